From an optimization exercise on the open Yosys and OpenROAD flow, aimed at small area, a short achievable clock period and few clock cycles per item; shortcuts taken in it are not production practice.
Only simulation tests tie the RTL to the original design; equivalence was not proved.
The runs stand in the order in which they began. Some may have run side by side, so a run need not build on the results above it, and the first need not be the original design.
Some runs may be left out. An edit can pass the tests and still lose a function that they never use.
Power figures rest on the tool's default switching activity, not on a simulated workload.

==> design/flow/design.v <==
module cvdsp_env (
    input  wire        clk,
    input  wire        rst,           
    input  wire        start,
    input  wire        trig,          
    input  wire        cvmod,         
    input  wire [31:0] now,           
    input  wire [7:0]  att_pot,
    input  wire [7:0]  dec_pot,
    input  wire [7:0]  shape_pot,
    input  wire [31:0] cv,            
    input  wire [31:0] cfg_tmin,      
    input  wire [31:0] cfg_tmax,      
    input  wire [12:0] cfg_dz,        
    output reg         done,
    output reg  [13:0] out_mv,        
    output reg         eoc,
    output reg  [1:0]  env_stage,     
    output reg  [15:0] env_value,     
    output reg  [31:0] env_start,
    output reg  [31:0] env_dur
);
    localparam [1:0] ST_IDLE   = 2'd0;
    localparam [1:0] ST_ATTACK = 2'd1;
    localparam [1:0] ST_DECAY  = 2'd2;
    localparam [4:0] S_WAIT   = 5'd0,
                     S_EL     = 5'd1,    
                     S_DIV    = 5'd2,    
                     S_XY     = 5'd3,    
                     S_VAL    = 5'd4,    
                     S_OUT    = 5'd5,    
                     S_ELDONE = 5'd6,    
                     S_AC1    = 5'd7,    
                     S_T1     = 5'd8,    
                     S_CVD    = 5'd9,    
                     S_CVE    = 5'd10,
                     S_SQ1    = 5'd11,
                     S_SQ2    = 5'd12,
                     S_SPAN   = 5'd13,
                     S_SPANN  = 5'd14,
                     S_SPANN2 = 5'd15,
                     S_P1     = 5'd16,
                     S_P2     = 5'd17,
                     S_P3     = 5'd18,
                     S_P4     = 5'd19,
                     S_CV1    = 5'd20,
                     S_CV2    = 5'd21,
                     S_CV3    = 5'd22,
                     S_CV4    = 5'd23,
                     S_CV5    = 5'd24,
                     S_CV6    = 5'd25,
                     S_CL1    = 5'd26,
                     S_CL2    = 5'd27,
                     S_FINT   = 5'd28,
                     S_FINAC  = 5'd29;
    function [15:0] u8q;
        input [7:0] v;
        begin
            u8q = {1'b0, v, 7'd0} + {8'd0, ({1'b0, v} + 9'd1) >> 1};
        end
    endfunction
    reg  [4:0]  state;
    reg  [2:0]  cnt;
    reg         r_cvm, r_neg, r_pos, r_lt, r_gt, r_ac, r_frac;
    reg  [32:0] R;
    reg  [15:0] Q;
    reg  [15:0] S;
    reg  [31:0] TMIN, TMAX;
    wire signed [31:0] cv_s   = env_dur;
    wire        cv_lo  = cv_s < -32'sd5000;
    wire        cv_hi  = cv_s >  32'sd5000;
    wire signed [13:0] cvc = cv_lo ? -14'sd5000 : cv_hi ? 14'sd5000 : cv_s[13:0];
    wire signed [14:0] dz_s = $signed({2'b00, out_mv[12:0]});
    wire signed [14:0] cvx  = $signed({cvc[13], cvc});
    wire        cv_above = (cvx > dz_s);
    wire        cv_below = (cvx < -dz_s);
    wire signed [14:0] cv_num = cv_above ? (cvx - dz_s) : (-cvx - dz_s);
    wire [12:0] cv_den = 13'd5000 - out_mv[12:0];
    localparam [2:0] B_START = 3'd0, B_DUR = 3'd1, B_TMIN = 3'd2, B_TMAX = 3'd3,
                     B_DEN = 3'd4, B_Q = 3'd5;
    reg  [2:0]  bsel;
    reg         inv, cin, zx;
    reg  [31:0] B;
    always @(*) begin
        case (bsel)
            B_START: B = env_start;
            B_DUR:   B = env_dur;
            B_TMIN:  B = TMIN;
            B_TMAX:  B = TMAX;
            B_DEN:   B = {19'd0, cv_den};
            default: B = {16'd0, Q};
        endcase
    end
    wire [33:0] alu = {1'b0, (zx ? 33'd0 : R)} + ({2'b0, B} ^ {34{inv}}) + {33'd0, cin};
    wire [33:0] d1   = {1'b0, R} - {2'b0, B};
    wire        sel1 = ~d1[33];
    wire [31:0] r1   = sel1 ? d1[31:0] : R[31:0];
    wire [33:0] d2   = {1'b0, r1, 1'b0} - {2'b0, B};
    wire        sel2 = ~d2[33];
    wire [31:0] r2   = sel2 ? d2[31:0] : {r1[30:0], 1'b0};
    wire [32:0] rdiv = {r2, 1'b0};
    wire [14:0] x   = Q[14:0];
    wire        dec = (env_stage == ST_DECAY);
    wire [15:0] zsel = dec ? (16'd32768 - {1'b0, x}) : {1'b0, x};
    wire [15:0] zw   = zsel - env_value;
    reg  [15:0] ma, mb;
    reg  [31:0] mc;
    always @(*) begin
        ma = env_value;
        mb = S;
        mc = 32'd0;
        case (state)
            S_XY: begin
                ma = {1'b0, x};
                mb = {1'b0, ~x};
                mc = {17'd0, x} + 32'd32767;    
            end
            S_VAL: begin
                mc = {1'b0, zw, {15{dec}}};
            end
            S_OUT: begin
                mb = 16'd10000;
            end
            S_P1, S_CV2: mb = R[15:0];
            S_P2, S_CV3: mb = R[31:16];
            default: ;
        endcase
    end
    wire [31:0] M = ma * mb + mc;
    wire [15:0] uq = u8q((state == S_AC1) ? S[15:8] : S[7:0]);
    always @(*) begin
        bsel = B_DUR; inv = 1'b1; cin = 1'b1; zx = 1'b0;
        case (state)
            S_EL:     begin bsel = B_START; end
            S_ELDONE: begin bsel = B_START; inv = 1'b0; cin = 1'b0; end
            S_AC1, S_T1, S_CVE:
                      begin bsel = B_TMAX; inv = 1'b0; cin = 1'b0; zx = 1'b1; end
            S_SPAN:   begin bsel = B_TMIN; end
            S_SPANN:  begin bsel = B_TMIN; inv = 1'b0; cin = 1'b0; zx = 1'b1; end
            S_SPANN2: begin bsel = B_TMAX; end
            S_P3:     begin bsel = B_Q; inv = r_neg; cin = r_neg; end
            S_P4:     begin bsel = B_TMIN; inv = 1'b0; cin = r_neg; end
            S_CV4:    begin bsel = B_Q; inv = 1'b0; cin = 1'b0; end
            S_CV6:    begin bsel = B_DUR; inv = 1'b0; cin = r_pos; end
            S_CL1:    begin bsel = B_TMIN; end
            S_CL2:    begin bsel = B_TMAX; cin = 1'b0; end
            S_CVD:    begin bsel = B_DEN; end
            default:  ;
        endcase
    end
    always @(posedge clk) begin
        if (rst) begin
            state     <= S_WAIT;
            done      <= 1'b0;
            out_mv    <= 14'd0;
            eoc       <= 1'b0;
            env_stage <= ST_IDLE;
            env_value <= 16'd0;
            env_start <= 32'd0;
            env_dur   <= 32'd0;
            cnt       <= 3'd0;
        end else begin
            done <= 1'b0;
            case (state)
            S_WAIT: begin
                if (start) begin
                    TMIN  <= cfg_tmin;
                    TMAX  <= cfg_tmax;
                    R     <= {1'b0, now};
                    r_cvm <= cvmod;
                    eoc   <= 1'b0;
                    S     <= {dec_pot, trig ? att_pot : ~shape_pot};
                    if (trig) begin
                        env_start <= now;
                        env_dur   <= cv;
                        out_mv    <= {1'b0, cfg_dz};
                        state     <= S_T1;
                    end else if (env_stage == ST_IDLE) begin
                        env_value <= 16'd0;
                        out_mv    <= 14'd0;
                        done      <= 1'b1;
                    end else begin
                        state <= S_EL;
                    end
                end
            end
            S_EL: begin
                R     <= {1'b0, alu[31:0]};
                cnt   <= 3'd0;
                state <= S_DIV;
            end
            S_DIV: begin
                if (cnt == 3'd0 && sel1) begin
                    state <= S_ELDONE;           
                end else begin
                    R   <= rdiv;
                    Q   <= {Q[13:0], sel1, sel2};
                    cnt <= cnt + 3'd1;
                    if (cnt == 3'd1) S <= uq;    
                    if (cnt == 3'd7) state <= S_XY;
                end
            end
            S_XY: begin
                env_value <= M[30:15];           
                state     <= S_VAL;
            end
            S_VAL: begin
                env_value <= M[30:15];           
                state     <= S_OUT;
            end
            S_OUT: begin
                out_mv <= M[28:15];
                done   <= 1'b1;
                state  <= S_WAIT;
            end
            S_ELDONE: begin
                if (env_stage == ST_DECAY) begin
                    env_value <= 16'd0;
                    out_mv    <= 14'd0;
                    env_stage <= ST_IDLE;
                    eoc       <= 1'b1;
                    done      <= 1'b1;
                    state     <= S_WAIT;
                end else begin
                    R     <= {1'b0, alu[31:0]};   
                    state <= S_AC1;
                end
            end
            S_AC1: begin
                env_start <= R[31:0];
                S         <= uq;                 
                env_value <= uq;
                R         <= alu[32:0];          
                r_cvm     <= 1'b0;
                r_ac      <= 1'b1;
                r_frac    <= 1'b0;
                r_lt      <= 1'b0;
                r_gt      <= 1'b0;
                state     <= S_SQ1;
            end
            S_T1: begin
                S         <= uq;
                env_value <= uq;
                r_lt      <= 1'b0;
                r_gt      <= 1'b0;
                r_pos     <= cv_above;
                r_ac      <= 1'b0;
                r_frac    <= r_cvm && (cv_above || cv_below);
                if (r_cvm && (cv_above || cv_below)) begin
                    R     <= {18'd0, cv_num[14:0]};
                    cnt   <= 3'd0;
                    state <= S_CVD;
                end else begin
                    R     <= alu[32:0];          
                    state <= S_SQ1;
                end
            end
            S_CVD: begin
                R   <= rdiv;
                Q   <= {Q[13:0], sel1, sel2};
                cnt <= cnt + 3'd1;
                if (cnt == 3'd0) env_value <= M[30:15];    
                if (cnt == 3'd1) env_value <= M[30:15];    
                if (cnt == 3'd7) state <= S_CVE;
            end
            S_CVE: begin
                S     <= Q;                      
                R     <= alu[32:0];              
                state <= S_SPAN;
            end
            S_SQ1: begin
                env_value <= M[30:15];
                state     <= S_SQ2;
            end
            S_SQ2: begin
                env_value <= M[30:15];
                state     <= S_SPAN;
            end
            S_SPAN: begin
                r_neg <= alu[33];
                if (alu[33]) begin
                    state <= S_SPANN;
                end else begin
                    R     <= alu[32:0];
                    state <= S_P1;
                end
            end
            S_SPANN: begin
                R     <= alu[32:0];              
                state <= S_SPANN2;
            end
            S_SPANN2: begin
                R     <= alu[32:0];              
                state <= S_P1;
            end
            S_P1: begin
                Q     <= M[30:15];
                state <= S_P2;
            end
            S_P2: begin
                R     <= {1'b0, M[30:0], 1'b0} ^ {33{r_neg}};
                state <= S_P3;
            end
            S_P3: begin
                R     <= alu[32:0];
                state <= S_P4;
            end
            S_P4: begin
                R <= {1'b0, alu[31:0]};          
                if (r_ac)        state <= S_FINAC;
                else if (r_frac) state <= S_CV1;
                else if (r_cvm)  state <= S_CL1;
                else             state <= S_FINT;
            end
            S_CV1: begin
                env_dur   <= R[31:0];            
                env_value <= S;                  
                state     <= S_CV2;
            end
            S_CV2: begin
                Q     <= M[30:15];
                state <= S_CV3;
            end
            S_CV3: begin
                R     <= {1'b0, M[30:0], 1'b0};
                state <= S_CV4;
            end
            S_CV4: begin
                R     <= alu[32:0];              
                state <= S_CV5;
            end
            S_CV5: begin
                if (r_pos) R <= ~{1'b0, R[32:1]};
                state <= S_CV6;
            end
            S_CV6: begin
                R     <= alu[32:0];              
                state <= S_CL1;
            end
            S_CL1: begin
                r_lt  <= alu[33];                
                state <= S_CL2;
            end
            S_CL2: begin
                r_gt  <= ~alu[33];               
                state <= S_FINT;
            end
            S_FINT: begin
                env_dur   <= r_lt ? TMIN : r_gt ? TMAX : R[31:0];
                env_stage <= ST_ATTACK;
                env_value <= 16'd0;
                out_mv    <= 14'd0;
                done      <= 1'b1;
                state     <= S_WAIT;
            end
            S_FINAC: begin
                env_dur   <= R[31:0];
                env_stage <= ST_DECAY;
                env_value <= 16'd32768;
                out_mv    <= 14'd10000;
                done      <= 1'b1;
                state     <= S_WAIT;
            end
            default: state <= S_WAIT;
            endcase
        end
    end
endmodule
==> design/flow/run.sh <==
#!/bin/bash
# synth_recipe.tcl (not shown) runs the flow's synth.tcl, then flattens the netlist and writes it again
# the make line also repeats each setting of config.mk as NAME=value (left out here)
make -C /OpenROAD-flow-scripts/flow DESIGN_CONFIG=/design/flow/config.mk WORK_HOME=/design/flow/orfs CLKGATE_MAP_FILE= SYNTH_SCRIPT=/design/flow/synth_recipe.tcl finish
==> design/flow/config.mk <==
export PLATFORM = sky130hd
export DESIGN_NAME = cvdsp_env
export DESIGN_NICKNAME = cvdsp_env
export VERILOG_FILES = /design/flow/design.v
export SDC_FILE = /design/flow/constraint.sdc
export NUM_CORES = 4
export LEC_CHECK = 0
export CAP_MARGIN = 20
export CORE_MARGIN = 2
export CORE_UTILIZATION = 40
export PLACE_DENSITY = 0.6
export SLEW_MARGIN = 20
==> design/flow/constraint.sdc <==
create_clock -name core_clock -period 18.0 [get_ports {clk}]
set_input_delay 3.6000 -clock core_clock [delete_from_list [all_inputs] [get_ports {clk}]]
set_output_delay 3.6000 -clock core_clock [all_outputs]
set_load 0.01 [all_outputs]
==> parameters.txt, run 1 <==
Parameter                              Value

Status
  Result of the run  timing/DRC/antenna clean

Setup path
  Library cell contributing the largest single delay on the critical path    sky130_fd_sc_hd__xor2_1
  Crit Reg-Reg Endpoint    R[28]
  Kind of critical path    reg -> reg
  Worst Path Arrival    11,030 ps
  Reg-to-reg setup timing slack    7310 ps
  Top fanout value on the critical path    51
  Critical Path RT    18,340 ps
  Endpoint kind of the worst setup timing path    register
  Most repeated library cell on the critical path    sky130_fd_sc_hd__fa_1
  Worst Setup Start Kind    register
  Delay of the slowest cell on the worst path    1020 ps
  Depth of the worst register-to-register path    27
  Reg-to-reg critical path startpoint    state[2]

Logic synthesis
  Most used flip-flop cell after synthesis    sky130_fd_sc_hd__edfxtp_1
  Post-synth net total    4,774
  Synth unique cells    101
  Synthesized instance count    4,106
  Flip-flop and latch count after synthesis    242
  Yosys synthesis warning count    1
  Mean area per synthesized cell    7.973 um^2
  Portion of the post-synthesis area used by sequential elements    0.1896
  Asr flop ratio synth    0
  Number of flops mapped to enable cells by yosys    136
  Post-synthesis instance area    32,740 um^2

Timing
  Setup repair after global routing missed its margin    no
  Maximum clock rate    0.09356 GHz
  Final setup TNS    0 ps
  Final max-slew violation count    0
  Relative max-transition margin    0.1489
  Setup Skew    19.65 ps
  Post-route fraction of the period consumed by the critical path    0.5938
  Slew @ Worst Pin    1272 ps
  Total count of hold-check failures in the final report    0
  Minimum period implied by the final worst setup slack    10,690 ps
  Number of failing setup endpoints in the final timing report    0

Final layout
  Commonest cells after routing, fill and taps aside    492 x sky130_fd_sc_hd__nand2_1, 454 x sky130_fd_sc_hd__nor2_1, 365 x sky130_fd_sc_hd__inv_1
  Post-route cell area    37,520 um^2
  Growth of design area from synthesis to finish    14.60%
  Net count of the finished layout    4,914
  Most common cell after layout, fill and taps aside    sky130_fd_sc_hd__nand2_1
  Ratio of cells with drive above 1 in the final layout    0.04496

Global routing
  Most used routing layer in global routing    met2
  Wire length of the first global-routing pass    210,800 um
  Overflow left after global routing    0
  Maximum number of pins on one net before global-route repair    69
  Met3 Use GR    0.06633
  Vias in the first global route    31,730
  Met1 track utilization from global routing    0.4541
  GRT Total Usage    0.3318
  Global-route met2 utilization    0.5067
  Antenna violations before repair    4

CTS
  Clk Tree Root Cell    sky130_fd_sc_hd__clkbuf_16
  Number of buffers inserted during clock tree synthesis    30
  H-tree depth    1
  Buffers inserted by post-CTS timing repair    0
  Clock slew seen by the registers of the worst setup and hold paths    60 ps
  CTS Sinks    242
  Skew-Pair Late Insertion Delay    620 ps
  Clock Path Buffers    3
  CTS tree    built
  Number of gates resized after CTS    0
  Post-CTS Hold Buffers    0

Placed design
  Area after DPL    36,480 um^2
  Buffers added on ports    267
  Dpl hpwl    114,400 um
  Last weighted congestion value of the routability-driven placer    1.062

Hold path
  Endpoint with the worst hold slack    eoc
  Kind of path behind the tightest hold check    reg -> reg
  Depth of the worst hold-timing path    2
  Worst Hold Launch    eoc

Routing
  Initial detailed-routing violation count    4,239
  Avg Vias per Cell    6.169
  Routed via count    32,890
  Remaining antenna violation count    0
  Drt wl/cell    26.90 um
  Total routed wirelength    143,400 um
  Remaining DRCs    0
  Number of detailed-routing iterations run before antenna repair    9

Job
  Max-cap violations    0

Floorplan
  # IOs    268
  Area of the core region    80,810 um^2
  Initial cell density of the core    0.4051
  Number of placement rows    104
  Die area    84,150 um^2
  Height of the die    290.1 um
  Width of the die    290.1 um
## cell families (layout without fill, tap and decap cells)
logic type,count (synthesis),in the layout,synth area share
xor+xnor,230,230,0.06196
flops,242,242,0.1896
compound gates,1097,1097,0.2266
buf+inv,602,766,0.07105
simple gates,1369,1369,0.1866
mux,68,68,0.02114
other cells,0,1,0
fa+ha+maj,498,498,0.2431
## worst max-delay path: cells and delay by family (launching register included)
family | cells | cell delay [ps]
AO/OA/AOI/OAI | 7 | 2300
buffers and inverters | 6 | 690
adder cells (fa/ha/maj) | 7 | 3370
AND/OR/NAND/NOR | 6 | 2680
flip-flops | 1 | 310
XOR/XNOR | 1 | 1020
## synthesized netlist by cell type (25+ instances only)
library cell,n,area share
sky130_fd_sc_hd__a211oi_1,78,0.018
sky130_fd_sc_hd__clkbuf_1,185,0.021
sky130_fd_sc_hd__o211ai_1,27,0.0062
sky130_fd_sc_hd__nor2_1,460,0.053
sky130_fd_sc_hd__nand2_1,494,0.057
sky130_fd_sc_hd__o21a_1,25,0.0057
sky130_fd_sc_hd__nor3_1,66,0.010
sky130_fd_sc_hd__and2_1,32,0.0061
sky130_fd_sc_hd__xnor2_1,155,0.041
sky130_fd_sc_hd__buf_2,26,0.0040
sky130_fd_sc_hd__xor2_1,74,0.020
sky130_fd_sc_hd__mux2i_1,62,0.019
sky130_fd_sc_hd__inv_1,365,0.042
sky130_fd_sc_hd__nand3_1,84,0.013
sky130_fd_sc_hd__a221oi_1,61,0.016
sky130_fd_sc_hd__a311oi_1,37,0.0099
sky130_fd_sc_hd__nor2b_1,63,0.012
sky130_fd_sc_hd__a21oi_1,295,0.045
sky130_fd_sc_hd__o21ai_0,204,0.031
sky130_fd_sc_hd__a222oi_1,31,0.0095
sky130_fd_sc_hd__a21o_1,82,0.019
sky130_fd_sc_hd__fa_1,230,0.14
sky130_fd_sc_hd__ha_1,268,0.10
sky130_fd_sc_hd__a31oi_1,33,0.0063
sky130_fd_sc_hd__a22oi_1,28,0.0064
sky130_fd_sc_hd__nand2b_1,34,0.0065
sky130_fd_sc_hd__dfxtp_1,106,0.065
sky130_fd_sc_hd__edfxtp_1,136,0.12
## state kept, by name (all words and copies together) (netlist names), 5 cells and up
signal     flops
env_start     32
Q             16
state          5
S             16
env_value     16
out_mv        14
R             33
TMAX          32
env_dur       32
TMIN          32
## metrics by stage
| stage | std cells | util | hold WS (ps) | setup slack, ps |
|---|---|---|---|---|
| after CTS | 5330 | 0.4642 | 461.1 | 7509 |
| after global routing | 5330 | 0.4642 | 493.1 | 6813 |
| final | 5331 | 0.4643 | 459.0 | 7311 |
| after detailed placement | 5274 | 0.4515 | 451.8 | 7513 |
| after floorplan | 4106 | - | 448.6 | 9810 |
| after global placement | 5272 | 0.4511 | 446.8 | 7764 |
## how the worst max path moves through the flow
stage	cells past startpoint	startpoint	slack, ps	endpoint
after floorplan	32	state[4]	9810	R[31]
after global placement	27	state[2]	7760	R[28]
after detailed placement	27	state[2]	7510	R[28]
after CTS	27	state[2]	7510	R[28]
after global routing	27	state[2]	6810	R[28]
final	27	state[2]	7310	R[28]
## area by class of cell
type | instances | area [um^2]
Multi-Input combinational cell | 3262 | 24340
Sequential cell | 242 | 6206
Timing Repair Buffer | 341 | 3226
Tap cell | 1060 | 1326
Antenna cell | 1 | 2.502
Clock inverter | 18 | 207.7
Clock buffer | 38 | 822.0
Fill cell | 8093 | 43290
Inverter | 369 | 1385
## layer usage
layer  routed length (um)  up-vias  part of all wire
li1                     -    14720                 -
met1                59540    15920              0.42
met2                61580     1912              0.43
met3                14770      331              0.10
met4                 7493        4             0.052
met5                   35        -           0.00024
Testbench counts, summed over its fixed seeds: cycles 138,379, ticks 12,000.
Power of run 1 is not shown: the default activity estimate is doubtful for this run.
==> run 2: changes to the inputs <==
==> design/flow/design.v (replaced) <==
module cvdsp_env (
    input  wire        clk,
    input  wire        rst,           
    input  wire        start,
    input  wire        trig,          
    input  wire        cvmod,         
    input  wire [31:0] now,           
    input  wire [7:0]  att_pot,
    input  wire [7:0]  dec_pot,
    input  wire [7:0]  shape_pot,
    input  wire [31:0] cv,            
    input  wire [31:0] cfg_tmin,      
    input  wire [31:0] cfg_tmax,      
    input  wire [12:0] cfg_dz,        
    output reg         done,
    output reg  [13:0] out_mv,        
    output reg         eoc,
    output reg  [1:0]  env_stage,     
    output reg  [15:0] env_value,     
    output reg  [31:0] env_start,
    output reg  [31:0] env_dur
);
    localparam [1:0] ST_IDLE   = 2'd0;
    localparam [1:0] ST_ATTACK = 2'd1;
    localparam [1:0] ST_DECAY  = 2'd2;
    localparam integer S_WAIT   = 0,
                     S_EL     = 1,    
                     S_DIV    = 2,    
                     S_XY     = 3,    
                     S_VAL    = 4,    
                     S_OUT    = 5,    
                     S_ELDONE = 6,    
                     S_AC1    = 7,    
                     S_T1     = 8,    
                     S_CVD    = 9,    
                     S_CVE    = 10,
                     S_SQ1    = 11,
                     S_SQ2    = 12,
                     S_SPAN   = 13,
                     S_SPANN  = 14,
                     S_SPANN2 = 15,
                     S_P1     = 16,
                     S_P2     = 17,
                     S_P3     = 18,
                     S_P4     = 19,
                     S_CV1    = 20,
                     S_CV2    = 21,
                     S_CV3    = 22,
                     S_CV4    = 23,
                     S_CV5    = 24,
                     S_CV6    = 25,
                     S_CL1    = 26,
                     S_CL2    = 27,
                     S_FINT   = 28,
                     S_FINAC  = 29;
    function [15:0] u8q;
        input [7:0] v;
        begin
            u8q = {1'b0, v, 7'd0} + {8'd0, ({1'b0, v} + 9'd1) >> 1};
        end
    endfunction
    reg  [29:0] state;        
    function [29:0] oh;
        input integer i;
        begin
            oh = 30'd1 << i;
        end
    endfunction
    reg  [2:0]  cnt;
    reg         r_cvm, r_neg, r_pos, r_lt, r_gt, r_ac, r_frac;
    reg  [32:0] R;
    reg  [17:0] Q;
    reg  [15:0] S;
    reg  [31:0] TMIN, TMAX;
    wire signed [31:0] cv_s   = env_dur;
    wire        cv_lo  = cv_s < -32'sd5000;
    wire        cv_hi  = cv_s >  32'sd5000;
    wire signed [13:0] cvc = cv_lo ? -14'sd5000 : cv_hi ? 14'sd5000 : cv_s[13:0];
    wire signed [14:0] dz_s = $signed({2'b00, out_mv[12:0]});
    wire signed [14:0] cvx  = $signed({cvc[13], cvc});
    wire        cv_above = (cvx > dz_s);
    wire        cv_below = (cvx < -dz_s);
    wire signed [14:0] cv_num = cv_above ? (cvx - dz_s) : (-cvx - dz_s);
    wire [12:0] cv_den = 13'd5000 - out_mv[12:0];
    wire b_start = state[S_EL];
    wire b_tmax  = state[S_AC1] | state[S_T1] | state[S_CVE] | state[S_SPANN2] | state[S_CL2];
    wire b_tmin  = state[S_SPAN] | state[S_SPANN] | state[S_P4] | state[S_CL1];
    wire b_q     = state[S_P3] | state[S_CV4];
    wire b_den   = state[S_CVD];
    wire b_dur   = ~(b_start | b_tmax | b_tmin | b_q | b_den);
    wire zx      = state[S_AC1] | state[S_T1] | state[S_CVE] | state[S_SPANN];
    wire addm    = zx | state[S_P4] | state[S_CV4] | state[S_CV6];    
    wire inv     = state[S_P3] ? r_neg : ~addm;
    wire cin     = state[S_P3] ? r_neg : state[S_P4] ? r_neg : state[S_CV6] ? r_pos :
                   ~(addm | state[S_CL2]);
    wire [31:0] B = ({32{b_start}} & env_start) | ({32{b_dur}} & env_dur) |
                    ({32{b_tmin}} & TMIN) | ({32{b_tmax}} & TMAX) |
                    ({32{b_den}} & {19'd0, cv_den}) | ({32{b_q}} & {16'd0, Q[15:0]});
    wire [32:0] x1  = zx ? 33'd0 : R;
    wire [33:0] alu = {1'b0, x1} + ({2'b0, B} ^ {34{inv}}) + {33'd0, cin};
    wire        sel1 = ~alu[33];
    wire [31:0] D   = state[S_CVD] ? {19'd0, cv_den} : env_dur;
    wire        elm = state[S_EL];
    wire [32:0] r1  = elm ? {1'b0, alu[31:0]} : (sel1 ? {alu[31:0], 1'b0} : {R[31:0], 1'b0});
    wire [33:0] d2  = {1'b0, r1} - {2'b0, D};
    wire        sel2 = ~d2[33];
    wire [32:0] r2  = sel2 ? {d2[31:0], 1'b0} : {r1[31:0], 1'b0};
    wire [33:0] d3  = {1'b0, r2} - {2'b0, D};
    wire        sel3 = ~d3[33];
    wire [32:0] rdiv = sel3 ? {d3[31:0], 1'b0} : {r2[31:0], 1'b0};
    wire [14:0] x   = Q[15:1];
    wire        dec = (env_stage == ST_DECAY);
    wire [15:0] zsel = dec ? (16'd32768 - {1'b0, x}) : {1'b0, x};
    wire [15:0] zw   = zsel - env_value;
    wire m_rlo = state[S_P1] | state[S_CV2];
    wire m_rhi = state[S_P2] | state[S_CV3];
    wire m_s   = ~(state[S_XY] | state[S_OUT] | m_rlo | m_rhi);
    wire [15:0] ma = state[S_XY] ? {1'b0, x} : env_value;
    wire [15:0] mb = ({16{state[S_XY]}} & {1'b0, ~x}) | ({16{state[S_OUT]}} & 16'd10000) |
                     ({16{m_rlo}} & R[15:0]) | ({16{m_rhi}} & R[31:16]) | ({16{m_s}} & S);
    wire [31:0] mc = ({32{state[S_XY]}} & ({17'd0, x} + 32'd32767)) |    
                     ({32{state[S_VAL]}} & {1'b0, zw, {15{dec}}});
    wire [31:0] M = ma * mb + mc;
    wire [15:0] uq = u8q(state[S_AC1] ? S[15:8] : S[7:0]);
    always @(posedge clk) begin
        if (rst) begin
            state <= oh(S_WAIT);
            done      <= 1'b0;
            out_mv    <= 14'd0;
            eoc       <= 1'b0;
            env_stage <= ST_IDLE;
            env_value <= 16'd0;
            env_start <= 32'd0;
            env_dur   <= 32'd0;
            cnt       <= 3'd0;
        end else begin
            done <= 1'b0;
            case (1'b1)
            state[S_WAIT]: begin
                if (start) begin
                    TMIN  <= cfg_tmin;
                    TMAX  <= cfg_tmax;
                    R     <= {1'b0, now};
                    r_cvm <= cvmod;
                    eoc   <= 1'b0;
                    S     <= {dec_pot, trig ? att_pot : ~shape_pot};
                    if (trig) begin
                        env_start <= now;
                        env_dur   <= cv;
                        out_mv    <= {1'b0, cfg_dz};
                        state <= oh(S_T1);
                    end else if (env_stage == ST_IDLE) begin
                        env_value <= 16'd0;
                        out_mv    <= 14'd0;
                        done      <= 1'b1;
                    end else begin
                        state <= oh(S_EL);
                    end
                end
            end
            state[S_EL]: begin
                cnt <= 3'd0;
                if (sel2) begin
                    state <= oh(S_ELDONE);           
                end else begin
                    R     <= rdiv;
                    Q     <= {Q[15:0], sel2, sel3};
                    state <= oh(S_DIV);
                end
            end
            state[S_DIV]: begin
                R   <= rdiv;
                Q   <= {Q[14:0], sel1, sel2, sel3};
                cnt <= cnt + 3'd1;
                if (cnt == 3'd0) S <= uq;        
                if (cnt == 3'd4) state <= oh(S_XY);
            end
            state[S_XY]: begin
                env_value <= M[30:15];           
                state <= oh(S_VAL);
            end
            state[S_VAL]: begin
                env_value <= M[30:15];           
                state <= oh(S_OUT);
            end
            state[S_OUT]: begin
                out_mv <= M[28:15];
                done   <= 1'b1;
                state <= oh(S_WAIT);
            end
            state[S_ELDONE]: begin
                if (env_stage == ST_DECAY) begin
                    env_value <= 16'd0;
                    out_mv    <= 14'd0;
                    env_stage <= ST_IDLE;
                    eoc       <= 1'b1;
                    done      <= 1'b1;
                    state <= oh(S_WAIT);
                end else begin
                    state <= oh(S_AC1);
                end
            end
            state[S_AC1]: begin
                env_start <= R[31:0];
                S         <= uq;                 
                env_value <= uq;
                R         <= alu[32:0];          
                r_cvm     <= 1'b0;
                r_ac      <= 1'b1;
                r_frac    <= 1'b0;
                r_lt      <= 1'b0;
                r_gt      <= 1'b0;
                state <= oh(S_SQ1);
            end
            state[S_T1]: begin
                S         <= uq;
                env_value <= uq;
                r_lt      <= 1'b0;
                r_gt      <= 1'b0;
                r_pos     <= cv_above;
                r_ac      <= 1'b0;
                r_frac    <= r_cvm && (cv_above || cv_below);
                if (r_cvm && (cv_above || cv_below)) begin
                    R     <= {18'd0, cv_num[14:0]};
                    cnt   <= 3'd0;
                    state <= oh(S_CVD);
                end else begin
                    R     <= alu[32:0];          
                    state <= oh(S_SQ1);
                end
            end
            state[S_CVD]: begin
                R   <= rdiv;
                Q   <= {Q[14:0], sel1, sel2, sel3};
                cnt <= cnt + 3'd1;
                if (cnt == 3'd0) env_value <= M[30:15];    
                if (cnt == 3'd1) env_value <= M[30:15];    
                if (cnt == 3'd5) state <= oh(S_CVE);
            end
            state[S_CVE]: begin
                S     <= Q[17:2];                
                R     <= alu[32:0];              
                state <= oh(S_SPAN);
            end
            state[S_SQ1]: begin
                env_value <= M[30:15];
                state <= oh(S_SQ2);
            end
            state[S_SQ2]: begin
                env_value <= M[30:15];
                state <= oh(S_SPAN);
            end
            state[S_SPAN]: begin
                r_neg <= alu[33];
                if (alu[33]) begin
                    state <= oh(S_SPANN);
                end else begin
                    R     <= alu[32:0];
                    state <= oh(S_P1);
                end
            end
            state[S_SPANN]: begin
                R     <= alu[32:0];              
                state <= oh(S_SPANN2);
            end
            state[S_SPANN2]: begin
                R     <= alu[32:0];              
                state <= oh(S_P1);
            end
            state[S_P1]: begin
                Q     <= {2'b00, M[30:15]};
                state <= oh(S_P2);
            end
            state[S_P2]: begin
                R     <= {1'b0, M[30:0], 1'b0} ^ {33{r_neg}};
                state <= oh(S_P3);
            end
            state[S_P3]: begin
                R     <= alu[32:0];
                state <= oh(S_P4);
            end
            state[S_P4]: begin
                R <= {1'b0, alu[31:0]};          
                if (r_ac)        state <= oh(S_FINAC);
                else if (r_frac) state <= oh(S_CV1);
                else if (r_cvm)  state <= oh(S_CL1);
                else             state <= oh(S_FINT);
            end
            state[S_CV1]: begin
                env_dur   <= R[31:0];            
                env_value <= S;                  
                state <= oh(S_CV2);
            end
            state[S_CV2]: begin
                Q     <= {2'b00, M[30:15]};
                state <= oh(S_CV3);
            end
            state[S_CV3]: begin
                R     <= {1'b0, M[30:0], 1'b0};
                state <= oh(S_CV4);
            end
            state[S_CV4]: begin
                R     <= alu[32:0];              
                state <= oh(S_CV5);
            end
            state[S_CV5]: begin
                if (r_pos) R <= ~{1'b0, R[32:1]};
                state <= oh(S_CV6);
            end
            state[S_CV6]: begin
                R     <= alu[32:0];              
                state <= oh(S_CL1);
            end
            state[S_CL1]: begin
                r_lt  <= alu[33];                
                state <= oh(S_CL2);
            end
            state[S_CL2]: begin
                r_gt  <= ~alu[33];               
                state <= oh(S_FINT);
            end
            state[S_FINT]: begin
                env_dur   <= r_lt ? TMIN : r_gt ? TMAX : R[31:0];
                env_stage <= ST_ATTACK;
                env_value <= 16'd0;
                out_mv    <= 14'd0;
                done      <= 1'b1;
                state <= oh(S_WAIT);
            end
            state[S_FINAC]: begin
                env_dur   <= R[31:0];
                env_stage <= ST_DECAY;
                env_value <= 16'd32768;
                out_mv    <= 14'd10000;
                done      <= 1'b1;
                state <= oh(S_WAIT);
            end
            default: state <= oh(S_WAIT);
            endcase
        end
    end
endmodule
==> parameters.txt, run 2 <==
Parameter                              Value

Status
  Result of the run  timing/DRC/antenna clean

Timing
  Relative max-transition margin    0.09369 (-0.05525)
  Post-route fraction of the period consumed by the critical path    0.7830 (+0.1892)
  Slew @ Worst Pin    1338 ps (+66.03 ps)
  Number of failing setup endpoints in the final timing report    0 (unchanged)
  Setup Skew    46.12 ps (+26.47 ps)
  Final critical-path setup slack    3906 ps (-3405 ps)
  Maximum clock rate    0.07095 GHz (-24%)
  Setup repair after global routing missed its margin    no
  Total count of hold-check failures in the final report    0 (unchanged)
  Hold_ws    457.4 ps (-1.612 ps)
  Minimum period implied by the final worst setup slack    14,090 ps (+3405 ps)
  Final setup TNS    0 ps (unchanged)
  Final max-slew violation count    0 (unchanged)

Final layout
  Growth of design area from synthesis to finish    15.52%
  Net count of the finished layout    5,544 (+13%)
  Register bank with the most flops    R
  Post-route cell area    41,860 um^2 (+12%)
  Max reg flops    33 (unchanged)
  Commonest cells after routing, fill and taps aside    586 x sky130_fd_sc_hd__nand2_1, 524 x sky130_fd_sc_hd__nor2_1, 413 x sky130_fd_sc_hd__a21oi_1
  Ratio of cells with drive above 1 in the final layout    0.06216 (+0.01719)
  Most common cell after layout, fill and taps aside    sky130_fd_sc_hd__nand2_1
  Core utilization of the finished layout    0.4658 (+0.001530)

Logic synthesis
  Top cell type's share of synthesized area    0.1271 (-0.01360)
  Asr flop ratio synth    0 (unchanged)
  Most used flip-flop cell after synthesis    sky130_fd_sc_hd__edfxtp_1
  Most area-hungry cell type in the Yosys netlist    sky130_fd_sc_hd__fa_1
  Top cells by area, synth    sky130_fd_sc_hd__fa_1 13%, sky130_fd_sc_hd__edfxtp_1 11%, sky130_fd_sc_hd__ha_1 9.2%
  Mean area per synthesized cell    7.730 um^2 (-3.0%)
  Synth unique cells    98 (-3.0%)
  Synthesized instance count    4,688 (+14%)
  Commonest cells in the synthesized netlist    586 x sky130_fd_sc_hd__nand2_1, 529 x sky130_fd_sc_hd__nor2_1, 414 x sky130_fd_sc_hd__a21oi_1
  Post-synthesis instance area    36,240 um^2 (+11%)
  Most common cell in the synthesized netlist    sky130_fd_sc_hd__nand2_1
  Yosys synthesis warning count    1 (unchanged)
  Flip-flop and latch count after synthesis    269 (+11%)
  Post-synth net total    5,354 (+12%)
  Number of flops mapped to enable cells by yosys    138 (+1.5%)
  Portion of the post-synthesis area used by sequential elements    0.1867 (-0.002859)

Routing
  Routed via count    38,950 (+18%)
  Drt wl/cell    31.61 um (+17%)
  Number of detailed-routing iterations run before antenna repair    10 (+1)
  Avg Vias per Cell    6.389 (+3.6%)
  Remaining DRCs    0 (unchanged)
  Remaining antenna violation count    0 (unchanged)
  Total routed wirelength    192,700 um (+34%)
  Initial detailed-routing violation count    5,124 (+21%)

Setup path
  Endpoint kind of the worst setup timing path    register
  Most repeated library cell on the critical path    sky130_fd_sc_hd__a21oi_1
  Critical Path RT    18,440 ps (+100 ps)
  Kind of critical path    reg -> reg
  Depth of the worst register-to-register path    49 (+81%)
  Top fanout value on the critical path    33 (-35%)
  Worst Path Arrival    14,530 ps (+3500 ps)
  Library cell contributing the largest single delay on the critical path    sky130_fd_sc_hd__or3_2
  Delay of the slowest cell on the worst path    780 ps (-240 ps)
  Worst Setup Start Kind    register

CTS
  CTS Sinks    269 (+11%)
  H-tree depth    2 (+1)
  Buffers inserted by post-CTS timing repair    0 (unchanged)
  Number of gates resized after CTS    0 (unchanged)
  Clock Path Buffers    3 (unchanged)
  Clock slew seen by the registers of the worst setup and hold paths    60 ps (about the same)
  Number of buffers inserted during clock tree synthesis    37 (+23%)
  Clk Tree Root Cell    sky130_fd_sc_hd__clkbuf_16
  CTS tree    built
  Post-CTS Hold Buffers    0 (unchanged)
  Skew-Pair Late Insertion Delay    630 ps (about the same)

Power and ir drop
  Leak    16.95 nW
  Power density over the cells    138.5 nW/um^2
  Worst VDD drop    0.1911 mV
  Switching share of power    0.5351
  Total net switching power    3.103 mW
  Comb power frac    0.733
  Reg power frac    0.135
  Internal Dissipation    2.696 mW
  Clock share of power    0.132

Floorplan
  # IOs    268 (unchanged)
  Initial cell density of the core    0.4032 (-0.001886)
  Number of placement rows    110 (+5.8%)
  Area of the core region    89,870 um^2 (+11%)
  Width of the die    305.0 um (+5.1%)
  Die area    93,020 um^2 (+11%)
  Height of the die    305.0 um (+5.1%)

Placed design
  Pre-CTS setup slack    4356 ps (-3157 ps)
  Area after DPL    40,620 um^2 (+11%)
  Dpl hpwl    152,200 um (+33%)
  Last weighted congestion value of the routability-driven placer    1.082 (+1.9%)
  Buffers added on ports    267 (unchanged)

Global routing
  Met1 track utilization from global routing    0.4901 (+0.03601)
  Maximum number of pins on one net before global-route repair    80 (+16%)
  GRT Total Usage    0.4025 (+0.07076)
  Most used routing layer in global routing    met2
  Vias in the first global route    37,060 (+17%)
  Met3 Use GR    0.1003 (+0.03401)
  Antenna violations before repair    17 (+13)
  Global-route met2 utilization    0.6107 (+0.1041)
  Wire length of the first global-routing pass    270,600 um (+28%)
  Overflow left after global routing    0 (unchanged)

Hold path
  Depth of the worst hold-timing path    2 (unchanged)
  Kind of path behind the tightest hold check    reg -> reg

Job
  Max-cap violations    0 (unchanged)
[run 2: cell count changes in the layout (fill, tap and decap cells not counted), sizes merged, moves of 23 or more]
cell    previous run  this run
a21oi            295       415
nand2            494       587
buf               74       154
nor2             461       530
a22oi             28        81
inv              366       408
a221oi            64        29
xnor2            155       189
a211oi            79       111
and2              32        63
nor2b             63        34
dfxtp            106       131
nand3             84        61
[run 2: metrics by stage]
step                      instances  power [mW]
after floorplan                4688       3.552
after global placement         6014       4.921
after detailed placement       6015       4.890
after CTS                      6083       5.667
after global routing           6087       6.079
final                          6096       5.800
[run 2: cells by family after synthesis]
family          synth area share
buf+inv                  0.07168
mux                      0.02931
flops                     0.1867
xor+xnor                 0.06211
fa+ha+maj                 0.2192
compound gates            0.2427
simple gates              0.1883
[run 2: area by class of cell]
class / count / area, um^2
Fill cell: 9222 / 48010
Multi-Input combinational cell: 3737 / 27000
Sequential cell: 269 / 6778
Timing Repair Buffer: 420 / 3822
Inverter: 413 / 1550
Tap cell: 1176 / 1471
Clock buffer: 46 / 991.0
Clock inverter: 22 / 215.2
Antenna cell: 13 / 32.53
[run 2: metal layers]
metal  up-vias  share of wire
li1      16930              -
met1     18800           0.37
met2      2511           0.43
met3       686           0.11
met4        14          0.094
met5         -        0.00040
[run 2: worst paths after layout]
| check | from | end | slack, ps |
|---|---|---|---|
| min reg2reg | out_mv[13] | out_mv[13] | 460 |
| max reg2reg | state[7] | R[30] | 3910 |
| max | state[7] | R[30] | 3910 |
| min | out_mv[13] | out_mv[13] | 460 |
[run 2: power by group through the flow]
stage,registers (mW),clock network (mW),logic (mW)
3_3_place_gp,0.790,0,4.13
6_report,0.783,0.765,4.25
3_5_place_dp,0.788,0,4.10
5_1_grt,0.780,0.786,4.51
4_1_cts,0.776,0.766,4.12
2_1_floorplan,0.757,0,2.79
[run 2: worst max-delay path: cells and delay by family, from the launching register on]
kind	cells	cell delay, ps
simple gates	9	2050
mux	1	290
flops	1	300
fa+ha+maj	3	1030
compound gates	26	6720
buf+inv	9	3160
xor+xnor	1	240
Testbench counts for the RTL of run 2, summed over its fixed seeds: cycles 107,636, ticks 12,000.
==> run 3: changes to the inputs <==
==> design/flow/design.v (replaced) <==
module cvdsp_env (
    input  wire        clk,
    input  wire        rst,           
    input  wire        start,
    input  wire        trig,          
    input  wire        cvmod,         
    input  wire [31:0] now,           
    input  wire [7:0]  att_pot,
    input  wire [7:0]  dec_pot,
    input  wire [7:0]  shape_pot,
    input  wire [31:0] cv,            
    input  wire [31:0] cfg_tmin,      
    input  wire [31:0] cfg_tmax,      
    input  wire [12:0] cfg_dz,        
    output reg         done,
    output reg  [13:0] out_mv,        
    output reg         eoc,
    output reg  [1:0]  env_stage,     
    output reg  [15:0] env_value,     
    output reg  [31:0] env_start,
    output reg  [31:0] env_dur
);
    localparam [1:0] ST_IDLE   = 2'd0;
    localparam [1:0] ST_ATTACK = 2'd1;
    localparam [1:0] ST_DECAY  = 2'd2;
    localparam [4:0] S_WAIT   = 5'd0,
                     S_EL     = 5'd1,    
                     S_DIV    = 5'd2,    
                     S_XY     = 5'd3,    
                     S_VAL    = 5'd4,    
                     S_OUT    = 5'd5,    
                     S_ELDONE = 5'd6,    
                     S_AC1    = 5'd7,    
                     S_T1     = 5'd8,    
                     S_CVD    = 5'd9,    
                     S_CVE    = 5'd10,
                     S_SQ1    = 5'd11,
                     S_SQ2    = 5'd12,
                     S_SPAN   = 5'd13,
                     S_SPANN  = 5'd14,
                     S_SPANN2 = 5'd15,
                     S_P1     = 5'd16,
                     S_P2     = 5'd17,
                     S_P3     = 5'd18,
                     S_P4     = 5'd19,
                     S_CV1    = 5'd20,
                     S_CV2    = 5'd21,
                     S_CV3    = 5'd22,
                     S_CV4    = 5'd23,
                     S_CV5    = 5'd24,
                     S_CV6    = 5'd25,
                     S_CL1    = 5'd26,
                     S_CL2    = 5'd27,
                     S_FINT   = 5'd28,
                     S_FINAC  = 5'd29;
    function [15:0] u8q;
        input [7:0] v;
        begin
            u8q = {1'b0, v, 7'd0} + {8'd0, ({1'b0, v} + 9'd1) >> 1};
        end
    endfunction
    reg  [4:0]  state;
    reg  [2:0]  cnt;
    reg         r_cvm, r_neg, r_pos, r_lt, r_gt, r_ac, r_frac;
    reg  [32:0] R;
    reg  [15:0] Q;
    reg  [15:0] S;
    reg  [31:0] TMIN, TMAX;
    wire signed [31:0] cv_s   = env_dur;
    wire        cv_lo  = cv_s < -32'sd5000;
    wire        cv_hi  = cv_s >  32'sd5000;
    wire signed [13:0] cvc = cv_lo ? -14'sd5000 : cv_hi ? 14'sd5000 : cv_s[13:0];
    wire signed [14:0] dz_s = $signed({2'b00, out_mv[12:0]});
    wire signed [14:0] cvx  = $signed({cvc[13], cvc});
    wire        cv_above = (cvx > dz_s);
    wire        cv_below = (cvx < -dz_s);
    wire signed [14:0] cv_num = cv_above ? (cvx - dz_s) : (-cvx - dz_s);
    wire [12:0] cv_den = 13'd5000 - out_mv[12:0];
    localparam [2:0] B_START = 3'd0, B_DUR = 3'd1, B_TMIN = 3'd2, B_TMAX = 3'd3,
                     B_DEN = 3'd4, B_Q = 3'd5;
    reg  [2:0]  bsel;
    reg         inv, cin, zx;
    reg  [31:0] B;
    always @(*) begin
        case (bsel)
            B_START: B = env_start;
            B_DUR:   B = env_dur;
            B_TMIN:  B = TMIN;
            B_TMAX:  B = TMAX;
            B_DEN:   B = {19'd0, cv_den};
            default: B = {16'd0, Q};
        endcase
    end
    wire [33:0] alu = {1'b0, (zx ? 33'd0 : R)} + ({2'b0, B} ^ {34{inv}}) + {33'd0, cin};
    wire [33:0] d1   = {1'b0, R} - {2'b0, B};
    wire        sel1 = ~d1[33];
    wire [31:0] r1   = sel1 ? d1[31:0] : R[31:0];
    wire [33:0] d2   = {1'b0, r1, 1'b0} - {2'b0, B};
    wire        sel2 = ~d2[33];
    wire [31:0] r2   = sel2 ? d2[31:0] : {r1[30:0], 1'b0};
    wire [32:0] rdiv = {r2, 1'b0};
    wire [14:0] x   = Q[14:0];
    wire        dec = (env_stage == ST_DECAY);
    wire [15:0] zsel = dec ? (16'd32768 - {1'b0, x}) : {1'b0, x};
    wire [15:0] zw   = zsel - env_value;
    reg  [15:0] ma, mb;
    reg  [31:0] mc;
    always @(*) begin
        ma = env_value;
        mb = S;
        mc = 32'd0;
        case (state)
            S_XY: begin
                ma = {1'b0, x};
                mb = {1'b0, ~x};
                mc = {17'd0, x} + 32'd32767;    
            end
            S_VAL: begin
                mc = {1'b0, zw, {15{dec}}};
            end
            S_OUT: begin
                mb = 16'd10000;
            end
            S_P1, S_CV2: mb = R[15:0];
            S_P2, S_CV3: mb = R[31:16];
            default: ;
        endcase
    end
    wire [31:0] M = ma * mb + mc;
    wire [15:0] uq = u8q((state == S_AC1) ? S[15:8] : S[7:0]);
    always @(*) begin
        bsel = B_DUR; inv = 1'b1; cin = 1'b1; zx = 1'b0;
        case (state)
            S_ELDONE: begin bsel = B_START; inv = 1'b0; cin = 1'b0; end
            S_AC1, S_T1, S_CVE:
                      begin bsel = B_TMAX; inv = 1'b0; cin = 1'b0; zx = 1'b1; end
            S_SPAN:   begin bsel = B_TMIN; end
            S_SPANN:  begin bsel = B_TMIN; inv = 1'b0; cin = 1'b0; zx = 1'b1; end
            S_SPANN2: begin bsel = B_TMAX; end
            S_P3:     begin bsel = B_Q; inv = r_neg; cin = r_neg; end
            S_P4:     begin bsel = B_TMIN; inv = 1'b0; cin = r_neg; end
            S_CV4:    begin bsel = B_Q; inv = 1'b0; cin = 1'b0; end
            S_CV6:    begin bsel = B_DUR; inv = 1'b0; cin = r_pos; end
            S_CL1:    begin bsel = B_TMIN; end
            S_CL2:    begin bsel = B_TMAX; cin = 1'b0; end
            S_CVD:    begin bsel = B_DEN; end
            default:  ;
        endcase
    end
    always @(posedge clk) begin
        if (rst) begin
            state     <= S_WAIT;
            done      <= 1'b0;
            out_mv    <= 14'd0;
            eoc       <= 1'b0;
            env_stage <= ST_IDLE;
            env_value <= 16'd0;
            env_start <= 32'd0;
            env_dur   <= 32'd0;
            cnt       <= 3'd0;
        end else begin
            done <= 1'b0;
            case (state)
            S_WAIT: begin
                if (start) begin
                    TMIN  <= cfg_tmin;
                    TMAX  <= cfg_tmax;
                    r_cvm <= cvmod;
                    eoc   <= 1'b0;
                    S     <= {dec_pot, trig ? att_pot : ~shape_pot};
                    if (trig) begin
                        env_start <= now;
                        env_dur   <= cv;
                        out_mv    <= {1'b0, cfg_dz};
                        state     <= S_T1;
                    end else if (env_stage == ST_IDLE) begin
                        env_value <= 16'd0;
                        out_mv    <= 14'd0;
                        done      <= 1'b1;
                    end else begin
                        R     <= {1'b0, now - env_start};    
                        cnt   <= 3'd0;
                        state <= S_DIV;
                    end
                end
            end
            S_DIV: begin
                if (cnt == 3'd0 && sel1) begin
                    state <= S_ELDONE;           
                end else begin
                    R   <= rdiv;
                    Q   <= {Q[13:0], sel1, sel2};
                    cnt <= cnt + 3'd1;
                    if (cnt == 3'd1) S <= uq;    
                    if (cnt == 3'd7) state <= S_XY;
                end
            end
            S_XY: begin
                env_value <= M[30:15];           
                state     <= S_VAL;
            end
            S_VAL: begin
                env_value <= M[30:15];           
                state     <= S_OUT;
            end
            S_OUT: begin
                out_mv <= M[28:15];
                done   <= 1'b1;
                state  <= S_WAIT;
            end
            S_ELDONE: begin
                if (env_stage == ST_DECAY) begin
                    env_value <= 16'd0;
                    out_mv    <= 14'd0;
                    env_stage <= ST_IDLE;
                    eoc       <= 1'b1;
                    done      <= 1'b1;
                    state     <= S_WAIT;
                end else begin
                    R     <= {1'b0, alu[31:0]};   
                    state <= S_AC1;
                end
            end
            S_AC1: begin
                env_start <= R[31:0];
                S         <= uq;                 
                env_value <= uq;
                R         <= alu[32:0];          
                r_cvm     <= 1'b0;
                r_ac      <= 1'b1;
                r_frac    <= 1'b0;
                r_lt      <= 1'b0;
                r_gt      <= 1'b0;
                state     <= S_SQ1;
            end
            S_T1: begin
                S         <= uq;
                env_value <= uq;
                r_lt      <= 1'b0;
                r_gt      <= 1'b0;
                r_pos     <= cv_above;
                r_ac      <= 1'b0;
                r_frac    <= r_cvm && (cv_above || cv_below);
                if (r_cvm && (cv_above || cv_below)) begin
                    R     <= {18'd0, cv_num[14:0]};
                    cnt   <= 3'd0;
                    state <= S_CVD;
                end else begin
                    R     <= alu[32:0];          
                    state <= S_SQ1;
                end
            end
            S_CVD: begin
                R   <= rdiv;
                Q   <= {Q[13:0], sel1, sel2};
                cnt <= cnt + 3'd1;
                if (cnt == 3'd0) env_value <= M[30:15];    
                if (cnt == 3'd1) env_value <= M[30:15];    
                if (cnt == 3'd7) state <= S_CVE;
            end
            S_CVE: begin
                S     <= Q;                      
                R     <= alu[32:0];              
                state <= S_SPAN;
            end
            S_SQ1: begin
                env_value <= M[30:15];
                state     <= S_SQ2;
            end
            S_SQ2: begin
                env_value <= M[30:15];
                state     <= S_SPAN;
            end
            S_SPAN: begin
                r_neg <= alu[33];
                if (alu[33]) begin
                    state <= S_SPANN;
                end else begin
                    R     <= alu[32:0];
                    state <= S_P1;
                end
            end
            S_SPANN: begin
                R     <= alu[32:0];              
                state <= S_SPANN2;
            end
            S_SPANN2: begin
                R     <= alu[32:0];              
                state <= S_P1;
            end
            S_P1: begin
                Q     <= M[30:15];
                state <= S_P2;
            end
            S_P2: begin
                R     <= {1'b0, M[30:0], 1'b0} ^ {33{r_neg}};
                state <= S_P3;
            end
            S_P3: begin
                R     <= alu[32:0];
                state <= S_P4;
            end
            S_P4: begin
                R <= {1'b0, alu[31:0]};          
                if (r_ac)        state <= S_FINAC;
                else if (r_frac) state <= S_CV1;
                else if (r_cvm)  state <= S_CL1;
                else             state <= S_FINT;
            end
            S_CV1: begin
                env_dur   <= R[31:0];            
                env_value <= S;                  
                state     <= S_CV2;
            end
            S_CV2: begin
                Q     <= M[30:15];
                state <= S_CV3;
            end
            S_CV3: begin
                R     <= {1'b0, M[30:0], 1'b0};
                state <= S_CV4;
            end
            S_CV4: begin
                R     <= alu[32:0];              
                state <= S_CV5;
            end
            S_CV5: begin
                if (r_pos) R <= ~{1'b0, R[32:1]};
                state <= S_CV6;
            end
            S_CV6: begin
                R     <= alu[32:0];              
                state <= S_CL1;
            end
            S_CL1: begin
                r_lt  <= alu[33];                
                state <= S_CL2;
            end
            S_CL2: begin
                r_gt  <= ~alu[33];               
                state <= S_FINT;
            end
            S_FINT: begin
                env_dur   <= r_lt ? TMIN : r_gt ? TMAX : R[31:0];
                env_stage <= ST_ATTACK;
                env_value <= 16'd0;
                out_mv    <= 14'd0;
                done      <= 1'b1;
                state     <= S_WAIT;
            end
            S_FINAC: begin
                env_dur   <= R[31:0];
                env_stage <= ST_DECAY;
                env_value <= 16'd32768;
                out_mv    <= 14'd10000;
                done      <= 1'b1;
                state     <= S_WAIT;
            end
            default: state <= S_WAIT;
            endcase
        end
    end
endmodule
==> design/flow/flow/run.sh (new file) <==
#!/bin/bash
# The standard ORFS layout (standard.sh), with repair_timing asked to
# leave extra setup slack at the design's clock period. Each tool's output
# goes to standard.log (make's log) and ORFS's own logs under orfs/logs.
set -euo pipefail
export SETUP_SLACK_MARGIN=10
bash standard.sh > standard.log 2>&1
==> design/flow/standard.sh (new file) <==
#!/bin/bash
# synth_recipe.tcl (not shown) runs the flow's synth.tcl, then flattens the netlist and writes it again
# the make line also repeats each setting of config.mk as NAME=value (left out here)
make -C /OpenROAD-flow-scripts/flow DESIGN_CONFIG=/design/flow/config.mk WORK_HOME=/design/flow/orfs CLKGATE_MAP_FILE= SYNTH_SCRIPT=/design/flow/synth_recipe.tcl "${@:-finish}"
removed: design/flow/run.sh
==> parameters.txt, run 3 <==
Parameter                              Value

Status
  Result of the run  timing/DRC/antenna clean

Timing
  Number of failing setup endpoints in the final timing report    0 (unchanged)
  Maximum clock rate    0.1250 GHz (+76%)
  Relative max-transition margin    0.2158 (+0.1221)
  Slew @ Worst Pin    1166 ps (-172.5 ps)
  Minimum period implied by the final worst setup slack    7998 ps (-6096 ps)
  Post-route fraction of the period consumed by the critical path    0.4443 (-0.3387)
  Total count of hold-check failures in the final report    0 (unchanged)
  Final critical-path setup slack    10,000 ps (+6096 ps)
  Final max-slew violation count    0 (unchanged)
  Final setup TNS    0 ps (unchanged)
  Setup Skew    50.63 ps (+4.505 ps)
  Setup repair after global routing missed its margin    yes

Logic synthesis
  Post-synthesis instance area    33,860 um^2 (-6.6%)
  Synthesized instance count    4,174 (-11%)
  Portion of the post-synthesis area used by sequential elements    0.1833 (-0.003438)
  Commonest cells in the synthesized netlist    431 x sky130_fd_sc_hd__nand2_1, 411 x sky130_fd_sc_hd__nor2_1, 403 x sky130_fd_sc_hd__inv_1
  Top cells by area, synth    sky130_fd_sc_hd__fa_1 14%, sky130_fd_sc_hd__edfxtp_1 12%, sky130_fd_sc_hd__ha_1 11%
  Flip-flop and latch count after synthesis    242 (-10%)
  Synth unique cells    90 (-8.2%)
  Yosys synthesis warning count    1 (unchanged)
  Most common cell in the synthesized netlist    sky130_fd_sc_hd__nand2_1
  Asr flop ratio synth    0 (unchanged)
  Most used flip-flop cell after synthesis    sky130_fd_sc_hd__edfxtp_1
  Top cell type's share of synthesized area    0.1366 (+0.009516)
  Most area-hungry cell type in the Yosys netlist    sky130_fd_sc_hd__fa_1
  Post-synth net total    4,874 (-9.0%)
  Mean area per synthesized cell    8.112 um^2 (+4.9%)
  Number of flops mapped to enable cells by yosys    136 (-1.4%)

Hold path
  Kind of path behind the tightest hold check    reg -> reg

Floorplan
  Number of placement rows    106 (-3.6%)
  # IOs    268 (unchanged)
  Die area    87,000 um^2 (-6.5%)
  Height of the die    295.0 um (-3.3%)
  Width of the die    295.0 um (-3.3%)
  Area of the core region    83,690 um^2 (-6.9%)
  Initial cell density of the core    0.4046 (+0.001384)

Final layout
  Register bank with the most flops    R
  Max reg flops    33 (unchanged)
  Net count of the finished layout    5,203 (-6.2%)
  Ratio of cells with drive above 1 in the final layout    0.1195 (+0.05732)
  Commonest cells after routing, fill and taps aside    414 x sky130_fd_sc_hd__nand2_1, 403 x sky130_fd_sc_hd__nor2_1, 394 x sky130_fd_sc_hd__inv_1
  Most common cell after layout, fill and taps aside    sky130_fd_sc_hd__nand2_1
  Area used by sequential logic in the layout    6222 um^2 (-8.2%)
  Growth of design area from synthesis to finish    23.66%
  Area of the multi-input gates    26,690 um^2 (-1.1%)
  Core utilization of the finished layout    0.5003 (+0.03455)
  Post-Layout Cell Count    5,663 (-7.1%)
  Number of inserted filler cells in the final layout    8,137 (-12%)

Placed design
  Last weighted congestion value of the routability-driven placer    0.9832 (-9.1%)
  Buffers added on ports    267 (unchanged)
  DP Cell Count    5,440 (-9.6%)
  Pre-CTS setup slack    8117 ps (+3761 ps)
  Dpl hpwl    110,700 um (-27%)

Setup path
  Total buffers and inverters traversed by the critical path    8 (-1)
  Most repeated library cell on the critical path    sky130_fd_sc_hd__fa_1
  Top fanout value on the critical path    12 (-64%)
  Kind of critical path    reg -> reg
  Library cell contributing the largest single delay on the critical path    sky130_fd_sc_hd__a222oi_1
  Worst Setup Start Kind    register
  Delay of the slowest cell on the worst path    620 ps (-160 ps)
  Endpoint kind of the worst setup timing path    register
  Dominant delay contributor by cell family on the critical path    adder cells
  Worst Path Arrival    8500 ps (-6030 ps)
  Critical Path RT    18,500 ps (+60 ps)

Global routing
  Overflow left after global routing    0 (unchanged)
  Vias in the first global route    32,970 (-11%)
  Maximum number of pins on one net before global-route repair    69 (-14%)
  Antenna violations before repair    1 (-16)
  GRT Total Usage    0.3256 (-0.07693)
  Wire length of the first global-routing pass    213,800 um (-21%)

Routing
  Avg Vias per Cell    6.127 (-4.1%)
  Total routed wirelength    147,200 um (-24%)
  Initial detailed-routing violation count    3,872 (-24%)
  Routed via count    34,700 (-11%)
  Remaining antenna violation count    0 (unchanged)
  Remaining DRCs    0 (unchanged)
  Drt wl/cell    26.00 um (-18%)
  Number of detailed-routing iterations run before antenna repair    7 (-3)

CTS
  Number of buffers inserted during clock tree synthesis    31 (-16%)
  Skew-Pair Late Insertion Delay    640 ps (about the same)
  CTS Sinks    242 (-10%)
  H-tree depth    1 (-1)
  Clock Path Buffers    3 (unchanged)
  Clk Tree Root Cell    sky130_fd_sc_hd__clkbuf_16
  Clock slew seen by the registers of the worst setup and hold paths    70 ps (about the same)
  CTS tree    built

Job
  Max-cap violations    0 (unchanged)
run 3: kinds of logic (layout without fill, tap and decap cells):
logic type	Yosys count	after routing	synth area share
mux	123	123	0.03751
other cells	0	1	0
compound gates	1136	1143	0.2262
xor+xnor	266	266	0.06880
buf+inv	622	969	0.07024
flops	242	242	0.1833
simple gates	1255	1255	0.1669
fa+ha+maj	530	530	0.2471
run 3: worst paths after layout:
path                        end  cells after the start     start  slack (ps)
setup / recovery  env_value[10]                     30  state[1]       10000
hold / removal           cnt[1]                      2    cnt[1]         490
setup reg to reg  env_value[10]                     30  state[1]       10000
hold reg to reg          cnt[1]                      2    cnt[1]         490
run 3: metrics by stage:
step | hold WS, ps | cell area, um^2
global placement | 467.4 | 37860
CTS | 493.0 | 40370
global route | 515.3 | 41870
floorplan | 448.5 | 33900
detailed placement | 485.7 | 37870
finish | 491.0 | 41870
run 3: layout make-up:
cell class	instances	area share
antenna	1	0.00005976
clock buffer	49	0.02134
clock inverter	9	0.001912
inverter	403	0.03645
multi-input combinational	3317	0.6375
sequential	242	0.1486
tap	1134	0.03389
timing repair buffer	508	0.1203
run 3: routing by layer:
metal	up-vias	track usage	wire, um
met5	-	0	13
li1	15450	-	-
met3	385	0.05300	14330
met1	16810	0.4463	61010
met4	2	0.1336	7855
met2	2058	0.5096	64020
run 3: worst reg2reg max path: cells and delay by family (launching register included):
family	cells	cell delay, ps
AOI/OAI and AO/OA	9	2140
xor gates and xnor gates	1	110
adders and majority gates	7	3440
buffers and inverters	8	1070
DFF	1	400
and+or+nand+nor	5	690
run 3: timing repair:
item / in CTS / in global routing
pin swaps: 28 / 54
gates cloned: 12 / 12
setup buffers: 61 / 79
setup endpoints to repair: 78 / 63
hold buffers: 0 / 0
resized for setup: 171 / 165
hold endpoints to repair: 0 / 0
Testbench counts for the RTL of run 3, summed over its fixed seeds: cycles 128,102, ticks 12,000.
Power of run 3 is not shown: the default activity estimate is doubtful for this run.
==> run 4: changes to the inputs <==
--- a/design/flow/design.v
+++ b/design/flow/design.v
@@ -66,14 +66,16 @@
     reg  [15:0] Q;
     reg  [15:0] S;
+    reg         c_cvd, c_first, c_xy, c_val, c_out, c_rlo, c_rhi;    
     reg  [31:0] TMIN, TMAX;
     wire signed [31:0] cv_s   = env_dur;
-    wire        cv_lo  = cv_s < -32'sd5000;
-    wire        cv_hi  = cv_s >  32'sd5000;
-    wire signed [13:0] cvc = cv_lo ? -14'sd5000 : cv_hi ? 14'sd5000 : cv_s[13:0];
-    wire signed [14:0] dz_s = $signed({2'b00, out_mv[12:0]});
-    wire signed [14:0] cvx  = $signed({cvc[13], cvc});
-    wire        cv_above = (cvx > dz_s);
-    wire        cv_below = (cvx < -dz_s);
-    wire signed [14:0] cv_num = cv_above ? (cvx - dz_s) : (-cvx - dz_s);
+    wire        cv_neg = cv_s[31];
+    wire        cv_big = cv_neg ? (cv_s < -32'sd5000) : (cv_s > 32'sd5000);
+    wire [13:0] cv_abs = cv_neg ? (14'd0 - cv_s[13:0]) : cv_s[13:0];
+    wire [13:0] cv_mag = cv_big ? 14'd5000 : cv_abs;
+    wire [14:0] cv_t   = {1'b0, cv_mag} - {2'b00, out_mv[12:0]};
+    wire        cv_act = ~cv_t[14] & (cv_t != 15'd0);       
+    wire        cv_above = cv_act & ~cv_neg;
+    wire        cv_below = cv_act & cv_neg;
+    wire [14:0] cv_num = cv_t;
     wire [12:0] cv_den = 13'd5000 - out_mv[12:0];
     localparam [2:0] B_START = 3'd0, B_DUR = 3'd1, B_TMIN = 3'd2, B_TMAX = 3'd3,
@@ -92,9 +94,12 @@
         endcase
     end
-    wire [33:0] alu = {1'b0, (zx ? 33'd0 : R)} + ({2'b0, B} ^ {34{inv}}) + {33'd0, cin};
-    wire [33:0] d1   = {1'b0, R} - {2'b0, B};
+    wire        xnow = (state == S_WAIT);                 
+    wire [32:0] ax   = xnow ? {1'b0, now} : (zx ? 33'd0 : R);
+    wire [33:0] alu  = {1'b0, ax} + ({2'b0, B} ^ {34{inv}}) + {33'd0, cin};
+    wire [31:0] D    = c_cvd ? {19'd0, cv_den} : env_dur;
+    wire [33:0] d1   = {1'b0, R} - {2'b0, D};
     wire        sel1 = ~d1[33];
     wire [31:0] r1   = sel1 ? d1[31:0] : R[31:0];
-    wire [33:0] d2   = {1'b0, r1, 1'b0} - {2'b0, B};
+    wire [33:0] d2   = {1'b0, r1, 1'b0} - {2'b0, D};
     wire        sel2 = ~d2[33];
     wire [31:0] r2   = sel2 ? d2[31:0] : {r1[30:0], 1'b0};
@@ -110,20 +115,13 @@
         mb = S;
         mc = 32'd0;
-        case (state)
-            S_XY: begin
-                ma = {1'b0, x};
-                mb = {1'b0, ~x};
-                mc = {17'd0, x} + 32'd32767;    
-            end
-            S_VAL: begin
-                mc = {1'b0, zw, {15{dec}}};
-            end
-            S_OUT: begin
-                mb = 16'd10000;
-            end
-            S_P1, S_CV2: mb = R[15:0];
-            S_P2, S_CV3: mb = R[31:16];
-            default: ;
-        endcase
+        if (c_xy) begin
+            ma = {1'b0, x};
+            mb = {1'b0, ~x};
+            mc = {17'd0, x} + 32'd32767;    
+        end
+        if (c_val) mc = {1'b0, zw, {15{dec}}};
+        if (c_out) mb = 16'd10000;
+        if (c_rlo) mb = R[15:0];
+        if (c_rhi) mb = R[31:16];
     end
     wire [31:0] M = ma * mb + mc;
@@ -132,4 +130,5 @@
         bsel = B_DUR; inv = 1'b1; cin = 1'b1; zx = 1'b0;
         case (state)
+            S_WAIT:   begin bsel = B_START; end
             S_ELDONE: begin bsel = B_START; inv = 1'b0; cin = 1'b0; end
             S_AC1, S_T1, S_CVE:
@@ -158,7 +157,11 @@
             env_start <= 32'd0;
             env_dur   <= 32'd0;
+            c_cvd     <= 1'b0; c_first <= 1'b0; c_xy <= 1'b0; c_val <= 1'b0;
+            c_out     <= 1'b0; c_rlo <= 1'b0; c_rhi <= 1'b0;
             cnt       <= 3'd0;
         end else begin
             done <= 1'b0;
+            c_cvd <= 1'b0; c_first <= 1'b0; c_xy <= 1'b0; c_val <= 1'b0;
+            c_out <= 1'b0; c_rlo <= 1'b0; c_rhi <= 1'b0;
             case (state)
             S_WAIT: begin
@@ -179,12 +182,12 @@
                         done      <= 1'b1;
                     end else begin
-                        R     <= {1'b0, now - env_start};    
+                        R     <= {1'b0, alu[31:0]};          
                         cnt   <= 3'd0;
-                        state <= S_DIV;
+                        state <= S_DIV; c_first <= 1'b1;
                     end
                 end
             end
             S_DIV: begin
-                if (cnt == 3'd0 && sel1) begin
+                if (c_first && sel1) begin
                     state <= S_ELDONE;           
                 end else begin
@@ -193,14 +196,14 @@
                     cnt <= cnt + 3'd1;
                     if (cnt == 3'd1) S <= uq;    
-                    if (cnt == 3'd7) state <= S_XY;
+                    if (cnt == 3'd7) begin state <= S_XY; c_xy <= 1'b1; end
                 end
             end
             S_XY: begin
                 env_value <= M[30:15];           
-                state     <= S_VAL;
+                state     <= S_VAL; c_val <= 1'b1;
             end
             S_VAL: begin
                 env_value <= M[30:15];           
-                state     <= S_OUT;
+                state     <= S_OUT; c_out <= 1'b1;
             end
             S_OUT: begin
@@ -243,7 +246,7 @@
                 r_frac    <= r_cvm && (cv_above || cv_below);
                 if (r_cvm && (cv_above || cv_below)) begin
-                    R     <= {18'd0, cv_num[14:0]};
+                    R     <= {18'd0, cv_num};
                     cnt   <= 3'd0;
-                    state <= S_CVD;
+                    state <= S_CVD; c_cvd <= 1'b1;
                 end else begin
                     R     <= alu[32:0];          
@@ -257,4 +260,5 @@
                 if (cnt == 3'd0) env_value <= M[30:15];    
                 if (cnt == 3'd1) env_value <= M[30:15];    
+                c_cvd <= (cnt != 3'd7);
                 if (cnt == 3'd7) state <= S_CVE;
             end
@@ -278,5 +282,5 @@
                 end else begin
                     R     <= alu[32:0];
-                    state <= S_P1;
+                    state <= S_P1; c_rlo <= 1'b1;
                 end
             end
@@ -287,9 +291,9 @@
             S_SPANN2: begin
                 R     <= alu[32:0];              
-                state <= S_P1;
+                state <= S_P1; c_rlo <= 1'b1;
             end
             S_P1: begin
                 Q     <= M[30:15];
-                state <= S_P2;
+                state <= S_P2; c_rhi <= 1'b1;
             end
             S_P2: begin
@@ -311,9 +315,9 @@
                 env_dur   <= R[31:0];            
                 env_value <= S;                  
-                state     <= S_CV2;
+                state     <= S_CV2; c_rlo <= 1'b1;
             end
             S_CV2: begin
                 Q     <= M[30:15];
-                state <= S_CV3;
+                state <= S_CV3; c_rhi <= 1'b1;
             end
             S_CV3: begin
==> parameters.txt, run 4 <==
Parameter                              Value

Timing
  Number of failing setup endpoints in the final timing report    0 (unchanged)
  Post-route fraction of the period consumed by the critical path    0.4382 (-0.006078)
  Final setup TNS    0 ps (unchanged)
  Maximum clock rate    0.1268 GHz (+1.4%)
  Hold_ws    492.5 ps (+1.470 ps)
  Setup Skew    26.81 ps (-23.81 ps)
  Relative max-transition margin    0.2391 (+0.02329)
  Minimum period implied by the final worst setup slack    7888 ps (-109.4 ps)
  Setup repair after global routing missed its margin    yes
  Slew @ Worst Pin    1141 ps (-24.47 ps)
  Total count of hold-check failures in the final report    0 (unchanged)
  Final max-slew violation count    0 (unchanged)

Logic synthesis
  Number of flops mapped to enable cells by yosys    136 (unchanged)
  Most area-hungry cell type in the Yosys netlist    sky130_fd_sc_hd__fa_1
  Top cell type's share of synthesized area    0.1430 (+0.006398)
  Yosys synthesis warning count    1 (unchanged)
  Asr flop ratio synth    0 (unchanged)
  Post-synthesis instance area    32,070 um^2 (-5.3%)
  Post-synth net total    4,635 (-4.9%)
  Top cells by area, synth    sky130_fd_sc_hd__fa_1 14%, sky130_fd_sc_hd__edfxtp_1 13%, sky130_fd_sc_hd__ha_1 8.9%
  Commonest cells in the synthesized netlist    537 x sky130_fd_sc_hd__nor2_1, 401 x sky130_fd_sc_hd__inv_1, 390 x sky130_fd_sc_hd__nand2_1
  Synthesized instance count    4,008 (-4.0%)
  Most common cell in the synthesized netlist    sky130_fd_sc_hd__nor2_1
  Flip-flop and latch count after synthesis    249 (+2.9%)
  Most used flip-flop cell after synthesis    sky130_fd_sc_hd__edfxtp_1
  Mean area per synthesized cell    8.000 um^2 (-1.4%)
  Synth unique cells    90 (unchanged)
  Portion of the post-synthesis area used by sequential elements    0.1979 (+0.01463)

Placed design
  Last weighted congestion value of the routability-driven placer    1.005 (+2.2%)
  DP Cell Count    5,181 (-4.8%)
  Buffers added on ports    267 (unchanged)
  Dpl hpwl    104,700 um (-5.5%)

Final layout
  Net count of the finished layout    4,844 (-6.9%)
  Register bank with the most flops    R
  Commonest cells after routing, fill and taps aside    534 x sky130_fd_sc_hd__nor2_1, 399 x sky130_fd_sc_hd__inv_1, 388 x sky130_fd_sc_hd__nand2_1
  Max reg flops    33 (unchanged)
  Core utilization of the finished layout    0.4801 (-0.02027)
  Growth of design area from synthesis to finish    18.47%
  Number of inserted filler cells in the final layout    7,781 (-4.4%)
  Most common cell after layout, fill and taps aside    sky130_fd_sc_hd__nor2_1
  Post-Layout Cell Count    5,294 (-6.5%)
  Ratio of cells with drive above 1 in the final layout    0.07826 (-0.04121)

Setup path
  Capturing element of the worst setup path    R[31]
  Depth of the worst register-to-register path    28 (-6.7%)
  Most repeated library cell on the critical path    sky130_fd_sc_hd__fa_1
  Worst Path Arrival    8250 ps (-250 ps)
  Top fanout value on the critical path    10 (-2)
  Library cell contributing the largest single delay on the critical path    sky130_fd_sc_hd__fa_1
  Reg-to-reg critical path startpoint    Q[8]
  Worst Setup Start Kind    register
  Kind of critical path    reg -> reg
  Worst setup path startpoint    Q[8]
  Endpoint kind of the worst setup timing path    register
  Crit Reg-Reg Endpoint    R[31]
  Reg-to-reg setup timing slack    10,110 ps (+110 ps)
  Critical Path RT    18,360 ps (-140 ps)
  Delay of the slowest cell on the worst path    570 ps (-50 ps)

CTS
  Clock slew seen by the registers of the worst setup and hold paths    70 ps (about the same)
  Number of buffers inserted during clock tree synthesis    31 (unchanged)
  Clk Tree Root Cell    sky130_fd_sc_hd__clkbuf_16
  Post-CTS Hold Buffers    0 (unchanged)
  CTS Sinks    249 (+2.9%)
  Clock Path Buffers    3 (unchanged)
  Skew-Pair Late Insertion Delay    630 ps (about the same)
  H-tree depth    1 (unchanged)
  CTS tree    built

Global routing
  GRT Total Usage    0.3238 (-0.001817)
  Wire length of the first global-routing pass    200,600 um (-6.2%)
  Vias in the first global route    30,950 (-6.1%)
  Overflow left after global routing    0 (unchanged)
  Antenna violations before repair    6 (+5)
  Maximum number of pins on one net before global-route repair    69 (unchanged)

Routing
  Drt wl/cell    26.03 um (+0.11%)
  Remaining antenna violation count    0 (unchanged)
  Remaining DRCs    0 (unchanged)
  Routed via count    32,150 (-7.3%)
  Avg Vias per Cell    6.073 (-0.88%)
  Initial detailed-routing violation count    3,208 (-17%)
  Total routed wirelength    137,800 um (-6.4%)
  Number of detailed-routing iterations run before antenna repair    7 (unchanged)

Floorplan
  Number of placement rows    103 (-2.8%)
  Initial cell density of the core    0.4052 (+0.0006232)
  # IOs    268 (unchanged)
  Height of the die    287.1 um (-2.6%)
  Width of the die    287.1 um (-2.6%)
  Area of the core region    79,130 um^2 (-5.4%)
  Die area    82,450 um^2 (-5.2%)

Hold path
  Depth of the worst hold-timing path    2 (unchanged)
  Kind of path behind the tightest hold check    reg -> reg

Power and ir drop
  Worst VDD drop    0.08746 mV
  Total power draw    4.631 mW
  Leak    15.86 nW
  Power density over the cells    121.9 nW/um^2

Status
  Result of the run  timing/DRC/antenna clean

Job
  Max-cap violations    0 (unchanged)
==> run 4: per-layer routing <==
metal  global-route usage  share of wire
met1               0.4163           0.39
met2               0.5223           0.46
met3              0.05159          0.091
met4               0.1728          0.062
met5                    0        0.00059
==> run 4: where the power goes <==
group / switching (mW) / internal [mW] / total (mW) / leakage [nW]
logic: 1.87 / 1.20 / 3.06 / 13.1
registers: 0.136 / 0.745 / 0.882 / 2.18
clock network: 0.287 / 0.399 / 0.686 / 0.528
==> run 4: timing repair <==
item / 4_1_cts / 5_1_grt
setup endpoints to repair: 62 / 86
resized for setup: 44 / 61
endpoints found under the hold margin: 0 / 0
gates cloned: 0 / 4
pin swaps: 2 / 13
setup buffers: 14 / 35
==> run 4: kinds of logic (layout without fill, tap and decap cells) <==
kind of cell | Yosys count | count (layout) | synth area share
simple gates | 1258 | 1258 | 0.1707
xor+xnor | 219 | 219 | 0.05982
fa+ha+maj | 457 | 457 | 0.2319
flops | 249 | 249 | 0.1979
buf+inv | 628 | 861 | 0.07422
compound gates | 1083 | 1084 | 0.2287
other cells | 0 | 2 | 0
mux | 114 | 114 | 0.03668
==> run 4: final cells by class <==
type / instances / area [um^2] / share of cell area
multi-input combinational: 3132 / 23950 / 0.6304
sequential: 249 / 6352 / 0.1672
timing repair buffer: 400 / 3775 / 0.09937
inverter: 403 / 1513 / 0.03982
tap: 1050 / 1314 / 0.03458
clock buffer: 38 / 822.0 / 0.02164
clock inverter: 20 / 259.0 / 0.006818
antenna: 2 / 5.005 / 0.0001317
==> run 4: how the worst min path moves through the flow <==
stage / from / end / slack (ps)
after floorplan: cnt[2] / cnt[2] / 460
after global placement: cnt[2] / cnt[2] / 480
after detailed placement: cnt[2] / cnt[2] / 500
after CTS: cnt[2] / cnt[2] / 500
after global routing: cnt[2] / cnt[2] / 530
final: cnt[2] / cnt[2] / 490
==> run 4: critical path, delay by kind of cell, from the launching register on <==
family / cells / cell delay, ps
muxes: 1 / 340
adders and majority gates: 7 / 3420
buffers and inverters: 6 / 750
DFF: 1 / 360
xor gates and xnor gates: 1 / 370
and+or+nand+nor: 8 / 1280
AOI/OAI and AO/OA: 5 / 1080
==> run 4: per-stage QoR <==
stage / setup WS [ps] / area, um^2
global route: 9889 / 37990
finish: 10110 / 37990
CTS: 9939 / 37360
detailed placement: 8895 / 35950
floorplan: 10100 / 32070
global placement: 8955 / 35940
Testbench counts for the RTL of run 4, summed over its fixed seeds: cycles 128,102, ticks 12,000.
==> run 5: changes to the inputs <==
==> design/flow/flow/run.sh (replaced) <==
#!/bin/bash
set -euo pipefail
export SETUP_SLACK_MARGIN=10
export BUFFER_PORTS_ARGS="-buffer_cell sky130_fd_sc_hd__buf_1"
bash standard.sh > standard.log 2>&1
==> parameters.txt, run 5 <==
Parameter                              Value

Job
  Max-cap violations    0 (unchanged)

Setup path
  Most repeated library cell on the critical path    sky130_fd_sc_hd__fa_1
  Library cell contributing the largest single delay on the critical path    sky130_fd_sc_hd__fa_1
  Crit Reg-Reg Endpoint    R[28]
  Critical Path RT    18,340 ps (-20 ps)
  Worst Setup Start Kind    register
  Worst Path Arrival    8330 ps (+80 ps)
  Reg-to-reg critical path startpoint    c_xy
  Kind of critical path    reg -> reg
  Depth of the worst register-to-register path    26 (-7.1%)
  Dominant delay contributor by cell family on the critical path    adder cells
  Total buffers and inverters traversed by the critical path    5 (-1)
  Reg-to-reg setup timing slack    10,010 ps (-100 ps)
  Top fanout value on the critical path    17 (+7)
  Delay of the slowest cell on the worst path    550 ps (-20 ps)
  Endpoint kind of the worst setup timing path    register

Floorplan
  Width of the die    287.1 um (unchanged)
  Area of the core region    79,130 um^2 (unchanged)
  Initial cell density of the core    0.4052 (unchanged)
  Die area    82,450 um^2 (unchanged)
  Number of placement rows    103 (unchanged)
  # IOs    268 (unchanged)
  Height of the die    287.1 um (unchanged)

Logic synthesis
  Top cell type's share of synthesized area    0.1430 (unchanged)
  Top cells by area, synth    sky130_fd_sc_hd__fa_1 14%, sky130_fd_sc_hd__edfxtp_1 13%, sky130_fd_sc_hd__ha_1 8.9%
  Most used flip-flop cell after synthesis    sky130_fd_sc_hd__edfxtp_1
  Asr flop ratio synth    0 (unchanged)
  Commonest cells in the synthesized netlist    537 x sky130_fd_sc_hd__nor2_1, 401 x sky130_fd_sc_hd__inv_1, 390 x sky130_fd_sc_hd__nand2_1
  Most common cell in the synthesized netlist    sky130_fd_sc_hd__nor2_1
  Synth unique cells    90 (unchanged)
  Portion of the post-synthesis area used by sequential elements    0.1979 (unchanged)
  Flip-flop and latch count after synthesis    249 (unchanged)
  Number of flops mapped to enable cells by yosys    136 (unchanged)
  Post-synth net total    4,635 (unchanged)
  Yosys synthesis warning count    1 (unchanged)
  Mean area per synthesized cell    8.000 um^2 (unchanged)
  Synthesized instance count    4,008 (unchanged)
  Most area-hungry cell type in the Yosys netlist    sky130_fd_sc_hd__fa_1
  Post-synthesis instance area    32,070 um^2 (unchanged)

Timing
  Total count of hold-check failures in the final report    0 (unchanged)
  Relative max-transition margin    0.2396 (+0.0004760)
  Setup repair after global routing missed its margin    yes
  Minimum period implied by the final worst setup slack    7991 ps (+102.1 ps)
  Number of failing setup endpoints in the final timing report    0 (unchanged)
  Final max-slew violation count    0 (unchanged)
  Final setup TNS    0 ps (unchanged)
  Slew @ Worst Pin    1141 ps (-0.7136 ps)
  Post-route fraction of the period consumed by the critical path    0.4439 (+0.005672)
  Setup Skew    43.12 ps (+16.30 ps)
  Maximum clock rate    0.1251 GHz (-1.3%)
  Hold_ws    503.6 ps (+11.13 ps)

Routing
  Initial detailed-routing violation count    3,509 (+9.4%)
  Total routed wirelength    135,600 um (-1.6%)
  Number of detailed-routing iterations run before antenna repair    6 (-1)
  Avg Vias per Cell    6.081 (+0.13%)
  Routed via count    32,180 (+0.093%)
  Drt wl/cell    25.62 um (-1.6%)
  Remaining antenna violation count    0 (unchanged)
  Remaining DRCs    0 (unchanged)

Power and ir drop
  Leak    15.16 nW (-4.4%)
  Power density over the cells    125.1 nW/um^2 (+2.6%)
  Worst VDD drop    0.1001 mV (+14%)

Global routing
  Overflow left after global routing    0 (unchanged)
  Wire length of the first global-routing pass    197,800 um (-1.4%)
  Maximum number of pins on one net before global-route repair    74 (+7.2%)
  Antenna violations before repair    4 (-2)
  GRT Total Usage    0.3180 (-0.005762)
  Vias in the first global route    30,450 (-1.6%)

CTS
  Clk Tree Root Cell    sky130_fd_sc_hd__clkbuf_16
  CTS Sinks    249 (unchanged)
  Post-CTS Hold Buffers    0 (unchanged)
  Number of buffers inserted during clock tree synthesis    30 (-3.2%)
  H-tree depth    1 (unchanged)
  Clock Path Buffers    3 (unchanged)
  Clock slew seen by the registers of the worst setup and hold paths    70 ps (about the same)
  Skew-Pair Late Insertion Delay    630 ps (about the same)
  CTS tree    built

Final layout
  Growth of design area from synthesis to finish    13.23%
  Register bank with the most flops    R
  Most common cell after layout, fill and taps aside    sky130_fd_sc_hd__nor2_1
  Commonest cells after routing, fill and taps aside    533 x sky130_fd_sc_hd__nor2_1, 398 x sky130_fd_sc_hd__inv_1, 389 x sky130_fd_sc_hd__nand2_1
  Max reg flops    33 (unchanged)
  Ratio of cells with drive above 1 in the final layout    0.07783 (-0.0004348)
  Net count of the finished layout    4,843 (-0.021%)

Hold path
  Worst Hold Launch    cnt[2]
  Kind of path behind the tightest hold check    reg -> reg
  Endpoint with the worst hold slack    cnt[2]
  Depth of the worst hold-timing path    2 (unchanged)

Status
  Result of the run  timing/DRC/antenna clean

Placed design
  Buffers added on ports    267 (unchanged)
  Last weighted congestion value of the routability-driven placer    1.005 (about the same)
  Dpl hpwl    102,800 um (-1.7%)
run 5: cell counts after synthesis:
No cell type changed its count.
run 5: final cells by class:
cell class / instances / area, um^2
Antenna cell: 2 / 5.005
Clock buffer: 36 / 825.8
Clock inverter: 20 / 242.7
Fill cell: 7962 / 42820
Inverter: 403 / 1516
Multi-Input combinational cell: 3132 / 23920
Sequential cell: 249 / 6355
Tap cell: 1050 / 1314
Timing Repair Buffer: 400 / 2126
run 5: routing by layer:
layer / routed length, um / global-route usage / vias up
li1: - / - / 14490
met1: 52770 / 0.4107 / 15450
met2: 61170 / 0.5080 / 1829
met3: 13140 / 0.05548 / 412
met4: 8458 / 0.1678 / 4
met5: 22 / 0 / -
run 5: kinds of logic (layout without fill, tap and decap cells):
family | Yosys count | in the layout | share of synthesized area
fa+ha+maj | 457 | 457 | 0.2319
flops | 249 | 249 | 0.1979
simple gates | 1258 | 1258 | 0.1707
compound gates | 1083 | 1084 | 0.2287
other cells | 0 | 2 | 0
xor+xnor | 219 | 219 | 0.05982
mux | 114 | 114 | 0.03668
buf+inv | 628 | 859 | 0.07422
run 5: how the worst max path moves through the flow:
| stage | startpoint | end | slack (ps) | depth (start not counted) |
|---|---|---|---|---|
| 2_1_floorplan | c_xy | R[28] | 10100 | 29 |
| 3_3_place_gp | c_rlo | R[28] | 8780 | 25 |
| 3_5_place_dp | c_rlo | R[28] | 8740 | 23 |
| 4_1_cts | Q[1] | R[28] | 9880 | 28 |
| 5_1_grt | c_xy | R[28] | 9830 | 26 |
| 6_report | c_xy | R[28] | 10010 | 26 |
run 5: worst reg2reg max path: cells and delay by family, from the launching register on:
kind | cells | cell delay, ps
flip-flops | 1 | 410
buffers and inverters | 5 | 530
multiplexers | 2 | 670
AO/OA/AOI/OAI | 6 | 1740
AND/OR/NAND/NOR | 6 | 1020
adder cells (fa/ha/maj) | 7 | 3350
run 5: through the flow:
stage	power [mW]	instance area, um^2	setup WS [ps]	utilization	cells
3_3_place_gp	3.713	34260	8780	0.4330	5179
4_1_cts	4.430	35760	9877	0.4519	5256
6_report	4.542	36310	10010	0.4589	5292
2_1_floorplan	2.860	32070	10100	-	4008
5_1_grt	4.790	36310	9832	0.4588	5291
3_5_place_dp	3.710	34260	8739	0.4330	5179
run 5: what timing repair did:
item                                    4_1_cts  5_1_grt
pin swaps                                     5       14
setup buffers                                21       31
cloned                                        0        3
endpoints found under the setup margin       63       54
resized for setup                            48       55
run 5: power by group:
part           switching [mW]  internal [mW]
clock network           0.283          0.399
logic                    1.85           1.13
registers               0.139          0.745
total                    2.27           2.27
==> run 6: changes to the inputs <==
--- a/design/flow/design.v
+++ b/design/flow/design.v
@@ -66,5 +66,5 @@
     reg  [15:0] Q;
     reg  [15:0] S;
-    reg         c_cvd, c_first, c_xy, c_val, c_out, c_rlo, c_rhi;    
+    reg         c_cvd, c_first, c_xy, c_val;    
     reg  [31:0] TMIN, TMAX;
     wire signed [31:0] cv_s   = env_dur;
@@ -109,22 +109,8 @@
     wire [15:0] zsel = dec ? (16'd32768 - {1'b0, x}) : {1'b0, x};
     wire [15:0] zw   = zsel - env_value;
-    reg  [15:0] ma, mb;
-    reg  [31:0] mc;
-    always @(*) begin
-        ma = env_value;
-        mb = S;
-        mc = 32'd0;
-        if (c_xy) begin
-            ma = {1'b0, x};
-            mb = {1'b0, ~x};
-            mc = {17'd0, x} + 32'd32767;    
-        end
-        if (c_val) mc = {1'b0, zw, {15{dec}}};
-        if (c_out) mb = 16'd10000;
-        if (c_rlo) mb = R[15:0];
-        if (c_rhi) mb = R[31:16];
-    end
-    wire [31:0] M = ma * mb + mc;
-    wire [15:0] uq = u8q((state == S_AC1) ? S[15:8] : S[7:0]);
+    wire [31:0] mc = c_xy  ? ({17'd0, x} + 32'd32767) :      
+                     c_val ? {1'b0, zw, {15{dec}}} : 32'd0;
+    wire [31:0] M  = env_value * S + mc;
+    wire [15:0] uq = u8q((state == S_AC1) ? S[15:8] : (state == S_XY) ? out_mv[7:0] : S[7:0]);
     always @(*) begin
         bsel = B_DUR; inv = 1'b1; cin = 1'b1; zx = 1'b0;
@@ -158,10 +144,8 @@
             env_dur   <= 32'd0;
             c_cvd     <= 1'b0; c_first <= 1'b0; c_xy <= 1'b0; c_val <= 1'b0;
-            c_out     <= 1'b0; c_rlo <= 1'b0; c_rhi <= 1'b0;
             cnt       <= 3'd0;
         end else begin
             done <= 1'b0;
             c_cvd <= 1'b0; c_first <= 1'b0; c_xy <= 1'b0; c_val <= 1'b0;
-            c_out <= 1'b0; c_rlo <= 1'b0; c_rhi <= 1'b0;
             case (state)
             S_WAIT: begin
@@ -183,4 +167,5 @@
                     end else begin
                         R     <= {1'b0, alu[31:0]};          
+                        out_mv <= {6'd0, ~shape_pot};        
                         cnt   <= 3'd0;
                         state <= S_DIV; c_first <= 1'b1;
@@ -195,15 +180,20 @@
                     Q   <= {Q[13:0], sel1, sel2};
                     cnt <= cnt + 3'd1;
-                    if (cnt == 3'd1) S <= uq;    
-                    if (cnt == 3'd7) begin state <= S_XY; c_xy <= 1'b1; end
+                    if (cnt == 3'd7) begin
+                        env_value <= {1'b0, Q[12:0], sel1, sel2};
+                        S         <= {1'b0, ~{Q[12:0], sel1, sel2}};
+                        state     <= S_XY; c_xy <= 1'b1;
+                    end
                 end
             end
             S_XY: begin
                 env_value <= M[30:15];           
+                S         <= uq;                 
                 state     <= S_VAL; c_val <= 1'b1;
             end
             S_VAL: begin
                 env_value <= M[30:15];           
-                state     <= S_OUT; c_out <= 1'b1;
+                S         <= 16'd10000;
+                state     <= S_OUT;
             end
             S_OUT: begin
@@ -264,5 +254,5 @@
             end
             S_CVE: begin
-                S     <= Q;                      
+                env_dur <= {16'd0, Q};           
                 R     <= alu[32:0];              
                 state <= S_SPAN;
@@ -282,5 +272,6 @@
                 end else begin
                     R     <= alu[32:0];
-                    state <= S_P1; c_rlo <= 1'b1;
+                    S     <= alu[15:0];
+                    state <= S_P1;
                 end
             end
@@ -291,9 +282,11 @@
             S_SPANN2: begin
                 R     <= alu[32:0];              
-                state <= S_P1; c_rlo <= 1'b1;
+                S     <= alu[15:0];
+                state <= S_P1;
             end
             S_P1: begin
                 Q     <= M[30:15];
-                state <= S_P2; c_rhi <= 1'b1;
+                S     <= R[31:16];
+                state <= S_P2;
             end
             S_P2: begin
@@ -314,10 +307,12 @@
             S_CV1: begin
                 env_dur   <= R[31:0];            
-                env_value <= S;                  
-                state     <= S_CV2; c_rlo <= 1'b1;
+                env_value <= env_dur[15:0];      
+                S         <= R[15:0];
+                state     <= S_CV2;
             end
             S_CV2: begin
                 Q     <= M[30:15];
-                state <= S_CV3; c_rhi <= 1'b1;
+                S     <= R[31:16];
+                state <= S_CV3;
             end
             S_CV3: begin
==> design/flow/flow/run.sh (replaced) <==
#!/bin/bash
set -euo pipefail
export SETUP_SLACK_MARGIN=11
export BUFFER_PORTS_ARGS="-buffer_cell sky130_fd_sc_hd__buf_1"
bash standard.sh > standard.log 2>&1
==> parameters.txt, run 6 <==
Parameter                              Value

Status
  Result of the run  timing/DRC/antenna clean

Logic synthesis
  Top cell type's share of synthesized area    0.1424 (-0.0006166)
  Synth unique cells    98 (+8.9%)
  Commonest cells in the synthesized netlist    470 x sky130_fd_sc_hd__nand2_1, 368 x sky130_fd_sc_hd__inv_1, 326 x sky130_fd_sc_hd__nor2_1
  Flip-flop and latch count after synthesis    246 (-1.2%)
  Most common cell in the synthesized netlist    sky130_fd_sc_hd__nand2_1
  Most used flip-flop cell after synthesis    sky130_fd_sc_hd__edfxtp_1
  Number of flops mapped to enable cells by yosys    136 (unchanged)
  Top cells by area, synth    sky130_fd_sc_hd__fa_1 14%, sky130_fd_sc_hd__edfxtp_1 13%, sky130_fd_sc_hd__ha_1 8.9%
  Post-synthesis instance area    32,200 um^2 (+0.43%)
  Portion of the post-synthesis area used by sequential elements    0.1952 (-0.002718)
  Asr flop ratio synth    0 (unchanged)
  Post-synth net total    4,579 (-1.2%)
  Yosys synthesis warning count    1 (unchanged)
  Synthesized instance count    3,951 (-1.4%)
  Most area-hungry cell type in the Yosys netlist    sky130_fd_sc_hd__fa_1
  Mean area per synthesized cell    8.151 um^2 (+1.9%)

Setup path
  Worst Setup Start Kind    input port
  Top fanout value on the critical path    4 (-13)
  Capturing element of the worst setup path    R[30]
  Reg-to-reg critical path startpoint    out_mv[2]
  Critical Path RT    18,350 ps (about the same)
  Worst Path Arrival    7360 ps (-970 ps)
  WP depth    16 (-38%)
  Depth of the worst register-to-register path    31 (+19%)
  Worst-path cell chain    clkbuf_2, a22o_1, fa_2, fa_2, a2111oi_4, o31ai_4, a211oi_2, buf_4, o31ai_4, a2111oi_4, nor2_2, a41o_1, o21a_1, nor2_2, xnor2_2, a211o_1
  Delay of the slowest cell on the worst path    440 ps (-110 ps)
  Dominant delay contributor by cell family on the critical path    compound AO/OA/AOI/OAI gates
  Kind of critical path    in -> reg
  Library cell contributing the largest single delay on the critical path    sky130_fd_sc_hd__a2111oi_4
  Worst setup path startpoint    now[0]
  Endpoint kind of the worst setup timing path    register
  Crit Reg-Reg Endpoint    R[28]
  Total buffers and inverters traversed by the critical path    2 (-3)
  Reg-to-reg setup timing slack    11,080 ps (+1070 ps)

Timing
  Number of failing setup endpoints in the final timing report    0 (unchanged)
  Setup Skew    52.56 ps (+9.442 ps)
  Slew @ Worst Pin    1145 ps (+4.325 ps)
  Setup repair after global routing missed its margin    yes
  Minimum period implied by the final worst setup slack    7009 ps (-982.0 ps)
  Relative max-transition margin    0.2339 (-0.005703)
  Total count of hold-check failures in the final report    0 (unchanged)
  Final setup TNS    0 ps (unchanged)
  Maximum clock rate    0.1427 GHz (+14%)
  Final max-slew violation count    0 (unchanged)
  Post-route fraction of the period consumed by the critical path    0.3894 (-0.05456)

Floorplan
  Width of the die    287.7 um (+0.21%)
  Die area    82,800 um^2 (+0.43%)
  Number of placement rows    104 (+0.97%)
  Initial cell density of the core    0.4018 (-0.003467)
  # IOs    268 (unchanged)
  Height of the die    287.7 um (+0.21%)
  Area of the core region    80,160 um^2 (+1.3%)

CTS
  Skew-Pair Late Insertion Delay    600 ps (-30 ps)
  H-tree depth    2 (+1)
  Clk Tree Root Cell    sky130_fd_sc_hd__clkbuf_16
  Clock Path Buffers    3 (unchanged)
  Number of buffers inserted during clock tree synthesis    34 (+13%)
  Post-CTS Hold Buffers    0 (unchanged)
  Clock slew seen by the registers of the worst setup and hold paths    70 ps (about the same)
  CTS tree    built
  CTS Sinks    246 (-1.2%)

Final layout
  Post-Layout Cell Count    5,383 (+1.7%)
  Commonest cells after routing, fill and taps aside    460 x sky130_fd_sc_hd__nand2_1, 362 x sky130_fd_sc_hd__inv_1, 316 x sky130_fd_sc_hd__nor2_1
  Most common cell after layout, fill and taps aside    sky130_fd_sc_hd__nand2_1
  Net count of the finished layout    4,921 (+1.6%)
  Max reg flops    33 (unchanged)
  Ratio of cells with drive above 1 in the final layout    0.1456 (+0.06781)
  Number of inserted filler cells in the final layout    7,862 (-1.3%)
  Register bank with the most flops    R
  Growth of design area from synthesis to finish    20.25%

Global routing
  Overflow left after global routing    0 (unchanged)
  Wire length of the first global-routing pass    220,000 um (+11%)
  Antenna violations before repair    8 (+4)
  Vias in the first global route    31,770 (+4.3%)
  Maximum number of pins on one net before global-route repair    65 (-12%)
  GRT Total Usage    0.3630 (+0.04496)

Hold path
  Depth of the worst hold-timing path    2 (unchanged)
  Kind of path behind the tightest hold check    reg -> reg

Routing
  Avg Vias per Cell    6.281 (+3.3%)
  Remaining DRCs    0 (unchanged)
  Routed via count    33,810 (+5.1%)
  Drt wl/cell    28.69 um (+12%)
  Initial detailed-routing violation count    4,072 (+16%)
  Total routed wirelength    154,400 um (+14%)
  Remaining antenna violation count    0 (unchanged)
  Number of detailed-routing iterations run before antenna repair    9 (+3)

Placed design
  Dpl hpwl    114,300 um (+11%)
  Last weighted congestion value of the routability-driven placer    1.052 (+4.7%)
  Buffers added on ports    267 (unchanged)
  DP Cell Count    5,147 (-0.62%)

Power and ir drop
  Power density over the cells    141.7 nW/um^2 (+13%)
  Leak    15.84 nW (+4.5%)
  Worst VDD drop    0.09028 mV (-9.8%)
  Total power draw    5.488 mW (+21%)

Job
  Max-cap violations    0 (unchanged)
==> run 6: worst reg2reg max path: cells and delay by family, from the launching register on <==
family          cells  cell delay (ps)
xor+xnor            1              190
mux                 1              380
simple gates        6              850
fa+ha+maj           2              580
buf+inv             6             1200
compound gates     15             3050
flops               1              420
==> run 6: worst min-delay path by stage <==
stage                      start           end  slack (ps)
finish              env_value[6]  env_value[6]         460
CTS                 env_value[8]  env_value[8]         450
floorplan                 cnt[2]        cnt[2]         450
global placement    env_value[8]  env_value[8]         430
detailed placement  env_value[8]  env_value[8]         440
global route        env_value[0]  env_value[0]         490
==> run 6: logic make-up after synthesis <==
kind of cell | share of synthesized area
adders and majority gates | 0.2313
DFF | 0.1952
AOI/OAI and AO/OA | 0.2306
and+or+nand+nor | 0.1727
buffers and inverters | 0.07355
xor gates and xnor gates | 0.05925
muxes | 0.03741
==> run 6: repair_timing <==
item,CTS,global route
pin swaps,51,77
setup endpoints to repair,127,108
setup buffers,91,73
gates cloned,4,1
resized for setup,146,153
==> run 6: power by group <==
part | leakage [nW] | switching [mW] | internal, mW
registers | 2.16 | 0.117 | 0.723
logic | 13.1 | 2.40 | 1.50
clock network | 0.590 | 0.307 | 0.444
total | 15.8 | 2.82 | 2.66
==> run 6: layer usage <==
| metal | part of all wire | GRT usage | vias to the layer above |
|---|---|---|---|
| met2 | 0.42 | 0.5425 | 2290 |
| met1 | 0.37 | 0.4466 | 16270 |
| li1 | - | - | 14630 |
| met3 | 0.12 | 0.1063 | 619 |
| met5 | 0.00025 | 0 | - |
| met4 | 0.090 | 0.2592 | 6 |
==> run 6: layout make-up <==
| type | instances | area, um^2 | area share |
|---|---|---|---|
| Inverter | 372 | 1404 | 0.03625 |
| Antenna cell | 4 | 10.01 | 0.0002585 |
| Multi-Input combinational cell | 3089 | 25030 | 0.6463 |
| Clock buffer | 41 | 928.4 | 0.02397 |
| Tap cell | 1060 | 1326 | 0.03425 |
| Timing Repair Buffer | 550 | 3443 | 0.08892 |
| Sequential cell | 246 | 6309 | 0.1629 |
| Clock inverter | 21 | 275.3 | 0.007108 |
==> run 6: stage by stage <==
step | setup slack, ps | hold WS [ps] | area (um^2) | util
floorplan | 11010 | 445.7 | 32230 | -
global placement | 9755 | 434.1 | 34560 | 0.4311
detailed placement | 9695 | 440.1 | 34580 | 0.4314
CTS | 10980 | 453.3 | 37390 | 0.4664
global route | 10860 | 485.4 | 38710 | 0.4830
finish | 10990 | 456.1 | 38720 | 0.4831
Testbench counts for the RTL of run 6, summed over its fixed seeds: cycles 128,102, ticks 12,000.
==> run 7: changes to the inputs <==
==> design/flow/flow/run.sh (replaced) <==
#!/bin/bash
set -euo pipefail
export SETUP_SLACK_MARGIN=10.5
bash standard.sh > standard.log 2>&1
==> parameters.txt, run 7 <==
Parameter                              Value

Floorplan
  Area of the core region    80,160 um^2 (unchanged)
  Die area    82,800 um^2 (unchanged)
  Initial cell density of the core    0.4018 (unchanged)
  Number of placement rows    104 (unchanged)
  # IOs    268 (unchanged)
  Height of the die    287.7 um (unchanged)
  Width of the die    287.7 um (unchanged)

Global routing
  Overflow left after global routing    0 (unchanged)
  Maximum number of pins on one net before global-route repair    65 (unchanged)
  Vias in the first global route    30,730 (-3.3%)
  Wire length of the first global-routing pass    214,500 um (-2.5%)
  GRT Total Usage    0.3533 (-0.009661)
  Antenna violations before repair    13 (+5)

Logic synthesis
  Synth unique cells    98 (unchanged)
  Most area-hungry cell type in the Yosys netlist    sky130_fd_sc_hd__fa_1
  Post-synthesis instance area    32,200 um^2 (unchanged)
  Asr flop ratio synth    0 (unchanged)
  Number of flops mapped to enable cells by yosys    136 (unchanged)
  Portion of the post-synthesis area used by sequential elements    0.1952 (unchanged)
  Post-synth net total    4,579 (unchanged)
  Most used flip-flop cell after synthesis    sky130_fd_sc_hd__edfxtp_1
  Commonest cells in the synthesized netlist    470 x sky130_fd_sc_hd__nand2_1, 368 x sky130_fd_sc_hd__inv_1, 326 x sky130_fd_sc_hd__nor2_1
  Top cell type's share of synthesized area    0.1424 (unchanged)
  Flip-flop and latch count after synthesis    246 (unchanged)
  Yosys synthesis warning count    1 (unchanged)
  Synthesized instance count    3,951 (unchanged)
  Top cells by area, synth    sky130_fd_sc_hd__fa_1 14%, sky130_fd_sc_hd__edfxtp_1 13%, sky130_fd_sc_hd__ha_1 8.9%
  Mean area per synthesized cell    8.151 um^2 (unchanged)
  Most common cell in the synthesized netlist    sky130_fd_sc_hd__nand2_1

Hold path
  Kind of path behind the tightest hold check    reg -> reg
  Worst Hold Launch    env_value[10]
  Depth of the worst hold-timing path    2 (unchanged)
  Endpoint with the worst hold slack    env_value[10]

CTS
  Clock slew seen by the registers of the worst setup and hold paths    50 ps (-20 ps)
  H-tree depth    2 (unchanged)
  CTS tree    built
  Clock Path Buffers    3 (unchanged)
  Number of buffers inserted during clock tree synthesis    34 (unchanged)
  Clk Tree Root Cell    sky130_fd_sc_hd__clkbuf_16
  Skew-Pair Late Insertion Delay    600 ps (about the same)
  CTS Sinks    246 (unchanged)

Final layout
  Most common cell after layout, fill and taps aside    sky130_fd_sc_hd__nand2_1
  Commonest cells after routing, fill and taps aside    465 x sky130_fd_sc_hd__nand2_1, 364 x sky130_fd_sc_hd__inv_1, 322 x sky130_fd_sc_hd__nor2_1
  Number of inserted filler cells in the final layout    8,007 (+1.8%)
  Max reg flops    33 (unchanged)
  Register bank with the most flops    R
  Net count of the finished layout    4,783 (-2.8%)
  Growth of design area from synthesis to finish    18.73%
  Ratio of cells with drive above 1 in the final layout    0.08778 (-0.05786)

Setup path
  Crit Reg-Reg Endpoint    S[6]
  Reg-to-reg setup timing slack    10,560 ps (-520 ps)
  Worst setup path startpoint    now[1]
  Kind of critical path    in -> reg
  Depth of the worst register-to-register path    24 (-23%)
  Top fanout value on the critical path    8 (+4)
  Reg-to-reg critical path startpoint    state[4]
  Endpoint kind of the worst setup timing path    register
  Critical Path RT    18,270 ps (-80 ps)
  Worst Path Arrival    7730 ps (+370 ps)
  Worst Setup Start Kind    input port

Timing
  Total count of hold-check failures in the final report    0 (unchanged)
  Slew @ Worst Pin    1244 ps (+99.29 ps)
  Number of failing setup endpoints in the final timing report    0 (unchanged)
  Setup repair after global routing missed its margin    yes
  Final setup TNS    0 ps (unchanged)
  Final max-slew violation count    0 (unchanged)
  Setup Skew    53.86 ps (+1.305 ps)
  Post-route fraction of the period consumed by the critical path    0.4143 (+0.02489)
  Minimum period implied by the final worst setup slack    7457 ps (+448.0 ps)
  Relative max-transition margin    0.1675 (-0.06644)
  Maximum clock rate    0.1341 GHz (-6.0%)

Routing
  Avg Vias per Cell    6.178 (-1.6%)
  Number of detailed-routing iterations run before antenna repair    10 (+1)
  Drt wl/cell    28.52 um (-0.59%)
  Initial detailed-routing violation count    3,838 (-5.7%)
  Remaining antenna violation count    0 (unchanged)
  Total routed wirelength    149,700 um (-3.0%)
  Routed via count    32,440 (-4.1%)
  Remaining DRCs    0 (unchanged)

Placed design
  Dpl hpwl    113,800 um (-0.38%)
  Last weighted congestion value of the routability-driven placer    1.065 (+1.2%)
  Buffers added on ports    267 (unchanged)

Status
  Result of the run  timing/DRC/antenna clean

Power and ir drop
  Total power draw    5.076 mW (-7.5%)
  Leak    15.55 nW (-1.8%)
  Worst VDD drop    0.07906 mV (-12%)
  Power density over the cells    132.7 nW/um^2 (-6.3%)

Job
  Max-cap violations    0 (unchanged)
[run 7: cell types whose count changed in the layout (fill, tap and decap cells not counted), sizes merged]
| cell | change |
|---|---|
| buf | -398 |
| clkdlybuf4s50 | +265 |
| clkbuf | +8 |
| clkinv | -7 |
| diode | +5 |
| bufinv | -4 |
| bufbuf | -3 |
| clkinvlp | +1 |
| dlymetal6s2s | +1 |
| inv | -1 |
[run 7: stage by stage]
step	hold WS [ps]	instances	instance area (um^2)	worst slack [ps]	util
final	451.4	5250	38240	10540	0.4770
after floorplan	445.7	3951	32210	10650	-
after CTS	451.2	5220	37670	10500	0.4700
after global placement	435.3	5146	36190	9418	0.4515
after global routing	487.2	5241	38210	10440	0.4767
after detailed placement	442.3	5147	36210	9403	0.4518
[run 7: area by class of cell]
class,count,area (um^2),share of cell area
well taps,1060,1326,0.03469
inverters,372,1399,0.03658
clock buffers,52,991.0,0.02592
repair buffers,412,3889,0.1017
diodes,9,22.52,0.0005890
multi-input cells,3089,24200,0.6329
flip-flops and latches,246,6287,0.1644
clock inverters,10,123.9,0.003240
[run 7: cell families (layout without fill, tap and decap cells)]
group	count (synthesis)	after routing	synth area share
simple gates	1212	1212	0.1727
flops	246	246	0.1952
xor+xnor	217	217	0.05925
buf+inv	616	846	0.07355
compound gates	1085	1085	0.2306
fa+ha+maj	458	458	0.2313
other cells	0	9	0
mux	117	117	0.03741
[run 7: power by group]
group / total (mW) / internal [mW] / switching [mW] / leakage, nW
Clock: 0.707 / 0.400 / 0.307 / 0.535
Combinational: 3.50 / 1.31 / 2.18 / 12.9
Sequential: 0.873 / 0.723 / 0.150 / 2.15
[run 7: repair_timing]
action	4_1_cts	5_1_grt
hold buffers	0	0
gates cloned	1	1
setup buffers	10	19
endpoints found under the hold margin	0	0
gates resized for setup	53	64
setup endpoints to repair	124	101
pin swaps	9	23
[run 7: metal layers]
layer | track usage | wire [um] | share of wire
met1 | 0.4395 | 56750 | 0.38
met4 | 0.2337 | 12130 | 0.081
met3 | 0.09873 | 16530 | 0.11
met5 | 0 | 58 | 0.00039
met2 | 0.5344 | 64250 | 0.43
[run 7: worst max-delay path: stages]
cell                              delay (ps)
sky130_fd_sc_hd__clkdlybuf4s50_1         530
sky130_fd_sc_hd__a22o_1                  290
sky130_fd_sc_hd__ha_1                    300
sky130_fd_sc_hd__a211oi_1                 80
sky130_fd_sc_hd__o21ai_0                 410
sky130_fd_sc_hd__a2111oi_2               170
sky130_fd_sc_hd__o32ai_2                 480
sky130_fd_sc_hd__a311oi_2                180
sky130_fd_sc_hd__o31ai_1                 280
sky130_fd_sc_hd__a21o_1                  380
sky130_fd_sc_hd__or3_1                   240
sky130_fd_sc_hd__o21a_1                  170
sky130_fd_sc_hd__nand2_1                 110
sky130_fd_sc_hd__nor2_4                  230
sky130_fd_sc_hd__buf_4                   250
[run 7: worst max path at each step]
stage / slack, ps / depth (start not counted) / endpoint
after floorplan: 10650 / 4 / TMAX[0]
after CTS: 10500 / 30 / R[24]
after global routing: 10440 / 30 / R[31]
after global placement: 9420 / 30 / R[3]
final: 10540 / 15 / R[7]
after detailed placement: 9400 / 30 / R[3]
==> run 8: changes to the inputs <==
--- a/design/flow/design.v
+++ b/design/flow/design.v
@@ -107,9 +107,9 @@
     wire [14:0] x   = Q[14:0];
     wire        dec = (env_stage == ST_DECAY);
-    wire [15:0] zsel = dec ? (16'd32768 - {1'b0, x}) : {1'b0, x};
-    wire [15:0] zw   = zsel - env_value;
-    wire [31:0] mc = c_xy  ? ({17'd0, x} + 32'd32767) :      
-                     c_val ? {1'b0, zw, {15{dec}}} : 32'd0;
-    wire [31:0] M  = env_value * S + mc;
+    wire [14:0] xa    = x ^ {15{dec}};
+    wire [31:0] row_a = c_xy ? {17'd0, x} : c_val ? {2'b00, xa, 15'd0} : 32'd0;
+    wire [31:0] row_b = c_val ? {1'b1, ~env_value, 15'd0} : 32'd0;
+    wire [31:0] row_k = c_xy ? 32'd32767 : c_val ? (dec ? 32'd98303 : 32'd32768) : 32'd0;
+    wire [31:0] M  = env_value * S + row_a + row_b + row_k;
     wire [15:0] uq = u8q((state == S_AC1) ? S[15:8] : (state == S_XY) ? out_mv[7:0] : S[7:0]);
     always @(*) begin
==> design/flow/flow/run.sh (replaced) <==
#!/bin/bash
set -euo pipefail
export SETUP_SLACK_MARGIN=11
export BUFFER_PORTS_ARGS="-buffer_cell sky130_fd_sc_hd__buf_1"
bash standard.sh > standard.log 2>&1
==> parameters.txt, run 8 <==
Parameter                              Value

Setup path
  Depth of the worst register-to-register path    25 (+4.2%)
  Worst Path Arrival    7410 ps (-320 ps)
  Endpoint kind of the worst setup timing path    register
  Critical Path RT    18,310 ps (+40 ps)
  Kind of critical path    in -> reg
  Worst Setup Start Kind    input port
  Top fanout value on the critical path    3 (-5)
  Reg-to-reg setup timing slack    11,030 ps (+470 ps)
  Reg-to-reg critical path startpoint    out_mv[2]
  Crit Reg-Reg Endpoint    R[17]

Floorplan
  Initial cell density of the core    0.4049 (+0.003131)
  Width of the die    289.8 um (+0.70%)
  # IOs    268 (unchanged)
  Height of the die    289.8 um (+0.70%)
  Area of the core region    80,680 um^2 (+0.65%)
  Die area    83,970 um^2 (+1.4%)
  Number of placement rows    104 (unchanged)

Placed design
  Dpl hpwl    116,000 um (+1.9%)
  Last weighted congestion value of the routability-driven placer    1.087 (+2.1%)
  Buffers added on ports    267 (unchanged)

Global routing
  Maximum number of pins on one net before global-route repair    68 (+4.6%)
  Antenna violations before repair    9 (-4)
  Vias in the first global route    31,930 (+3.9%)
  Overflow left after global routing    0 (unchanged)
  Wire length of the first global-routing pass    218,300 um (+1.8%)
  GRT Total Usage    0.3560 (+0.002688)

Hold path
  Kind of path behind the tightest hold check    reg -> reg
  Endpoint with the worst hold slack    env_value[2]
  Worst Hold Launch    env_value[2]
  Depth of the worst hold-timing path    2 (unchanged)

Logic synthesis
  Mean area per synthesized cell    8.146 um^2 (about the same)
  Most used flip-flop cell after synthesis    sky130_fd_sc_hd__edfxtp_1
  Top cell type's share of synthesized area    0.1569 (+0.01453)
  Portion of the post-synthesis area used by sequential elements    0.1924 (-0.002759)
  Synthesized instance count    4,010 (+1.5%)
  Most area-hungry cell type in the Yosys netlist    sky130_fd_sc_hd__fa_1
  Number of flops mapped to enable cells by yosys    136 (unchanged)
  Most common cell in the synthesized netlist    sky130_fd_sc_hd__nand2_1
  Asr flop ratio synth    0 (unchanged)
  Simple-Gate Fraction of Synth Area    0.1803 (+0.007595)
  Multiplexer area fraction after synthesis    0.02493 (-0.01248)
  Commonest cells in the synthesized netlist    551 x sky130_fd_sc_hd__nand2_1, 386 x sky130_fd_sc_hd__inv_1, 327 x sky130_fd_sc_hd__nor2_1
  Yosys synthesis warning count    1 (unchanged)
  Post-synthesis instance area    32,670 um^2 (+1.4%)
  XOR/XNOR Fraction of Synth Area    0.05309 (-0.006161)
  Top cells by area, synth    sky130_fd_sc_hd__fa_1 16%, sky130_fd_sc_hd__edfxtp_1 13%, sky130_fd_sc_hd__ha_1 9.8%
  Complex-gate fraction of the synthesized area    0.2220 (-0.008584)
  Post-synth net total    4,691 (+2.4%)
  Largest family of logic cells by synthesized area    adder cells
  Flip-flop and latch count after synthesis    246 (unchanged)
  Post-synthesis share of cell area spent on full adders, half adders and majority gates    0.2546 (+0.02324)
  Synth unique cells    88 (-10%)

CTS
  Post-CTS Hold Buffers    0 (unchanged)
  Clock Path Buffers    3 (unchanged)
  Number of buffers inserted during clock tree synthesis    35 (+2.9%)
  CTS tree    built
  Clk Tree Root Cell    sky130_fd_sc_hd__clkbuf_16
  Skew-Pair Late Insertion Delay    600 ps (about the same)
  CTS Sinks    246 (unchanged)
  Clock slew seen by the registers of the worst setup and hold paths    60 ps (about the same)
  H-tree depth    2 (unchanged)

Routing
  Remaining DRCs    0 (unchanged)
  Number of detailed-routing iterations run before antenna repair    9 (-1)
  Initial detailed-routing violation count    4,114 (+7.2%)
  Avg Vias per Cell    6.240 (+1.0%)
  Remaining antenna violation count    0 (unchanged)
  Total routed wirelength    153,400 um (+2.5%)
  Routed via count    33,680 (+3.8%)
  Drt wl/cell    28.42 um (-0.33%)

Job
  Max-cap violations    0 (unchanged)

Timing
  Slew @ Worst Pin    1123 ps (-121.6 ps)
  Number of failing setup endpoints in the final timing report    0 (unchanged)
  Relative max-transition margin    0.2492 (+0.08173)
  Maximum clock rate    0.1409 GHz (+5.1%)
  Minimum period implied by the final worst setup slack    7095 ps (-361.4 ps)
  Post-route fraction of the period consumed by the critical path    0.3942 (-0.02008)
  Total count of hold-check failures in the final report    0 (unchanged)
  Setup repair after global routing missed its margin    yes
  Final max-slew violation count    0 (unchanged)
  Final setup TNS    0 ps (unchanged)
  Setup Skew    46.29 ps (-7.572 ps)

Final layout
  Growth of design area from synthesis to finish    16.92%
  Most common cell after layout, fill and taps aside    sky130_fd_sc_hd__nand2_1
  Ratio of cells with drive above 1 in the final layout    0.1127 (+0.02490)
  Net count of the finished layout    4,985 (+4.2%)
  Register bank with the most flops    R
  Max reg flops    33 (unchanged)
  Commonest cells after routing, fill and taps aside    546 x sky130_fd_sc_hd__nand2_1, 379 x sky130_fd_sc_hd__inv_1, 319 x sky130_fd_sc_hd__nor2_1
  Core utilization of the finished layout    0.4734 (-0.003620)

Status
  Result of the run  timing/DRC/antenna clean
-- run 8: cell count changes in the layout (fill, tap and decap cells not counted), moves of 22 or more --
cell	delta
sky130_fd_sc_hd__mux2i_1	-27
sky130_fd_sc_hd__a311oi_1	+30
sky130_fd_sc_hd__a21o_1	-22
sky130_fd_sc_hd__a21oi_1	-30
sky130_fd_sc_hd__nand2b_1	-23
sky130_fd_sc_hd__mux2_2	-23
sky130_fd_sc_hd__buf_4	+55
sky130_fd_sc_hd__nand2_1	+81
sky130_fd_sc_hd__clkdlybuf4s50_1	-265
sky130_fd_sc_hd__a211oi_1	-41
sky130_fd_sc_hd__buf_1	+266
-- run 8: kinds of logic (layout without fill, tap and decap cells) --
family	count (synthesis)	after routing
DFF	246	246
and+or+nand+nor	1301	1301
AOI/OAI and AO/OA	1052	1054
adders and majority gates	511	511
buffers and inverters	623	942
muxes	79	79
xor gates and xnor gates	198	198
other	0	6
-- run 8: critical path: stages --
cell	delay, ps
sky130_fd_sc_hd__buf_1	210
sky130_fd_sc_hd__a22o_1	280
sky130_fd_sc_hd__fa_1	410
sky130_fd_sc_hd__fa_1	500
sky130_fd_sc_hd__a211oi_2	240
sky130_fd_sc_hd__o21ai_0	170
sky130_fd_sc_hd__nor2b_1	210
sky130_fd_sc_hd__a31o_2	280
sky130_fd_sc_hd__xnor2_1	730
sky130_fd_sc_hd__o21ai_0	300
sky130_fd_sc_hd__a21oi_1	340
sky130_fd_sc_hd__a21oi_1	110
-- run 8: repair_timing --
action	CTS	global route
pin swaps	15	55
setup endpoints to repair	92	88
gates cloned	1	3
resized for setup	84	143
setup buffers	55	53
-- run 8: per-stage QoR --
| stage | worst slack, ps | cells | cell area [um^2] | hold slack, ps |
|---|---|---|---|---|
| floorplan | 11010 | 4010 | 32780 | 463.2 |
| global placement | 9926 | 5213 | 35100 | 440.4 |
| CTS | 10960 | 5333 | 37110 | 461.2 |
| finish | 10900 | 5397 | 38190 | 466.1 |
| detailed placement | 9774 | 5213 | 35100 | 453.4 |
| global route | 10900 | 5391 | 38180 | 468.9 |
-- run 8: cell type report --
class / instances / area (um^2)
Fill cell: 8025 / 42480
Timing Repair Buffer: 490 / 2994
Tap cell: 1060 / 1326
Clock inverter: 22 / 227.7
Sequential cell: 246 / 6322
Antenna cell: 6 / 15.01
Inverter: 388 / 1456
Clock buffer: 42 / 912.1
Multi-Input combinational cell: 3143 / 24940
-- run 8: how the worst max path moves through the flow --
| stage | start | slack, ps | endpoint | depth (start not counted) |
|---|---|---|---|---|
| floorplan | now[22] | 11010 | R[0] | 10 |
| global placement | out_mv[0] | 9930 | R[17] | 26 |
| detailed placement | out_mv[0] | 9770 | R[17] | 26 |
| CTS | out_mv[1] | 10960 | R[17] | 28 |
| global route | env_stage[1] | 10900 | R[30] | 26 |
| finish | now[0] | 10900 | S[12] | 12 |
-- run 8: layer usage --
layer  part of all wire  wire length, um  GRT usage
met4              0.085            13010     0.2481
met2               0.44            67620     0.5564
met3               0.11            16110    0.08736
met5            0.00050               76   0.003409
met1               0.37            56590     0.4311
Testbench counts for the RTL of run 8, summed over its fixed seeds: cycles 128,102, ticks 12,000.
Power of run 8 is not shown: the default activity estimate is doubtful for this run.
==> run 9: changes to the inputs <==
==> design/flow/flow/run.sh (replaced) <==
#!/bin/bash
set -euo pipefail
export SETUP_SLACK_MARGIN=10.5
bash standard.sh > standard.log 2>&1
==> parameters.txt, run 9 <==
Parameter                              Value

Status
  Result of the run  timing/DRC/antenna clean

Routing
  Remaining antenna violation count    0 (unchanged)
  Drt wl/cell    28.92 um (+1.7%)
  Number of detailed-routing iterations run before antenna repair    8 (-1)
  Routed via count    33,040 (-1.9%)
  Initial detailed-routing violation count    3,721 (-9.6%)
  Total routed wirelength    154,800 um (+0.92%)
  Remaining DRCs    0 (unchanged)
  Avg Vias per Cell    6.172 (-1.1%)

Placed design
  Buffers added on ports    267 (unchanged)
  Dpl hpwl    117,600 um (+1.4%)
  Last weighted congestion value of the routability-driven placer    1.075 (-1.1%)

CTS
  Number of buffers inserted during clock tree synthesis    35 (unchanged)
  CTS Sinks    246 (unchanged)
  Clock slew seen by the registers of the worst setup and hold paths    60 ps (about the same)
  Skew-Pair Late Insertion Delay    590 ps (about the same)
  CTS tree    built
  Clk Tree Root Cell    sky130_fd_sc_hd__clkbuf_16
  H-tree depth    2 (unchanged)
  Clock Path Buffers    3 (unchanged)
  Post-CTS Hold Buffers    0 (unchanged)

Logic synthesis
  Synth unique cells    88 (unchanged)
  Commonest cells in the synthesized netlist    551 x sky130_fd_sc_hd__nand2_1, 386 x sky130_fd_sc_hd__inv_1, 327 x sky130_fd_sc_hd__nor2_1
  Flip-flop and latch count after synthesis    246 (unchanged)
  Most area-hungry cell type in the Yosys netlist    sky130_fd_sc_hd__fa_1
  Number of flops mapped to enable cells by yosys    136 (unchanged)
  Asr flop ratio synth    0 (unchanged)
  Most used flip-flop cell after synthesis    sky130_fd_sc_hd__edfxtp_1
  Post-synthesis instance area    32,670 um^2 (unchanged)
  Mean area per synthesized cell    8.146 um^2 (unchanged)
  Yosys synthesis warning count    1 (unchanged)
  Most common cell in the synthesized netlist    sky130_fd_sc_hd__nand2_1
  Synthesized instance count    4,010 (unchanged)
  Post-synth net total    4,691 (unchanged)
  Top cells by area, synth    sky130_fd_sc_hd__fa_1 16%, sky130_fd_sc_hd__edfxtp_1 13%, sky130_fd_sc_hd__ha_1 9.8%
  Top cell type's share of synthesized area    0.1569 (unchanged)
  Portion of the post-synthesis area used by sequential elements    0.1924 (unchanged)

Final layout
  Commonest cells after routing, fill and taps aside    546 x sky130_fd_sc_hd__nand2_1, 386 x sky130_fd_sc_hd__inv_1, 323 x sky130_fd_sc_hd__nor2_1
  Growth of design area from synthesis to finish    18.59%
  Net count of the finished layout    4,941 (-0.88%)
  Max reg flops    33 (unchanged)
  Most common cell after layout, fill and taps aside    sky130_fd_sc_hd__nand2_1
  Register bank with the most flops    R
  Ratio of cells with drive above 1 in the final layout    0.08071 (-0.03197)

Timing
  Slew @ Worst Pin    1331 ps (+208.5 ps)
  Relative max-transition margin    0.1062 (-0.1430)
  Post-route fraction of the period consumed by the critical path    0.4144 (+0.02026)
  Total count of hold-check failures in the final report    0 (unchanged)
  Number of failing setup endpoints in the final timing report    0 (unchanged)
  Final setup TNS    0 ps (unchanged)
  Maximum clock rate    0.1341 GHz (-4.9%)
  Setup Skew    32.66 ps (-13.63 ps)
  Setup repair after global routing missed its margin    yes
  Final max-slew violation count    0 (unchanged)
  Minimum period implied by the final worst setup slack    7460 ps (+364.6 ps)

Global routing
  Vias in the first global route    31,400 (-1.7%)
  Maximum number of pins on one net before global-route repair    73 (+7.4%)
  Antenna violations before repair    8 (-1)
  Wire length of the first global-routing pass    219,800 um (+0.71%)
  Overflow left after global routing    0 (unchanged)
  GRT Total Usage    0.3602 (+0.004162)

Floorplan
  Area of the core region    80,680 um^2 (unchanged)
  Initial cell density of the core    0.4049 (unchanged)
  Width of the die    289.8 um (unchanged)
  Number of placement rows    104 (unchanged)
  Height of the die    289.8 um (unchanged)
  Die area    83,970 um^2 (unchanged)
  # IOs    268 (unchanged)

Hold path
  Kind of path behind the tightest hold check    reg -> reg
  Worst Hold Launch    env_value[8]

Setup path
  Endpoint kind of the worst setup timing path    register
  Reg-to-reg critical path startpoint    env_value[6]
  Worst Path Arrival    7780 ps (+370 ps)
  Critical Path RT    18,320 ps (about the same)
  Worst setup path startpoint    env_value[6]
  Top fanout value on the critical path    13 (+10)
  Worst Setup Start Kind    register
  Kind of critical path    reg -> reg

Job
  Max-cap violations    0 (unchanged)
## run 9: layout make-up
type                    count  area (um^2)
flip-flops and latches    246         6294
multi-input cells        3144        24450
well taps                1060         1326
clock inverters            14        128.9
inverters                 388         1456
fillers                  8012        41940
repair buffers            445         4065
clock buffers              50         1005
diodes                      6        15.01
## run 9: layer usage
| layer | GRT usage | up-vias | share of wire |
|---|---|---|---|
| met5 | 0 | - | 0.00057 |
| met4 | 0.2224 | 10 | 0.077 |
| met3 | 0.08226 | 491 | 0.10 |
| met2 | 0.5682 | 1939 | 0.44 |
| met1 | 0.4470 | 15990 | 0.38 |
| li1 | - | 14610 | - |
## run 9: final timing paths
kind / endpoint / slack, ps / cells past startpoint
worst max-delay path: R[17] / 10540 / 20
worst min-delay path: env_value[8] / 460 / 2
worst max register to register: R[17] / 10540 / 20
worst min register to register: env_value[8] / 460 / 2
## run 9: metrics by stage
step	worst slack, ps	hold slack (ps)	instances	util	area (um^2)
2_1_floorplan	10510	463.2	4010	-	32680
3_3_place_gp	9464	441.9	5214	0.4551	36720
3_5_place_dp	9515	445.1	5214	0.4552	36720
4_1_cts	10490	451.4	5323	0.4750	38320
5_1_grt	10450	502.0	5347	0.4800	38720
6_report	10540	457.0	5353	0.4802	38740
## run 9: logic make-up after synthesis
group	synth area share
mux	0.02493
simple gates	0.1803
compound gates	0.2220
flops	0.1924
fa+ha+maj	0.2546
buf+inv	0.07270
xor+xnor	0.05309
## run 9: worst max-delay path: stages (launching register included)
cell                       delay, ps
sky130_fd_sc_hd__dfxtp_1         580
sky130_fd_sc_hd__buf_4           340
sky130_fd_sc_hd__nand2_1         110
sky130_fd_sc_hd__fa_1            510
sky130_fd_sc_hd__inv_1            50
sky130_fd_sc_hd__fa_1            400
sky130_fd_sc_hd__fa_1            520
sky130_fd_sc_hd__fa_1            580
sky130_fd_sc_hd__inv_1            60
sky130_fd_sc_hd__fa_1            490
sky130_fd_sc_hd__inv_1            60
sky130_fd_sc_hd__fa_1            490
sky130_fd_sc_hd__ha_1            350
sky130_fd_sc_hd__nand2_1         130
sky130_fd_sc_hd__nor2_1          100
sky130_fd_sc_hd__a311o_2         480
sky130_fd_sc_hd__a21oi_1         280
sky130_fd_sc_hd__o21ai_1         180
sky130_fd_sc_hd__xnor2_1         940
sky130_fd_sc_hd__o221ai_1        240
sky130_fd_sc_hd__a211o_1         290
## run 9: timing repair
action / 4_1_cts / 5_1_grt
gates resized for setup: 22 / 51
pin swaps: 1 / 7
setup buffers: 44 / 20
endpoints found under the setup margin: 78 / 89
hold endpoints to repair: 0 / 0
gates cloned: 1 / 2
Power of run 9 is not shown: the default activity estimate is doubtful for this run.

-- afterwards: timing with drivers on the ports --
How much do the figures lean on ideal ports? The routed layouts below were timed once more, with nothing changed but the port constraints. Step 1 (the two cells are an assumption about what drives the block):
set clk [get_ports {clk}]
set_driving_cell -lib_cell sky130_fd_sc_hd__clkbuf_16 $clk
set_driving_cell -lib_cell sky130_fd_sc_hd__buf_2 [delete_from_list [all_inputs] $clk]
Step 2 adds t to the input delays and takes it off the output delays; t is the mean of the earliest and latest rising clock arrival at the registers after step 1. Input paths then give back, and output paths get back, about the clock's delay inside the block. a / b / c = no drivers / after step 1 / after step 2; a / b = the first two.
| run | shift t [ns] | setup slack, ns | hold WS [ns] | worst data-port slew with drivers (ns) | cell pins on the clock port's net |
|---|---|---|---|---|---|
| run 1 | 0.676 | 7.311 / 7.311 / 7.311 | 0.459 / 0.459 / 0.459 | 0.06 | 1 |
| run 2 | 0.674 | 3.906 / 3.906 / 3.906 | 0.457 / 0.457 / 0.457 | 0.15 | 1 |
| run 3 | 0.675 | 10.002 / 10.002 / 10.002 | 0.491 / 0.491 / 0.491 | 0.07 | 1 |
| run 4 | 0.685 | 10.112 / 10.112 / 9.668 | 0.492 / 0.492 / 0.492 | 0.08 | 1 |
| run 5 | 0.670 | 10.010 / 10.010 / 9.742 | 0.504 / 0.504 / 0.504 | 0.09 | 1 |
| run 6 | 0.641 | 10.992 / 11.035 / 10.393 | 0.456 / 0.456 / 0.456 | 0.10 | 1 |
| run 7 | 0.638 | 10.544 / 10.558 / 9.948 | 0.451 / 0.451 / 0.451 | 0.13 | 1 |
| run 8 | 0.643 | 10.905 / 10.946 / 10.303 | 0.466 / 0.466 / 0.466 | 0.13 | 1 |
| run 9 | 0.643 | 10.540 / 10.540 / 9.978 | 0.457 / 0.457 / 0.457 | 0.08 | 1 |
After both steps every run listed still meets setup and hold. The setup slack of run 8, which loses most, moves by +0.041 ns with the drivers and by -0.602 ns with both steps.
